This is an optimization exercise on Yosys and OpenROAD, whose aim is small area, not a production implementation.
At most, simulation tests tie the RTL to the original design; equivalence was not proved.
The runs stand in the order in which they began. Some may have run side by side, so a run need not build on the results above it, and the first need not be the original design.
Not every run is shown, and edits may drop behaviour that the tests do not exercise.
For runs 2 and 13, only the layout was checked, not whether the RTL still works.
No driver is modelled on the clock port, so clocking that relies on it looks cheaper here than on a real chip.
Power and IR drop assume default switching activity.

**run.sh**
```bash
#!/bin/bash
# synth_recipe.tcl (not shown) runs the flow's synth.tcl, then flattens the netlist and writes it again
# the make line also repeats each setting of config.mk as NAME=value (left out here)
make -C /OpenROAD-flow-scripts/flow DESIGN_CONFIG=/design/flow/config.mk WORK_HOME=/design/flow/orfs CLKGATE_MAP_FILE= SYNTH_SCRIPT=/design/flow/synth_recipe.tcl finish
```
**config.mk**
```make
export PLATFORM = sky130hd
export DESIGN_NAME = ring_buffer
export DESIGN_NICKNAME = ring_buffer
export VERILOG_FILES = /design/flow/design.v
export SDC_FILE = /design/flow/constraint.sdc
export NUM_CORES = 4
export LEC_CHECK = 0
export CAP_MARGIN = 20
export CORE_MARGIN = 2
export CORE_UTILIZATION = 40
export PLACE_DENSITY = 0.6
export SLEW_MARGIN = 20
```
**constraint.sdc**
```tcl
create_clock -name core_clock -period 10.0 [get_ports {clk}]
set_input_delay 2.0000 -clock core_clock [delete_from_list [all_inputs] [get_ports {clk}]]
set_output_delay 2.0000 -clock core_clock [all_outputs]
set_load 0.01 [all_outputs]
```
**design.v**
```verilog
module ring_buffer (
    input  wire        clk,
    input  wire        rst,         
    input  wire        app_valid,
    input  wire [15:0] app_data,
    input  wire        cmd_valid,
    output wire        cmd_ready,
    input  wire [15:0] cmd_word,
    output reg         rsp_valid,
    output reg  [2:0]  rsp_kind,
    output reg  [23:0] rsp_data,
    output reg         rsp_end,
    output wire        faulted
);
    localparam N  = 24;    
    localparam R  = 8;     
    localparam TW = 16;    
    localparam DW = 8;     
    localparam CW = 5;     
    localparam OP_ATTACH  = 4'h1;
    localparam OP_COUNT   = 4'h2;
    localparam OP_READ    = 4'h3;
    localparam OP_CONSUME = 4'h4;
    localparam OP_DROPS   = 4'h5;
    localparam F_NONE         = 8'h00;
    localparam F_ILLEGAL      = 8'h01;
    localparam F_BAD_READER   = 8'h02;
    localparam F_NOT_ATTACHED = 8'h03;
    localparam F_READ_EMPTY   = 8'h04;
    localparam K_ACK   = 3'd0;
    localparam K_NUM   = 3'd1;
    localparam K_VAL   = 3'd2;
    localparam K_BURST = 3'd3;
    localparam K_BEAT  = 3'd4;
    localparam K_ERR   = 3'd7;
    reg [TW-1:0] data  [0:N-1];    
    reg [CW-1:0] wr;               
    reg [R-1:0]  att;              
    reg [CW-1:0] cnt   [0:R-1];    
    reg [DW-1:0] drops [0:R-1];    
    reg [CW-1:0] br    [0:R-1];    
    reg          flt;              
    reg [7:0]    fcode;            
    reg [15:0]   fcmd;             
    assign faulted = flt;
    reg         busy;
    reg [2:0]   beat_r;
    integer     k;
    always @(*) begin
        busy   = 1'b0;
        beat_r = 3'd0;
        for (k = R - 1; k >= 0; k = k - 1) begin
            if (br[k] != 0) begin
                busy   = 1'b1;
                beat_r = k[2:0];
            end
        end
    end
    assign cmd_ready = flt | ~busy;
    wire cmd_go = cmd_valid & cmd_ready;
    wire beat   = busy & ~flt;
    wire [3:0] unit = cmd_word[15:12];
    wire [3:0] op   = cmd_word[11:8];
    wire [7:0] sel  = cmd_word[7:0];
    wire [2:0] r    = sel[2:0];
    wire legal  = (unit == 4'h0) && (op >= OP_ATTACH) && (op <= OP_DROPS);
    wire r_ok   = (sel < R);
    reg [7:0] fc;
    always @(*) begin
        if (!legal)                                fc = F_ILLEGAL;
        else if (!r_ok)                            fc = F_BAD_READER;
        else if (op != OP_ATTACH && !att[r])       fc = F_NOT_ATTACHED;
        else if (op == OP_READ && cnt[r] == 0)     fc = F_READ_EMPTY;
        else                                       fc = F_NONE;
    end
    wire cmd_exec  = cmd_go & ~flt & (fc == F_NONE);    
    wire cmd_fault = cmd_go & ~flt & (fc != F_NONE);    
    wire app_do    = app_valid & ~flt & ~cmd_fault;     
    wire [2:0]    rd_r   = beat ? beat_r : r;
    wire [CW-1:0] rd_cnt = cnt[rd_r];
    wire [CW-1:0] rd_idx = (wr >= rd_cnt) ? (wr - rd_cnt) : (wr + N - rd_cnt);
    wire [TW-1:0] rd_val = data[rd_idx];
    always @(posedge clk) begin
        if (app_do)
            data[wr] <= app_data;
    end
    always @(posedge clk) begin
        if (rst)
            wr <= 0;
        else if (app_do)
            wr <= (wr == N - 1) ? 0 : wr + 1;
    end
    genvar g;
    generate
        for (g = 0; g < R; g = g + 1) begin : rdr
            wire do_attach  = cmd_exec && op == OP_ATTACH  && r == g;
            wire do_read    = cmd_exec && op == OP_READ    && r == g;
            wire do_consume = cmd_exec && op == OP_CONSUME && r == g;
            wire do_beat    = beat && beat_r == g;
            wire          att1 = do_attach ? 1'b1 : att[g];
            wire [CW-1:0] cnt1 = do_attach ? 0 : ((do_read || do_beat) ? cnt[g] - 1 : cnt[g]);
            wire [DW-1:0] drp1 = do_attach ? 0 : drops[g];
            wire app_here = app_do && att1;
            wire full     = (cnt1 == N);
            always @(posedge clk) begin
                if (rst) begin
                    att[g]   <= 1'b0;
                    cnt[g]   <= 0;
                    drops[g] <= 0;
                    br[g]    <= 0;
                end else begin
                    att[g] <= att1;
                    if (app_here && !full)
                        cnt[g] <= cnt1 + 1;
                    else
                        cnt[g] <= cnt1;
                    if (app_here && full && drp1 != {DW{1'b1}})
                        drops[g] <= drp1 + 1;
                    else
                        drops[g] <= drp1;
                    if (do_consume)
                        br[g] <= cnt[g];
                    else if (do_beat)
                        br[g] <= br[g] - 1;
                end
            end
        end
    endgenerate
    always @(posedge clk) begin
        if (rst) begin
            flt   <= 1'b0;
            fcode <= F_NONE;
            fcmd  <= 16'h0000;
        end else if (cmd_fault) begin
            flt   <= 1'b1;
            fcode <= fc;
            fcmd  <= cmd_word;
        end
    end
    always @(posedge clk) begin
        if (rst) begin
            rsp_valid <= 1'b0;
            rsp_kind  <= K_ACK;
            rsp_data  <= 24'h0;
            rsp_end   <= 1'b0;
        end else begin
            rsp_valid <= 1'b0;
            rsp_kind  <= K_ACK;
            rsp_data  <= 24'h0;
            rsp_end   <= 1'b0;
            if (cmd_go) begin
                rsp_valid <= 1'b1;
                if (flt) begin
                    rsp_kind <= K_ERR;
                    rsp_data <= {fcmd, fcode};
                end else if (fc != F_NONE) begin
                    rsp_kind <= K_ERR;
                    rsp_data <= {cmd_word, fc};
                end else begin
                    case (op)
                        OP_ATTACH: rsp_kind <= K_ACK;
                        OP_COUNT: begin
                            rsp_kind <= K_NUM;
                            rsp_data <= {{(24-CW){1'b0}}, cnt[r]};
                        end
                        OP_READ: begin
                            rsp_kind <= K_VAL;
                            rsp_data <= {{(24-TW){1'b0}}, rd_val};
                        end
                        OP_CONSUME: begin
                            rsp_kind <= K_BURST;
                            rsp_data <= {{(24-CW){1'b0}}, cnt[r]};
                            rsp_end  <= (cnt[r] == 0);
                        end
                        default: begin  
                            rsp_kind <= K_NUM;
                            rsp_data <= {{(24-DW){1'b0}}, drops[r]};
                        end
                    endcase
                end
            end else if (beat) begin
                rsp_valid <= 1'b1;
                rsp_kind  <= K_BEAT;
                rsp_data  <= {{(24-TW){1'b0}}, rd_val};
                rsp_end   <= (br[beat_r] == 1);
            end
        end
    end
endmodule
```
==> out/metrics.cfg, run 1 <==
[outcome]
status = timing/DRC/antenna clean

[critical_path]
required_ps = 10540
cp-start-kind = flip-flop
endpoint_kind = flip-flop
critPathMaxFanout = 26
cp.arrival_ps = 8600
crit_type = flip-flop to flip-flop

[floorplanning]
core_mm2 = 0.07173
start_util_pct = 40.58
pin_count = 67
row_count = 98
die-area_mm2 = 0.07495
die_w_um = 273.8
die_h_um = 273.8

[timing]
timing.final.crit_share_pct = 80.60
worstMarginPinSlew_ps = 1126
period_needed_ps = 8060
slew_violations = 0
tns_ps = 0
hold_violations = 0
relSlewSlack_pct = 24.68
rsz0062_at_grt = no
setup_viol = 0
finalClockSkew_ps = 28.62
fmax_mhz = 124.1

[detailed_routing]
wirelength_mm = 93.42
first_iter_violations = 2562
dr.pass1.iters = 7
avgRoutedWirePerCell_um = 24.71
ant_nets = 0
viasPerCell = 6.078
routed-via-count = 22980
drc_errors = 0

[synthesis]
ys_top_cells_by_area = edfxtp_1, dfxtp_1, mux4_2
ys_top_cells_by_count = edfxtp_1, nand2_1, nor2_1
yosysMostFrequentCell = edfxtp_1
synth_area_leader_cell = edfxtp_1
async_reset_ff_share_pct = 0
synth_cells = 2726
yosysWarnings = 4
synth-edff-count = 384
synth_cell_types = 88
synth_area_mm2 = 0.02911
avgSynthCellArea_um2 = 10.68
yosysSeqAreaShare_pct = 53.78
ys_seq_elements = 590
ys.flop_type = edfxtp_1
yosysTopAreaCellShare_pct = 39.61
syn_nets = 2826

[clocking]
cts-resized-gates = 0
cts_tree = built
cts_root_buf = clkbuf_16
clk_latency_ps = 640
cts.clk_slew.worst_paths_ps = 60
hold_buffers = 0
cts_buffers = 66
postCtsSetupRepairBufs = 0
clock-sinks = 590
cts.path.max_buffers = 3
htreeDepth = 3

[finish]
stdcell_count = 3780
fin_nets = 2883
drive_gt1_share_pct = 11.13
area_growth_pct = 13.93
seqCellArea_mm2 = 0.01566
diodes = 0
fillCellCount = 6467
multiInputGateArea_mm2 = 0.01273

[min_path]
hp-class = flip-flop to flip-flop

[grt]
grt_first_pass_wirelength_mm = 138.9
grt_start_max_net_pins = 80
grt_use_total_pct = 24.67
grt_pass1_vias = 22100
overflow = 0
met2_usage_pct = 40.09
grt_use_met1_pct = 32.22
busiest_layer = met2
met3_usage_pct = 3.491
antenna_found_initial = 2

[run]
maxCapViolCount = 0

[place]
dp_hpwl_mm = 63.70
placed_cells = 3665
place.gp.congestion = 1.028
io_buffers = 66

==> kinds of logic after synthesis <==
| group | share of synthesized area (%) |
|---|---|
| simple gates | 16.70 |
| compound gates | 13.48 |
| flops | 53.78 |
| buf+inv | 2.953 |
| mux | 7.341 |
| xor+xnor | 2.884 |
| fa+ha+maj | 2.854 |
==> cells in the final DEF (no fill, tap or decap), drive strengths merged, types with 14 or more instances in the layout <==
master | Yosys | routed
o41ai | 15 | 15
dfxtp | 206 | 206
nor4b | 14 | 14
nor4 | 46 | 46
mux2 | 18 | 18
edfxtp | 384 | 384
ha | 60 | 60
a21o | 14 | 14
a211oi | 18 | 18
clkdlybuf4s50 | 0 | 65
mux2i | 74 | 74
a21oi | 192 | 192
a31oi | 23 | 23
nand2 | 318 | 318
xor2 | 35 | 35
clkinv | 0 | 27
o31ai | 15 | 15
nor2 | 259 | 259
mux4 | 53 | 53
o22ai | 112 | 112
nor3 | 49 | 49
or4 | 18 | 18
or3 | 35 | 35
nand3 | 114 | 114
or2 | 15 | 15
nor2b | 16 | 16
and2 | 17 | 17
nand4 | 33 | 33
and3 | 23 | 23
o21ai | 87 | 87
inv | 86 | 89
clkbuf | 116 | 81
buf | 23 | 63
xnor2 | 60 | 60
==> final cells by class <==
type / instances / share of cell area, %
Clock buffer: 81 / 5.335
Tap cell: 950 / 3.584
Inverter: 86 / 0.9734
Timing Repair Buffer: 128 / 3.399
Sequential cell: 590 / 47.21
Multi-Input combinational cell: 1911 / 38.40
Clock inverter: 34 / 1.105
==> worst paths after layout <==
check | from | end | slack [ps] | cells past startpoint
worst max-delay path | br[2][0] | rsp_data[4] | 1940 | 24
worst min-delay path | fcmd[13] | fcmd[13] | 460 | 2
worst max register to register | br[2][0] | rsp_data[4] | 1940 | 24
worst min register to register | fcmd[13] | fcmd[13] | 460 | 2
==> flip-flops by register name (all words and copies together), names as in the netlist, 3 cells and up <==
signal	flops
br	40
cnt	40
rsp_kind	3
fcode	3
data	384
att	8
fcmd	16
wr	5
rsp_data	24
drops	64
==> critical path: stages (launching register included) <==
cell and delay (ps):
dfxtp_1 340, inv_1 120, ha_1 160, or4b_1 610
nor4_4 770, a21oi_1 480, inv_1 170, buf_4 270
a21oi_1 100, buf_4 220, mux4_2 430, nand2_1 80
nand2_1 70, ha_1 270, buf_4 280, nand2b_1 150
a31o_2 170, a21oi_1 90, o21ai_1 750, or3_1 960
o22ai_1 200, o41ai_1 450, a21oi_1 120, or4_1 530
a21oi_1 140
==> through the flow <==
step / area [um^2] / hold slack (ps) / util [%] / setup slack [ps]
floorplan: 29110 / 432.1 / - / 2879
global placement: 31010 / 440.9 / 43.23 / 1717
detailed placement: 31020 / 447.3 / 43.24 / 1728
finish: 33160 / 455.8 / 46.23 / 1940
global route: 33160 / 475.3 / 46.23 / 1535
CTS: 33160 / 455.5 / 46.22 / 2014
==> layer usage <==
layer / vias up / part of all wire (%)
met5: - / 0.032
met4: 4 / 5.2
met3: 243 / 6.9
met2: 993 / 47
met1: 11400 / 41
li1: 10340 / -
Power of run 1 is not shown: default switching activity piles up to over one toggle a cycle in this logic, so the estimate is an artifact.
==> run 2: changes to the inputs <==
==> design.v (replaced) <==
module ring_buffer (
    input  wire        clk,
    input  wire        rst,         
    input  wire        app_valid,
    input  wire [15:0] app_data,
    input  wire        cmd_valid,
    output wire        cmd_ready,
    input  wire [15:0] cmd_word,
    output reg         rsp_valid,
    output wire [2:0]  rsp_kind,
    output wire [23:0] rsp_data,
    output wire        rsp_end,
    output wire        faulted
);
    localparam N  = 24;
    localparam R  = 8;
    localparam TW = 16;
    localparam DW = 8;
    localparam CW = 5;
    localparam [CW-1:0] UNATT = 5'd28;
    localparam OP_ATTACH  = 4'h1;
    localparam OP_COUNT   = 4'h2;
    localparam OP_READ    = 4'h3;
    localparam OP_CONSUME = 4'h4;
    localparam OP_DROPS   = 4'h5;
    reg [TW-1:0] sh    [1:N];      
    reg [CW-1:0] cnt   [0:R-1];    
    reg [DW-1:0] drops [0:R-1];
    reg [CW-1:0] br;               
    reg [2:0]    brr;              
    reg          flt;
    reg [7:0]    fhi;              
    reg [15:0]   rv;               
    reg [2:0]    kr;               
    wire busy = (br != 0);
    assign faulted   = flt;
    assign cmd_ready = ~busy;      
    assign rsp_end   = ~busy;
    assign rsp_kind  = kr | {3{flt}};
    assign rsp_data  = {fhi, rv};
    wire cmd_go = cmd_valid & ~busy;
    wire [3:0] unit = cmd_word[15:12];
    wire [3:0] op   = cmd_word[11:8];
    wire [7:0] sel  = cmd_word[7:0];
    wire [2:0]    sr   = busy ? brr : sel[2:0];
    wire [CW-1:0] csel = cnt[sr];
    wire          att_s = ~(csel[4] & csel[3] & csel[2]);
    wire [TW-1:0] dsel = sh[csel];
    wire legal = (unit == 4'h0) && (op >= OP_ATTACH) && (op <= OP_DROPS);
    wire r_ok  = (sel[7:3] == 5'd0);
    reg [2:0] fc;
    always @(*) begin
        if (!legal)                           fc = 3'd1;
        else if (!r_ok)                       fc = 3'd2;
        else if (op != OP_ATTACH && !att_s)   fc = 3'd3;
        else if (op == OP_READ && csel == 0)  fc = 3'd4;
        else                                  fc = 3'd0;
    end
    wire live      = cmd_go & ~flt;
    wire cmd_fault = live & (fc != 3'd0);
    wire cmd_exec  = live & (fc == 3'd0);
    wire app_do    = app_valid & ~flt & ~cmd_fault;
    wire ex_attach  = cmd_exec & (op == OP_ATTACH);
    wire ex_read    = cmd_exec & (op == OP_READ);
    wire ex_consume = cmd_exec & (op == OP_CONSUME);
    integer i;
    always @(posedge clk) begin
        if (app_do) begin
            sh[1] <= app_data;
            for (i = 2; i <= N; i = i + 1)
                sh[i] <= sh[i-1];
        end
    end
    genvar g;
    generate
        for (g = 0; g < R; g = g + 1) begin : rdr
            wire hit  = (sr == g);
            wire clr  = ex_attach & hit;
            wire dec  = (ex_read | busy) & hit;
            wire top  = cnt[g][4] & cnt[g][3];    
            always @(posedge clk) begin
                if (rst)
                    cnt[g] <= UNATT;
                else if (clr)
                    cnt[g] <= {4'd0, app_do};
                else if (dec) begin
                    if (!app_do)
                        cnt[g] <= cnt[g] - 1'b1;
                end else if (app_do && !top)
                    cnt[g] <= cnt[g] + 1'b1;
            end
            always @(posedge clk) begin
                if (clr)
                    drops[g] <= 0;
                else if (app_do && top && !dec && drops[g] != {DW{1'b1}})
                    drops[g] <= drops[g] + 1'b1;
            end
        end
    endgenerate
    always @(posedge clk) begin
        if (rst)
            br <= 0;
        else if (ex_consume)
            br <= csel;
        else if (busy)
            br <= br - 1'b1;
    end
    always @(posedge clk) begin
        if (ex_consume)
            brr <= sel[2:0];
    end
    always @(posedge clk) begin
        if (rst) begin
            flt <= 1'b0;
            fhi <= 8'h00;
        end else if (cmd_fault) begin
            flt <= 1'b1;
            fhi <= cmd_word[15:8];
        end
    end
    always @(posedge clk) begin
        if (rst)
            rsp_valid <= 1'b0;
        else
            rsp_valid <= cmd_go | busy;
    end
    always @(posedge clk) begin
        if (!flt) begin
            if (busy) begin
                kr <= 3'd4;
                rv <= dsel;
            end else if (fc != 3'd0) begin
                kr <= 3'd0;
                rv <= {sel, 5'd0, fc};
            end else begin
                case (op)
                    OP_COUNT:   begin kr <= 3'd1; rv <= {11'd0, csel}; end
                    OP_READ:    begin kr <= 3'd2; rv <= dsel; end
                    OP_CONSUME: begin kr <= 3'd3; rv <= {11'd0, csel}; end
                    OP_DROPS:   begin kr <= 3'd1; rv <= {8'd0, drops[sel[2:0]]}; end
                    default:    begin kr <= 3'd0; rv <= 16'd0; end
                endcase
            end
        end
    end
endmodule
==> run 2 against run 1 <==
Against the previous run: critical endpoint is now cnt[0][4]; via count is 23% lower; hold slack worse by 36 ps; final cell count fell by 26%; count of clock-buffer cells in the layout is 16 lower; synthesized cell count fell by 29%; critical path depth shrank 8; area after synthesis shrank 19%; largest cell class unchanged.
==> out/metrics.cfg, run 2 <==
[place]
dp_hpwl_mm = 48.42  ; -24%
placed_cells = 2712  ; -26%
io_buffers = 66  ; unchanged
place_area_mm2 = 0.02528  ; -18%
place.gp.congestion = 0.9410  ; -8.5%

[finish]
drive_gt1_share_pct = 10.58  ; -0.55 points
fin_area_mm2 = 0.02725  ; -18%
regMostFlops = sh
diodes = 0  ; unchanged
stdcell_count = 2815  ; -26%
fin_nets = 2062  ; -28%
reg.largest.list = sh: 384 flops, drops: 64 flops, cnt: 40 flops
largest_register_ffs = 384  ; unchanged
final_cell_mix = edfxtp_1, nor2_1, nand2_1
final_common_cell = edfxtp_1
fin_util_pct = 46.44  ; +0.21 points
area_growth_pct = 15.28
fillCellCount = 5204  ; -20%

[clocking]
cts.clk_slew.worst_paths_ps = 70  ; about the same
cts.path.max_buffers = 3  ; unchanged
htreeDepth = 2  ; -1
clk_latency_ps = 630  ; about the same
cts_tree = built
cts_buffers = 55  ; -17%
clock-sinks = 525  ; -11%
cts_root_buf = clkbuf_16
hold_buffers = 0  ; unchanged
postCtsSetupRepairBufs = 0  ; unchanged
cts-resized-gates = 0  ; unchanged

[synthesis]
yosysWarnings = 20  ; +16
synth_cells = 1926  ; -29%
synth-edff-count = 406  ; +5.7%
ys_seq_elements = 525  ; -11%
yosysSeqAreaShare_pct = 61.65  ; +7.9 points
synth_area_mm2 = 0.02364  ; -19%
ys_top_cells_by_area = edfxtp_1, dfxtp_1, nor2_1
yosysMostFrequentCell = edfxtp_1
avgSynthCellArea_um2 = 12.27  ; +15%
async_reset_ff_share_pct = 0  ; unchanged
ys.flop_type = edfxtp_1
yosysTopAreaCellShare_pct = 51.57  ; +12 points
synth_area_leader_cell = edfxtp_1
synth_cell_types = 99  ; +13%
syn_nets = 1990  ; -30%
ys_top_cells_by_count = edfxtp_1, nor2_1, nand2_1

[critical_path]
critPathMaxFanout = 30  ; +15%
endpoint_kind = flip-flop
cp-start-kind = input pin
required_ps = 10440  ; -100 ps
crit_type = input pin to flip-flop
cpLargestDelayFamily = compound AO/OA/AOI/OAI gates
crit_path_top_delay_cell = clkdlybuf4s50_1
cpMostUsedCell = a21o_1
cp.arrival_ps = 7910  ; -690 ps
reg2reg_slack_ps = 3110  ; +1170 ps
r2r_cells = 17  ; -29%
cp_cell_sequence = clkdlybuf4s50_1 -> buf_4 -> nor2b_1 -> a22o_1 -> a221oi_1 -> a21o_1 -> o221ai_2 -> nor2_2 -> o31a_2 -> nor2_1 -> fa_1 -> a21o_1 -> a21o_1 -> nor4_1 -> a221o_1 -> o21ai_1
r2r-start = br[0]
cp_slowest_stage_delay_ps = 1120  ; +160 ps
timing.rr.end = cnt[0][4]
worst-path-buf-inv = 2  ; -3

[grt]
grt_start_max_net_pins = 223  ; +180%
grt_first_pass_wirelength_mm = 109.5  ; -21%
overflow = 0  ; unchanged
grt_use_total_pct = 24.05  ; -0.63 points
grt_pass1_vias = 16950  ; -23%
antenna_found_initial = 1  ; -1

[floorplanning]
die_h_um = 247.1  ; -9.7%
row_count = 89  ; -9.2%
core_mm2 = 0.05869  ; -18%
start_util_pct = 40.28  ; -0.30 points
die-area_mm2 = 0.06106  ; -19%
pin_count = 67  ; unchanged
die_w_um = 247.1  ; -9.7%

[min_path]
holdPathEnd = sh[9][2]
worstHoldStart = sh[8][2]
whs_path_depth = 0  ; -2
hp-class = flip-flop to flip-flop

[timing]
relSlewSlack_pct = 22.65  ; -2.0 points
tns_ps = 0  ; unchanged
timing.final.crit_share_pct = 74.73  ; -5.9 points
hold_violations = 0  ; unchanged
slew_violations = 0  ; unchanged
worstMarginPinSlew_ps = 1153  ; +26.92 ps
period_needed_ps = 7473  ; -587.5 ps
fmax_mhz = 133.8  ; +7.9%
rsz0062_at_grt = no
setup_viol = 0  ; unchanged
finalClockSkew_ps = 48.25  ; +19.62 ps

[detailed_routing]
dr.pass1.iters = 7  ; unchanged
avgRoutedWirePerCell_um = 26.35  ; +6.6%
routed-via-count = 17780  ; -23%
ant_nets = 0  ; unchanged
drc_errors = 0  ; unchanged
wirelength_mm = 74.16  ; -21%
viasPerCell = 6.315  ; +3.9%
first_iter_violations = 2750  ; +7.3%

[run]
maxCapViolCount = 0  ; unchanged

[outcome]
status = timing/DRC/antenna clean

-- run 2: kinds of logic (layout without fill, tap and decap cells) --
logic type | after synthesis | count (layout) | share of synthesized area [%]
AND/OR/NAND/NOR | 580 | 580 | 12.28
adder cells (fa/ha/maj) | 28 | 28 | 1.514
buffers and inverters | 130 | 246 | 2.350
flip-flops | 525 | 525 | 61.65
multiplexers | 68 | 68 | 3.192
AO/OA/AOI/OAI | 521 | 521 | 16.27
XOR/XNOR | 74 | 74 | 2.742
-- run 2: routing by layer --
layer / global-route usage [%] / routed length, um / vias to the layer above / part of all wire, %
met5: 0 / 0 / - / 0
met4: 8.292 / 2665 / 0 / 3.6
met3: 5.264 / 8371 / 169 / 11
met2: 34.73 / 31360 / 1131 / 42
met1: 35.48 / 31760 / 8749 / 43
li1: - / - / 7727 / -
-- run 2: stage by stage --
| step | hold slack [ps] | worst slack (ps) |
|---|---|---|
| 4_1_cts | 422.9 | 2725 |
| 3_5_place_dp | 432.6 | 2084 |
| 3_3_place_gp | 422.8 | 2197 |
| 5_1_grt | 436.4 | 2278 |
| 2_1_floorplan | 417.4 | 118.4 |
| 6_report | 420.1 | 2527 |
-- run 2: area by class of cell --
class | count | area, um^2 | share of cell area [%]
Clock inverter | 36 | 490.5 | 1.800
Sequential cell | 525 | 14570 | 53.48
Inverter | 28 | 112.6 | 0.4132
Multi-Input combinational cell | 1271 | 8610 | 31.59
Tap cell | 773 | 967.2 | 3.549
Clock buffer | 65 | 1424 | 5.225
Timing Repair Buffer | 117 | 1075 | 3.944
-- run 2: worst max path at each step --
| stage | startpoint | end | cells past startpoint |
|---|---|---|---|
| 5_1_grt | cmd_word[2] | cnt[5][4] | 18 |
| 3_3_place_gp | cmd_word[2] | sh[14][10] | 12 |
| 4_1_cts | cmd_word[2] | sh[14][2] | 12 |
| 2_1_floorplan | cmd_word[1] | drops[5][6] | 16 |
| 6_report | cmd_word[2] | cnt[0][4] | 16 |
| 3_5_place_dp | cmd_word[2] | sh[22][1] | 12 |
-- run 2: worst reg2reg max path, stage by stage (launching register included) --
cell and delay (ps):
dfxtp_1 340, inv_1 90, ha_1 180, nor4b_4 910
inv_2 660, mux2i_2 600, a311oi_1 260, o21ai_2 470
nand3_2 370, o21ai_2 430, o31a_2 740, nor2_1 260
fa_1 460, a21o_1 190, a21o_1 190, nor4_1 270
a221o_1 210, o21ai_1 60
Power of run 2 is not shown: the default activity estimate is doubtful for this run.
==> run 3: changes to the inputs <==
--- a/design.v
+++ b/design.v
@@ -73,9 +73,18 @@
     end
-    genvar g;
+    genvar g, b;
     generate
         for (g = 0; g < R; g = g + 1) begin : rdr
-            wire hit  = (sr == g);
-            wire clr  = ex_attach & hit;
-            wire dec  = (ex_read | busy) & hit;
-            wire top  = cnt[g][4] & cnt[g][3];    
+            wire hit = (sr == g);
+            wire clr = ex_attach & hit;
+            wire dec = (ex_read | busy) & hit;
+            wire top = cnt[g][4] & cnt[g][3];    
+            wire up = app_do & ~dec & ~top;
+            wire dn = dec & ~app_do;
+            wire [CW:0] tu, td;
+            assign tu[0] = up;
+            assign td[0] = dn;
+            for (b = 0; b < CW; b = b + 1) begin : cb
+                assign tu[b+1] = tu[b] & cnt[g][b];
+                assign td[b+1] = td[b] & ~cnt[g][b];
+            end
             always @(posedge clk) begin
@@ -85,14 +94,13 @@
                     cnt[g] <= {4'd0, app_do};
-                else if (dec) begin
-                    if (!app_do)
-                        cnt[g] <= cnt[g] - 1'b1;
-                end else if (app_do && !top)
-                    cnt[g] <= cnt[g] + 1'b1;
+                else
+                    cnt[g] <= cnt[g] ^ tu[CW-1:0] ^ td[CW-1:0];
             end
-            always @(posedge clk) begin
-                if (clr)
-                    drops[g] <= 0;
-                else if (app_do && top && !dec && drops[g] != {DW{1'b1}})
-                    drops[g] <= drops[g] + 1'b1;
+            wire dinc = app_do & top & ~dec & ~(&drops[g]);
+            wire [DW:0] dt;
+            assign dt[0] = dinc;
+            for (b = 0; b < DW; b = b + 1) begin : db
+                assign dt[b+1] = dt[b] & drops[g][b];
             end
+            always @(posedge clk)
+                drops[g] <= {DW{~clr}} & (drops[g] ^ dt[DW-1:0]);
         end
--- a/config.mk
+++ b/config.mk
@@ -10,2 +10,5 @@
 export CORE_UTILIZATION = 40
+export CTS_BUF_LIST = sky130_fd_sc_hd__clkbuf_4
+export CTS_CLUSTER_DIAMETER = 40
+export CTS_CLUSTER_SIZE = 10
 export PLACE_DENSITY = 0.6
==> run 3 against run 2 <==
Against the previous run: still clean on timing, DRC and antenna; first-iteration DRC count is 19% lower; clock skew up 44 ps; non-clock buffer count grew 1; count of clock-buffer cells in the layout increased by 33; utilization fell by 0.77 points; cell area is 3.5% lower; maximum frequency is 0.41% higher; critical path depth up 3; sequential share of layout area up 1.9 points; die area shrank 1.8%; routed wire length shrank 2.7%; flip-flop and latch count unchanged.
==> out/metrics.cfg, run 3 <==
[floorplanning]
die_h_um = 244.9  ; -0.88%
core_mm2 = 0.05759  ; -1.9%
row_count = 88  ; -1.1%
pin_count = 67  ; unchanged
start_util_pct = 40.32  ; about the same
die_w_um = 244.9  ; -0.88%
die-area_mm2 = 0.05999  ; -1.8%

[min_path]
whs_path_depth = 0  ; unchanged
worstHoldStart = sh[23][6]
hp-class = flip-flop to flip-flop
holdPathEnd = sh[24][6]

[pwr]
p_int_mw = 5.301
pwr-share-seq_pct = 41.7
p_per_area_mw_per_mm2 = 347.8
clockPowerShare_pct = 18.6
p_switching_mw = 3.844
power.ir.vdd_worst_uv = 317.7
p_leak_nw = 9.227
swShare_pct = 42.03
share_comb_of_total_power_pct = 39.7

[finish]
reg.largest.list = sh: 384 flops, drops: 64 flops, cnt: 40 flops
area_growth_pct = 13.26
fin_area_mm2 = 0.02630  ; -3.5%
largest_register_ffs = 384  ; unchanged
final_cell_mix = edfxtp_1, dfxtp_1, nor2_1
fin_nets = 2007  ; -2.7%
regMostFlops = sh
final_common_cell = edfxtp_1
drive_gt1_share_pct = 13.63  ; +3.1 points

[place]
dp_hpwl_mm = 46.17  ; -4.7%
io_buffers = 66  ; unchanged
pre_cts_slack_ps = 1891  ; -193.1 ps
place_area_mm2 = 0.02490  ; -1.5%
place.gp.congestion = 0.8985  ; -4.5%

[critical_path]
crit_type = input pin to flip-flop
cpLargestDelayFamily = compound AO/OA/AOI/OAI gates
required_ps = 10700  ; +260 ps
reg2reg_slack_ps = 3610  ; +500 ps
r2r_cells = 21  ; +4
cp_cell_sequence = clkdlybuf4s50_1 -> nor2_1 -> mux2_4 -> a222oi_1 -> a31o_2 -> nand3_4 -> o31ai_2 -> a311o_1 -> inv_16 -> o21ai_1 -> nor2_1 -> ha_1 -> ha_1 -> ha_1 -> ha_1 -> ha_1 -> ha_1 -> ha_1 -> nor2b_1
cp-start-kind = input pin
critPathMaxFanout = 179  ; +500%
cp.arrival_ps = 8140  ; +230 ps
critPathLaunch = cmd_word[2]
timing.rr.end = drops[4][6]
worst-path-stages = 19  ; +3
cpMostUsedCell = ha_1
crit_path_top_delay_cell = clkdlybuf4s50_1
endpoint_kind = flip-flop
r2r-start = br[0]
cp_slowest_stage_delay_ps = 1140  ; +20 ps
worst-path-buf-inv = 2  ; unchanged

[clocking]
cts.path.max_buffers = 3  ; unchanged
cts.clk_slew.worst_paths_ps = 120  ; +50 ps
cts-resized-gates = 0  ; unchanged
hold_buffers = 0  ; unchanged
cts_tree = built
cts_buffers = 82  ; +49%
htreeDepth = 3  ; +1
postCtsSetupRepairBufs = 0  ; unchanged
clk_latency_ps = 920  ; +290 ps
clock-sinks = 525  ; unchanged
cts_root_buf = clkbuf_4

[synthesis]
synth_cell_types = 90  ; -9.1%
synth_area_leader_cell = edfxtp_1
ys_seq_elements = 525  ; unchanged
yosysTopAreaCellShare_pct = 52.51  ; +0.94 points
avgSynthCellArea_um2 = 13.07  ; +6.5%
yosysMostFrequentCell = edfxtp_1
yosysSeqAreaShare_pct = 62.77  ; +1.1 points
ys_top_cells_by_area = edfxtp_1, dfxtp_1, ha_1
synth_cells = 1777  ; -7.7%
synth_area_mm2 = 0.02322  ; -1.8%
syn_nets = 1903  ; -4.4%
ys_top_cells_by_count = edfxtp_1, dfxtp_1, nor2_1
async_reset_ff_share_pct = 0  ; unchanged
synth-edff-count = 406  ; unchanged
yosysWarnings = 20  ; unchanged
ys.flop_type = edfxtp_1

[timing]
setup_viol = 0  ; unchanged
slew_violations = 0  ; unchanged
period_needed_ps = 7442  ; -30.51 ps
timing.final.crit_share_pct = 74.42  ; -0.31 points
worstMarginPinSlew_ps = 1085  ; -67.41 ps
tns_ps = 0  ; unchanged
rsz0062_at_grt = no
fmax_mhz = 134.4  ; +0.41%
setup_ws_ps = 2558  ; +30.51 ps
finalClockSkew_ps = 91.90  ; +43.65 ps
hold_violations = 0  ; unchanged
relSlewSlack_pct = 27.65  ; +5.0 points

[grt]
overflow = 0  ; unchanged
grt_pass1_vias = 16280  ; -4.0%
antenna_found_initial = 2  ; +1
grt_first_pass_wirelength_mm = 105.5  ; -3.6%
grt_use_total_pct = 23.80  ; -0.25 points
grt_start_max_net_pins = 180  ; -19%

[outcome]
status = timing/DRC/antenna clean

[detailed_routing]
wirelength_mm = 72.20  ; -2.7%
routed-via-count = 16760  ; -5.7%
ant_nets = 0  ; unchanged
drc_errors = 0  ; unchanged
avgRoutedWirePerCell_um = 26.63  ; +1.1%
dr.pass1.iters = 6  ; -1
first_iter_violations = 2233  ; -19%
viasPerCell = 6.180  ; -2.1%

[run]
maxCapViolCount = 0  ; unchanged

==> run 3: metal layers <==
| layer | part of all wire (%) | track usage, % | up-vias | routed length (um) |
|---|---|---|---|---|
| li1 | - | - | 7265 | - |
| met1 | 41 | 32.12 | 8395 | 29470 |
| met2 | 44 | 35.56 | 938 | 31850 |
| met3 | 11 | 6.648 | 157 | 7944 |
| met4 | 4.1 | 11.05 | 0 | 2930 |
| met5 | 0 | 0 | - | 0 |
==> run 3: area by class of cell <==
class / instances / area (um^2)
Timing Repair Buffer: 118 / 1066
Multi-Input combinational cell: 1138 / 8255
Antenna cell: 2 / 5.005
Fill cell: 5190 / 31290
Tap cell: 765 / 957.2
Clock inverter: 49 / 628.1
Sequential cell: 525 / 14570
Inverter: 16 / 76.32
Clock buffer: 98 / 735.7
==> run 3: how the worst max path moves through the flow <==
stage | to
finish | drops[4][6]
global route | drops[1][7]
CTS | drops[1][6]
detailed placement | drops[6][6]
global placement | drops[5][7]
floorplan | drops[4][6]
==> run 3: cell families after synthesis <==
kind of cell | Yosys count | synth area share (%)
buf+inv | 114 | 2.069
fa+ha+maj | 90 | 4.850
flops | 525 | 62.77
compound gates | 439 | 13.53
mux | 71 | 3.427
xor+xnor | 42 | 1.584
simple gates | 496 | 11.77
==> run 3: power by group through the flow <==
stage                     Combinational, mW  Sequential [mW]  Clock, mW
after floorplan                        2.09             3.69          0
after global placement                 3.51             3.82          0
after detailed placement               3.53             3.83          0
after CTS                              3.54             3.80       1.74
after global routing                   3.84             3.88       1.84
final                                  3.63             3.81       1.70
==> run 3: stage by stage <==
step                hold slack [ps]  cells  power [mW]  utilization (%)
floorplan                     417.4   1777       5.777                -
global route                  419.2   2711       9.550            45.67
CTS                           408.6   2708       9.080            45.61
finish                        399.7   2711       9.145            45.67
global placement              422.4   2561       7.327            43.24
detailed placement            429.8   2561       7.359            43.24
==> run 4: changes to the inputs <==
--- a/config.mk
+++ b/config.mk
@@ -10,5 +10,5 @@
 export CORE_UTILIZATION = 40
-export CTS_BUF_LIST = sky130_fd_sc_hd__clkbuf_4
-export CTS_CLUSTER_DIAMETER = 40
-export CTS_CLUSTER_SIZE = 10
+export CTS_BUF_LIST = sky130_fd_sc_hd__clkbuf_8
+export CTS_CLUSTER_DIAMETER = 50
+export CTS_CLUSTER_SIZE = 16
 export PLACE_DENSITY = 0.6
==> run 4 against run 3 <==
Against the previous run: sequential power about the same; count of clock-buffer cells in the layout shrank 44; global-route usage shrank 0.34 points; sequential share of layout area rose by 0.58 points; routed wire length down 0.74%; power shrank 2.7%; cell area down 1.0%; area after synthesis did not move; critical endpoint is now drops[6][6]; highest routed layer unchanged.
==> out/metrics.cfg, run 4 <==
[detailed_routing]
first_iter_violations = 2251  ; +0.81%
avgRoutedWirePerCell_um = 26.95  ; +1.2%
ant_nets = 0  ; unchanged
wirelength_mm = 71.66  ; -0.74%
routed-via-count = 16630  ; -0.74%
dr.pass1.iters = 5  ; -1
drc_errors = 0  ; unchanged
viasPerCell = 6.255  ; +1.2%

[timing]
setup_ws_ps = 2418  ; -139.7 ps
tns_ps = 0  ; unchanged
worstMarginPinSlew_ps = 1090  ; +4.495 ps
hold_violations = 0  ; unchanged
fmax_mhz = 131.9  ; -1.8%
relSlewSlack_pct = 27.36  ; -0.30 points
timing.final.crit_share_pct = 75.82  ; +1.4 points
period_needed_ps = 7582  ; +139.7 ps
finalClockSkew_ps = 60.72  ; -31.18 ps
rsz0062_at_grt = no
setup_viol = 0  ; unchanged
slew_violations = 0  ; unchanged

[synthesis]
ys.flop_type = edfxtp_1
async_reset_ff_share_pct = 0  ; unchanged
syn_nets = 1903  ; unchanged
synth_area_mm2 = 0.02322  ; unchanged
yosysWarnings = 20  ; unchanged
ys_seq_elements = 525  ; unchanged
synth_area_leader_cell = edfxtp_1
synth-edff-count = 406  ; unchanged
ys_top_cells_by_count = edfxtp_1, dfxtp_1, nor2_1
yosysSeqAreaShare_pct = 62.77  ; unchanged
synth_cells = 1777  ; unchanged
avgSynthCellArea_um2 = 13.07  ; unchanged
synth_cell_types = 90  ; unchanged
yosysMostFrequentCell = edfxtp_1
ys_top_cells_by_area = edfxtp_1, dfxtp_1, ha_1
yosysTopAreaCellShare_pct = 52.51  ; unchanged

[finish]
area_growth_pct = 12.10
reg.largest.list = sh: 384 flops, drops: 64 flops, cnt: 40 flops
largest_register_ffs = 384  ; unchanged
final_cell_mix = edfxtp_1, dfxtp_1, nor2_1
final_common_cell = edfxtp_1
fin_nets = 1976  ; -1.5%
fillCellCount = 5176  ; -0.27%
drive_gt1_share_pct = 10.94  ; -2.7 points
fin_area_mm2 = 0.02603  ; -1.0%
regMostFlops = sh
stdcell_count = 2659  ; -1.9%

[floorplanning]
die_h_um = 244.9  ; unchanged
core_mm2 = 0.05759  ; unchanged
start_util_pct = 40.32  ; unchanged
row_count = 88  ; unchanged
pin_count = 67  ; unchanged
die_w_um = 244.9  ; unchanged
die-area_mm2 = 0.05999  ; unchanged

[grt]
antenna_found_initial = 2  ; unchanged
grt_use_total_pct = 23.46  ; -0.34 points
overflow = 0  ; unchanged
grt_start_max_net_pins = 180  ; unchanged
grt_pass1_vias = 15960  ; -2.0%
grt_first_pass_wirelength_mm = 104.4  ; -1.1%

[clocking]
clock-sinks = 525  ; unchanged
cts_root_buf = clkbuf_8
cts_buffers = 52  ; -37%
cts.clk_slew.worst_paths_ps = 120  ; about the same
cts-resized-gates = 0  ; unchanged
cts.path.max_buffers = 3  ; unchanged
htreeDepth = 2  ; -1
clk_latency_ps = 710  ; -210 ps
cts_tree = built
hold_buffers = 0  ; unchanged
postCtsSetupRepairBufs = 0  ; unchanged

[place]
dp_hpwl_mm = 46.17  ; unchanged
io_buffers = 66  ; unchanged
place_area_mm2 = 0.02490  ; unchanged
pre_cts_slack_ps = 1891  ; unchanged
placed_cells = 2561  ; unchanged
place.gp.congestion = 0.8985  ; unchanged

[critical_path]
required_ps = 10560  ; -140 ps
crit_type = input pin to flip-flop
cp.arrival_ps = 8140  ; about the same
endpoint_kind = flip-flop
critPathMaxFanout = 179  ; unchanged
cp-start-kind = input pin

[min_path]
hp-class = flip-flop to flip-flop

[pwr]
p_per_area_mw_per_mm2 = 341.7  ; -1.7%
power.ir.vdd_worst_uv = 327.4  ; +3.0%
finalPower_mw = 8.894  ; -2.7%
p_leak_nw = 9.081  ; -1.6%

[outcome]
status = timing/DRC/antenna clean

[run]
maxCapViolCount = 0  ; unchanged

[run 4: layer usage]
| layer | up-vias | part of all wire, % | global-route usage (%) |
|---|---|---|---|
| li1 | 7161 | - | - |
| met1 | 8337 | 41 | 32.77 |
| met2 | 964 | 44 | 34.84 |
| met3 | 169 | 10 | 5.270 |
| met4 | 0 | 4.8 | 10.69 |
| met5 | - | 0 | 0 |
[run 4: cell families after synthesis]
group                    count (synthesis)  share of synthesized area, %
AND/OR/NAND/NOR                        496                         11.77
flip-flops                             525                         62.77
multiplexers                            71                         3.427
buffers and inverters                  114                         2.069
adder cells (fa/ha/maj)                 90                         4.850
XOR/XNOR                                42                         1.584
AO/OA/AOI/OAI                          439                         13.53
[run 4: through the flow]
step / utilization, % / hold slack [ps]
floorplan: - / 417.4
global placement: 43.24 / 422.4
detailed placement: 43.24 / 429.8
CTS: 45.19 / 406.6
global route: 45.20 / 415.8
finish: 45.20 / 423.8
[run 4: power breakdown]
group / internal (mW) / switching [mW]
Combinational: 1.12 / 2.50
Sequential: 3.34 / 0.474
Clock: 0.599 / 0.858
[run 4: cell type report]
type                       instances  area (um^2)  area share [%]
antenna                            2        5.005         0.01923
tap                              765        957.2           3.678
clock inverter                    42        377.9           1.452
sequential                       525        14570           55.99
multi-input combinational       1138         8255           31.72
timing repair buffer             117         1039           3.990
clock buffer                      54        743.2           2.855
inverter                          16        76.32          0.2932
[run 4: final timing paths]
| check | from | end | slack (ps) | cells past startpoint |
|---|---|---|---|---|
| worst min register to register | sh[18][6] | sh[19][6] | 420 | 0 |
| worst max register to register | br[0] | drops[6][6] | 3650 | 21 |
| worst min-delay path | sh[18][6] | sh[19][6] | 420 | 0 |
| worst max-delay path | cmd_word[2] | drops[6][6] | 2420 | 19 |
[run 4: critical path: stages]
cell	delay (ps)
clkdlybuf4s50_1	1130
nor2_1	260
mux2_4	380
a222oi_1	560
a31o_2	500
nand3_4	210
o31ai_2	390
a311o_1	490
inv_16	310
o21ai_1	250
nor2_1	80
ha_1	190
ha_1	190
ha_1	180
ha_1	180
ha_1	180
ha_1	180
ha_1	260
nor2b_1	120
==> run 5: changes to the inputs <==
==> flow/run.sh (new file) <==
#!/bin/bash
# Own layout flow: the standard synthesis, then its combinational logic
# re-mapped for area with ABC (flip-flops kept as they are), then the
# standard ORFS layout from that netlist. Each tool's output goes to a log
# file of its own in the work folder.
set -euo pipefail
W=$PWD
F=$W/flow
R=$W/orfs/results/$FLOW_PLATFORM/ring_buffer/base
LIB=$FLOW_HOME/platforms/$FLOW_PLATFORM/lib/sky130_fd_sc_hd__tt_025C_1v80.lib

# 1. standard synthesis (unchanged)
bash standard.sh synth > $W/log_1_synth.log 2>&1

# 2. re-map the gates between the registers
cp $R/1_2_yosys.v $W/standard_synth.v
REABC_LIB=$LIB REABC_IN=$W/standard_synth.v REABC_OUT=$W/reabc.v \
REABC_SCRIPT=$F/reabc.abc REABC_STAT=$W/reabc_stat.txt \
  yosys -c $F/reabc.tcl > $W/log_2_reabc.log 2>&1
cp $W/reabc.v $R/1_2_yosys.v
rm -f $R/1_synth.odb $R/1_synth.sdc

# 3. the standard layout from the new netlist
bash standard.sh BUFFER_PORTS_ARGS="-buffer_cell sky130_fd_sc_hd__buf_1" finish > $W/log_3_layout.log 2>&1
test -f $W/out/final.def
==> flow/reabc.abc (new file) <==
strash
&get -n
&deepsyn -T 60
&put
dch -f
amap
==> flow/reabc.tcl (new file) <==
# Re-map the combinational logic of the standard synthesis netlist for area.
# The flip-flops are kept as they are (same instances, names and cell types);
# only the gates between them are re-synthesized with ABC.
yosys -import
set lib $::env(REABC_LIB)
set net $::env(REABC_IN)
set out $::env(REABC_OUT)
set top $::env(FLOW_TOP)
read_liberty -ignore_miss_func $lib
read_verilog $net
hierarchy -top $top
# keep every sequential cell as an instance
setattr -mod -set keep_hierarchy 1 {sky130_fd_sc_hd__*df*} {sky130_fd_sc_hd__*dl*} {sky130_fd_sc_hd__*sdf*}
flatten
select -module $top t:\$scopeinfo
delete
select -clear
# drop the library's modules and read them back as black boxes
delete {sky130_fd_sc_hd__*}
read_liberty -lib $lib
hierarchy -top $top
opt_clean
abc -script $::env(REABC_SCRIPT) -liberty $lib -dont_use sky130_fd_sc_hd__probe_p_8 -dont_use sky130_fd_sc_hd__probec_p_8 -dont_use {sky130_fd_sc_hd__lpflow_*}
splitnets
opt_clean -purge
hilomap -singleton -hicell sky130_fd_sc_hd__conb_1 HI -locell sky130_fd_sc_hd__conb_1 LO
insbuf -buf sky130_fd_sc_hd__buf_1 A X
opt_clean -purge
tee -o $::env(REABC_STAT) stat -liberty $lib
check -assert
select $top
write_verilog -noattr -nohex -nodec -selected $out
==> standard.sh (new file) <==
#!/bin/bash
# synth_recipe.tcl (not shown) runs the flow's synth.tcl, then flattens the netlist and writes it again
# the make line also repeats each setting of config.mk as NAME=value (left out here)
make -C /OpenROAD-flow-scripts/flow DESIGN_CONFIG=/design/flow/config.mk WORK_HOME=/design/flow/orfs CLKGATE_MAP_FILE= SYNTH_SCRIPT=/design/flow/synth_recipe.tcl "${@:-finish}"
removed: run.sh
==> run 5 against run 4 <==
Against the previous run: still clean; synthesized cell count decreased by 9.4%; power decreased by 18%; count of clock-buffer cells in the layout decreased by 4; critical path type unchanged; highest routed layer is now met5.
==> out/metrics.cfg, run 5 <==
[timing]
relSlewSlack_pct = 20.62  ; -6.7 points
whs_ps = 434.7  ; +10.88 ps
setup_viol = 0  ; unchanged
tns_ps = 0  ; unchanged
fmax_mhz = 131.2  ; -0.50%
finalClockSkew_ps = 38.47  ; -22.25 ps
hold_violations = 0  ; unchanged
rsz0062_at_grt = no
worstMarginPinSlew_ps = 1186  ; +96.66 ps
timing.final.crit_share_pct = 76.20  ; +0.38 points
period_needed_ps = 7620  ; +38.04 ps
setup_ws_ps = 2380  ; -38.04 ps
slew_violations = 0  ; unchanged

[finish]
final_cell_mix = edfxtp_1, nor2_1, nand2_1
fillCellCount = 4517  ; -13%
fin_area_mm2 = 0.02337  ; -10%
seqCellArea_mm2 = 0.01457  ; unchanged
drive_gt1_share_pct = 10.14  ; -0.80 points
largest_register_ffs = 384  ; unchanged
reg.largest.list = sh: 384 flops, drops: 64 flops, cnt: 40 flops
regMostFlops = sh
final_common_cell = edfxtp_1
area_growth_pct = 13.94
diodes = 0  ; -2
multiInputGateArea_mm2 = 0.005712  ; -31%
fin_nets = 1793  ; -9.3%

[grt]
grt_first_pass_wirelength_mm = 91.25  ; -13%
overflow = 0  ; unchanged
antenna_found_initial = 2  ; unchanged
grt_pass1_vias = 14220  ; -11%
grt_start_max_net_pins = 149  ; -17%
met2_usage_pct = 34.73  ; -0.10 points
grt_use_total_pct = 23.13  ; -0.33 points
busiest_layer = met2
grt_use_met1_pct = 32.80  ; about the same
met3_usage_pct = 5.472  ; +0.20 points

[detailed_routing]
viasPerCell = 6.005  ; -4.0%
avgRoutedWirePerCell_um = 25.20  ; -6.5%
routed-via-count = 14810  ; -11%
wirelength_mm = 62.15  ; -13%
first_iter_violations = 2265  ; +0.62%
dr.pass1.iters = 8  ; +3
ant_nets = 0  ; unchanged
drc_errors = 0  ; unchanged

[clocking]
clk_latency_ps = 680  ; -30 ps
cts-resized-gates = 0  ; unchanged
cts_root_buf = clkbuf_8
cts_tree = built
hold_buffers = 0  ; unchanged
cts.path.max_buffers = 3  ; unchanged
cts_buffers = 48  ; -7.7%
clock-sinks = 525  ; unchanged
htreeDepth = 2  ; unchanged
postCtsSetupRepairBufs = 0  ; unchanged
cts.clk_slew.worst_paths_ps = 110  ; about the same

[critical_path]
cp_slowest_stage_delay_ps = 670  ; -460 ps
cpMostUsedCell = nor2_1
crit_type = input pin to flip-flop
worst-path-stages = 28  ; +9
endpoint_kind = flip-flop
crit_path_top_delay_cell = nor4_1
cp-start-kind = input pin
cpLargestDelayFamily = simple AND/OR/NAND/NOR gates
r2r_cells = 30  ; +43%
required_ps = 10600  ; +40 ps
critPathMaxFanout = 11  ; -94%
reg2reg_slack_ps = 2950  ; -700 ps
cp.arrival_ps = 8220  ; +80 ps
worst-path-buf-inv = 9  ; +7

[outcome]
status = timing/DRC/antenna clean

[synthesis]
synth_area_mm2 = 0.02051  ; -12%
syn_nets = 1646  ; -14%
yosysWarnings = 20  ; unchanged
synth_cells = 1610  ; -9.4%
avgSynthCellArea_um2 = 12.74  ; -2.5%

[place]
place_area_mm2 = 0.02224  ; -11%
pre_cts_slack_ps = 1905  ; +14.51 ps
place.gp.congestion = 0.9824  ; +9.3%
dp_hpwl_mm = 41.86  ; -9.3%
io_buffers = 66  ; unchanged

[pwr]
power.ir.vdd_worst_uv = 187.6  ; -43%
p_per_area_mw_per_mm2 = 310.2  ; -9.2%
finalPower_mw = 7.249  ; -18%
p_leak_nw = 7.589  ; -16%

[floorplanning]
pin_count = 67  ; unchanged
die-area_mm2 = 0.05311  ; -11%
row_count = 82  ; -6.8%
die_w_um = 230.5  ; -5.9%
start_util_pct = 40.72  ; +0.40 points
core_mm2 = 0.05038  ; -13%
die_h_um = 230.5  ; -5.9%

[min_path]
whs_path_depth = 0  ; unchanged
hp-class = flip-flop to flip-flop

[run]
maxCapViolCount = 0  ; unchanged

-- run 5: area by class of cell --
cell class | count | share of cell area [%]
flip-flops and latches | 525 | 62.36
multi-input cells | 943 | 24.44
well taps | 672 | 3.598
clock buffers | 50 | 2.944
repair buffers | 109 | 2.511
inverters | 130 | 2.270
clock inverters | 37 | 1.879
-- run 5: through the flow --
step | instances | util (%)
2_1_floorplan | 1610 | -
3_3_place_gp | 2379 | 44.14
3_5_place_dp | 2379 | 44.15
4_1_cts | 2466 | 46.39
5_1_grt | 2466 | 46.39
6_report | 2466 | 46.39
-- run 5: path summary, 6_finish.rpt --
check,from,end
setup reg to reg,br[0],drops[2][4]
setup / recovery,cmd_word[0],drops[2][4]
hold reg to reg,sh[23][11],sh[24][11]
hold / removal,sh[23][11],sh[24][11]
-- run 5: routing by layer --
layer  up-vias  part of all wire, %
li1       6593                    -
met1      7266                   42
met2       812                   44
met3       136                   11
met4         2                  3.6
met5         -                0.013
-- run 5: power by group --
group | switching (mW) | leakage (nW) | total (mW) | internal, mW
clock network | 0.808 | 0.580 | 1.49 | 0.678
registers | 0.345 | 4.81 | 3.34 | 3.00
logic | 1.70 | 2.20 | 2.42 | 0.723
total | 2.85 | 7.59 | 7.25 | 4.40
==> run 6: changes to the inputs <==
--- a/design.v
+++ b/design.v
@@ -135,18 +135,24 @@
     always @(posedge clk) begin
+        if (busy)
+            kr <= 3'd4;
+        else
+            case (op)
+                OP_COUNT, OP_DROPS: kr <= 3'd1;
+                OP_READ:            kr <= 3'd2;
+                OP_CONSUME:         kr <= 3'd3;
+                default:            kr <= 3'd0;
+            endcase
+    end
+    always @(posedge clk) begin
         if (!flt) begin
-            if (busy) begin
-                kr <= 3'd4;
+            if (busy)
                 rv <= dsel;
-            end else if (fc != 3'd0) begin
-                kr <= 3'd0;
+            else if (fc != 3'd0)
                 rv <= {sel, 5'd0, fc};
-            end else begin
+            else
                 case (op)
-                    OP_COUNT:   begin kr <= 3'd1; rv <= {11'd0, csel}; end
-                    OP_READ:    begin kr <= 3'd2; rv <= dsel; end
-                    OP_CONSUME: begin kr <= 3'd3; rv <= {11'd0, csel}; end
-                    OP_DROPS:   begin kr <= 3'd1; rv <= {8'd0, drops[sel[2:0]]}; end
-                    default:    begin kr <= 3'd0; rv <= 16'd0; end
+                    OP_COUNT, OP_CONSUME: rv <= {11'd0, csel};
+                    OP_READ:              rv <= dsel;
+                    default:              rv <= {8'd0, drops[sel[2:0]]};
                 endcase
-            end
         end
==> run 6 against run 5 <==
Against the previous run: count of clock-buffer cells in the layout unchanged; die area about the same; global-route usage decreased by 1.0 points; sequential share of layout area rose by 0.48 points; hold slack got worse by 0.65 ps; critical path depth rose by 8; final cell count decreased by 0.69%; critical endpoint is now cnt[6][4]; largest cell class unchanged.
==> out/metrics.cfg, run 6 <==
[floorplanning]
pin_count = 67  ; unchanged
die_w_um = 230.4  ; about the same
start_util_pct = 40.71  ; about the same
core_mm2 = 0.05038  ; unchanged
die-area_mm2 = 0.05310  ; about the same
row_count = 82  ; unchanged
die_h_um = 230.4  ; about the same

[clocking]
cts_root_buf = clkbuf_8
postCtsSetupRepairBufs = 0  ; unchanged
cts.path.max_buffers = 3  ; unchanged
htreeDepth = 2  ; unchanged
cts_buffers = 50  ; +4.2%
clk_latency_ps = 680  ; about the same
cts.clk_slew.worst_paths_ps = 100  ; about the same
hold_buffers = 0  ; unchanged
cts_tree = built
clock-sinks = 525  ; unchanged

[grt]
grt_use_total_pct = 22.09  ; -1.0 points
grt_start_max_net_pins = 171  ; +15%
antenna_found_initial = 1  ; -1
grt_pass1_vias = 14130  ; -0.63%
grt_first_pass_wirelength_mm = 87.96  ; -3.6%
overflow = 0  ; unchanged

[critical_path]
endpoint_kind = flip-flop
reg2reg_slack_ps = 1210  ; -1740 ps
cpMostUsedCell = nor2_1
cp-start-kind = flip-flop
crit_type = flip-flop to flip-flop
cp_slowest_stage_delay_ps = 580  ; -90 ps
critPathMaxFanout = 170  ; +159
crit_path_top_delay_cell = o2111ai_1
required_ps = 10630  ; +30 ps
cp.arrival_ps = 9420  ; +1200 ps

[detailed_routing]
avgRoutedWirePerCell_um = 24.29  ; -3.6%
ant_nets = 0  ; unchanged
dr.pass1.iters = 6  ; -2
wirelength_mm = 59.48  ; -4.3%
routed-via-count = 14750  ; -0.39%
first_iter_violations = 1722  ; -24%
viasPerCell = 6.023  ; +0.30%
drc_errors = 0  ; unchanged

[place]
io_buffers = 66  ; unchanged
placed_cells = 2360  ; -0.80%
place.gp.congestion = 0.9253  ; -5.8%
dp_hpwl_mm = 39.58  ; -5.5%

[timing]
relSlewSlack_pct = 26.78  ; +6.2 points
timing.final.crit_share_pct = 87.88  ; +12 points
period_needed_ps = 8788  ; +1168 ps
finalClockSkew_ps = 47.44  ; +8.968 ps
setup_viol = 0  ; unchanged
fmax_mhz = 113.8  ; -13%
hold_violations = 0  ; unchanged
rsz0062_at_grt = no
slew_violations = 0  ; unchanged
tns_ps = 0  ; unchanged
worstMarginPinSlew_ps = 1092  ; -94.05 ps

[synthesis]
synth_cells = 1588  ; -1.4%
synth_area_mm2 = 0.02051  ; about the same
avgSynthCellArea_um2 = 12.91  ; +1.4%
syn_nets = 1624  ; -1.3%
yosysWarnings = 20  ; unchanged

[finish]
final_cell_mix = edfxtp_1, nor2_1, nand2_1
largest_register_ffs = 384  ; unchanged
fin_nets = 1776  ; -0.95%
regMostFlops = sh
diodes = 0  ; unchanged
final_common_cell = edfxtp_1
area_growth_pct = 12.87
reg.largest.list = sh: 384 flops, drops: 64 flops, cnt: 40 flops
fin_util_pct = 45.95  ; -0.45 points
drive_gt1_share_pct = 8.441  ; -1.7 points
stdcell_count = 2449  ; -0.69%

[min_path]
hp-class = flip-flop to flip-flop

[outcome]
status = timing/DRC/antenna clean

[run]
maxCapViolCount = 0  ; unchanged

run 6: cell count changes in the layout (fill, tap and decap cells not counted), sizes merged, moves of 6 or more:
cell | previous run | this run
a211oi | 11 | 19
nand4 | 28 | 19
or3 | 4 | 13
a21oi | 37 | 44
a22o | 10 | 27
nor2b | 11 | 4
nand2 | 145 | 128
nor4 | 10 | 18
o211ai | 20 | 8
nor2 | 213 | 194
o221ai | 11 | 5
a222oi | 56 | 42
clkinv | 143 | 131
run 6: critical path: cells and delay by family, from the launching register on:
kind,cells,cell delay (ps)
AO/OA/AOI/OAI,6,1890
AND/OR/NAND/NOR,17,3300
flip-flops,1,320
buffers and inverters,13,3230
run 6: routing by layer:
metal	track usage [%]	routed length [um]	up-vias	share of wire [%]
met5	0	0	-	0
met4	8.387	2403	0	4.0
met3	4.854	5461	140	9.2
met2	34.99	27340	737	46
met1	29.80	24280	7292	41
li1	-	-	6582	-
run 6: metrics by stage:
step / cell area, um^2 / setup slack, ps / hold slack (ps)
2_1_floorplan: 20510 / 692.0 / 418.8
3_3_place_gp: 22050 / 1282 / 428.2
3_5_place_dp: 22050 / 843.9 / 434.4
4_1_cts: 23140 / 1101 / 434.7
5_1_grt: 23150 / 55.10 / 429.8
6_report: 23150 / 1212 / 434.0
run 6: timing repair:
action,4_1_cts,5_1_grt
endpoints found under the setup margin,0,4
hold endpoints to repair,0,0
resized for setup,0,1
run 6: path summary, 6_finish.rpt:
| kind | cells after the start | start | end |
|---|---|---|---|
| setup / recovery | 36 | br[1] | cnt[6][4] |
| hold / removal | 0 | sh[7][5] | sh[8][5] |
| setup reg to reg | 36 | br[1] | cnt[6][4] |
| hold reg to reg | 0 | sh[7][5] | sh[8][5] |
run 6: cell type report:
cell class,instances,area (um^2)
Tap cell,672,840.8
Timing Repair Buffer,112,593.1
Multi-Input combinational cell,931,5609
Inverter,120,476.7
Clock inverter,39,394.1
Fill cell,4525,27230
Sequential cell,525,14540
Clock buffer,50,688.2
Power of run 6 is not shown: the default activity estimate is doubtful for this run.
==> run 7: changes to the inputs <==
--- a/flow/run.sh
+++ b/flow/run.sh
@@ -23,3 +23,3 @@
 # 3. the standard layout from the new netlist
-bash standard.sh BUFFER_PORTS_ARGS="-buffer_cell sky130_fd_sc_hd__buf_1" finish > $W/log_3_layout.log 2>&1
+bash standard.sh BUFFER_PORTS_ARGS="-buffer_cell sky130_fd_sc_hd__buf_1" RECOVER_POWER=100 finish > $W/log_3_layout.log 2>&1
 test -f $W/out/final.def
--- a/config.mk
+++ b/config.mk
@@ -7,5 +7,5 @@
 export LEC_CHECK = 0
-export CAP_MARGIN = 20
+export CAP_MARGIN = 0
 export CORE_MARGIN = 2
-export CORE_UTILIZATION = 40
+export CORE_UTILIZATION = 65
 export CTS_BUF_LIST = sky130_fd_sc_hd__clkbuf_8
@@ -13,3 +13,3 @@
 export CTS_CLUSTER_SIZE = 16
-export PLACE_DENSITY = 0.6
-export SLEW_MARGIN = 20
+export PLACE_DENSITY = 0.75
+export SLEW_MARGIN = 0
==> run 7 against run 6 <==
Against the previous run: the layout now fails its checks (capacitance limit, slew limit); critical path depth fell by 8; die area decreased by 38%; non-clock buffer count fell by 7; via count shrank 0.38%; cell area is 2.9% lower; sequential share of layout area grew 1.8 points; area after synthesis did not move; first-iteration DRC count is 16% higher; routed wire length decreased by 7.0%; largest cell class unchanged; highest routed layer unchanged.
==> out/metrics.cfg, run 7 <==
[place]
pre_cts_slack_ps = 940.3  ; +96.37 ps
io_buffers = 66  ; unchanged
dp_hpwl_mm = 35.89  ; -9.3%
place.gp.congestion = 0.9777  ; +5.7%

[clocking]
cts_root_buf = clkbuf_8
clock-sinks = 525  ; unchanged
htreeDepth = 2  ; unchanged
cts-resized-gates = 0  ; unchanged
postCtsSetupRepairBufs = 0  ; unchanged
clk_latency_ps = 620  ; -60 ps
cts_tree = built
hold_buffers = 0  ; unchanged
cts.path.max_buffers = 3  ; unchanged
cts.clk_slew.worst_paths_ps = 100  ; about the same
cts_buffers = 45  ; -10%

[critical_path]
r2r_cells = 28  ; -22%
crit_type = flip-flop to flip-flop
r2r-start = br[1]
required_ps = 10180  ; -450 ps
critPathMaxFanout = 179  ; +5.3%
cp-start-kind = flip-flop
crit_path_top_delay_cell = clkbuf_4
critPathLaunch = br[1]
reg2reg_slack_ps = 990  ; -230 ps
cp_slowest_stage_delay_ps = 1840  ; +1260 ps
endpoint_kind = flip-flop
timing.rr.end = sh[11][8]
cp.arrival_ps = 9200  ; -220 ps

[detailed_routing]
first_iter_violations = 2002  ; +16%
routed-via-count = 14700  ; -0.38%
drc_errors = 0  ; unchanged
dr.pass1.iters = 6  ; unchanged
wirelength_mm = 55.29  ; -7.0%
viasPerCell = 6.803  ; +13%
ant_nets = 0  ; unchanged
avgRoutedWirePerCell_um = 25.60  ; +5.4%

[finish]
fin_nets = 1764  ; -0.68%
final_cell_mix = edfxtp_1, nor2_1, nand2_1
area_growth_pct = 9.646
largest_register_ffs = 384  ; unchanged
final_common_cell = edfxtp_1
diodes = 0  ; unchanged
regMostFlops = sh
drive_gt1_share_pct = 7.110  ; -1.3 points
reg.largest.list = sh: 384 flops, drops: 64 flops, cnt: 40 flops

[grt]
grt_first_pass_wirelength_mm = 83.12  ; -5.5%
grt_start_max_net_pins = 180  ; +5.3%
busiest_layer = met2
grt_pass1_vias = 14080  ; -0.34%
grt_use_total_pct = 33.79  ; +12 points
met3_usage_pct = 6.598  ; +1.7 points
grt_use_met1_pct = 44.01  ; +14 points
antenna_found_initial = 1  ; unchanged
met2_usage_pct = 54.04  ; +19 points
overflow = 0  ; unchanged

[min_path]
holdPathEnd = sh[17][6]
worstHoldStart = sh[16][6]
whs_path_depth = 0  ; unchanged
hp-class = flip-flop to flip-flop

[floorplanning]
die_w_um = 181.6  ; -21%
pin_count = 67  ; unchanged
row_count = 65  ; -21%
die_h_um = 181.6  ; -21%
die-area_mm2 = 0.03299  ; -38%
core_mm2 = 0.03131  ; -38%
start_util_pct = 65.49  ; +25 points

[synthesis]
avgSynthCellArea_um2 = 12.91  ; unchanged
yosysWarnings = 20  ; unchanged
synth_cells = 1588  ; unchanged
synth_area_mm2 = 0.02051  ; unchanged
syn_nets = 1624  ; unchanged

[outcome]
failed_checks = capacitance limit, slew limit
status = complete, but fails checks

[timing]
timing.final.crit_share_pct = 90.14  ; +2.3 points
worstMarginPinSlew_ps = 2360  ; +1268 ps
period_needed_ps = 9014  ; +226.3 ps
tns_ps = 0  ; unchanged
fmax_mhz = 110.9  ; -2.5%
finalClockSkew_ps = 19.58  ; -27.86 ps
setup_viol = 0  ; unchanged
relSlewSlack_pct = -57.34  ; -84 points
hold_violations = 0  ; unchanged
slew_violations = 257  ; +257
setup_ws_ps = 985.8  ; -226.3 ps
rsz0062_at_grt = no

[run]
maxCapViolCount = 3  ; +3

run 7: cell type report:
cell class | count | area [um^2]
timing repair buffer | 105 | 538.0
inverter | 120 | 466.7
multi-input combinational | 931 | 5584
clock buffer | 48 | 660.6
tap | 402 | 503.0
sequential | 525 | 14540
clock inverter | 29 | 188.9
fill | 2121 | 8826
run 7: worst max-delay path by stage:
stage,endpoint,slack [ps]
2_1_floorplan,cnt[0][4],690
3_3_place_gp,drops[2][6],1240
3_5_place_dp,drops[2][6],940
4_1_cts,drops[2][6],1370
5_1_grt,sh[3][3],210
6_report,sh[11][8],990
run 7: metal layers:
| layer | part of all wire, % | vias up |
|---|---|---|
| met5 | 0 | - |
| met4 | 5.9 | 0 |
| met3 | 9.9 | 187 |
| met2 | 47 | 860 |
| met1 | 37 | 7093 |
| li1 | - | 6555 |
run 7: metrics by stage:
step | util, % | std cells | cell area, um^2 | hold slack (ps)
after floorplan | - | 1588 | 20510 | 418.8
after global placement | 69.15 | 2083 | 21650 | 428.6
after detailed placement | 69.15 | 2083 | 21650 | 434.3
after CTS | 71.86 | 2160 | 22500 | 451.4
after global routing | 71.81 | 2160 | 22490 | 457.2
final | 71.81 | 2160 | 22490 | 446.7
run 7: critical path, delay by kind of cell, from the launching register on:
kind | cells | cell delay, ps
buffers and inverters | 12 | 4350
AND/OR/NAND/NOR | 13 | 2470
flip-flops | 1 | 330
AO/OA/AOI/OAI | 3 | 1140
Power of run 7 is not shown: the default activity estimate is doubtful for this run.
==> run 8: changes to the inputs <==
--- a/flow/run.sh
+++ b/flow/run.sh
@@ -23,3 +23,3 @@
 # 3. the standard layout from the new netlist
-bash standard.sh BUFFER_PORTS_ARGS="-buffer_cell sky130_fd_sc_hd__buf_1" RECOVER_POWER=100 finish > $W/log_3_layout.log 2>&1
+bash standard.sh BUFFER_PORTS_ARGS="-buffer_cell sky130_fd_sc_hd__buf_1" finish > $W/log_3_layout.log 2>&1
 test -f $W/out/final.def
--- a/config.mk
+++ b/config.mk
@@ -7,3 +7,3 @@
 export LEC_CHECK = 0
-export CAP_MARGIN = 0
+export CAP_MARGIN = 20
 export CORE_MARGIN = 2
@@ -11,5 +11,5 @@
 export CTS_BUF_LIST = sky130_fd_sc_hd__clkbuf_8
-export CTS_CLUSTER_DIAMETER = 50
-export CTS_CLUSTER_SIZE = 16
+export CTS_CLUSTER_DIAMETER = 40
+export CTS_CLUSTER_SIZE = 24
 export PLACE_DENSITY = 0.75
-export SLEW_MARGIN = 0
+export SLEW_MARGIN = 20
==> run 8 against run 7 <==
Against the previous run: now clean on timing, DRC and antenna; global-route usage is 0.058 points lower; routed wire length is 0.40% lower; area after synthesis unchanged; final cell count up 0.79%; clock skew rose by 21 ps; flip-flop and latch count is the same; critical path depth grew 11.
==> out/metrics.cfg, run 8 <==
[outcome]
status = timing/DRC/antenna clean

[min_path]
worstHoldStart = sh[22][6]
holdPathEnd = sh[23][6]
whs_path_depth = 0  ; unchanged
hp-class = flip-flop to flip-flop

[detailed_routing]
wirelength_mm = 55.07  ; -0.40%
dr.pass1.iters = 7  ; +1
routed-via-count = 14660  ; -0.23%
first_iter_violations = 2046  ; +2.2%
drc_errors = 0  ; unchanged
routed-wl-met3_mm = 5.705  ; +3.9%
wl_met1_mm = 20.41  ; -0.91%
wl_met2_mm = 25.68  ; -0.93%
ant_nets = 0  ; unchanged
viasPerCell = 6.734  ; -1.0%
top_layer_used = met4
avgRoutedWirePerCell_um = 25.30  ; -1.2%

[timing]
timing.final.crit_share_pct = 86.83  ; -3.3 points
setup_viol = 0  ; unchanged
slew_violations = 0  ; -100%
finalClockSkew_ps = 40.52  ; +20.94 ps
period_needed_ps = 8683  ; -331.1 ps
relSlewSlack_pct = 32.00  ; +89 points
tns_ps = 0  ; unchanged
worstMarginPinSlew_ps = 1013  ; -1347 ps
fmax_mhz = 115.2  ; +3.8%
whs_ps = 437.3  ; -9.359 ps
hold_violations = 0  ; unchanged
rsz0062_at_grt = no

[synthesis]
syn_nets = 1624  ; unchanged
synth_cells = 1588  ; unchanged
yosysWarnings = 20  ; unchanged
synth_area_mm2 = 0.02051  ; unchanged
avgSynthCellArea_um2 = 12.91  ; unchanged

[critical_path]
crit_path_top_delay_cell = o22ai_1
worst-path-buf-inv = 12  ; unchanged
required_ps = 10490  ; +310 ps
timing.rr.end = drops[2][6]
crit_type = flip-flop to flip-flop
cpMostUsedCell = nor2_1
cp.arrival_ps = 9170  ; -30 ps
reg2reg_slack_ps = 1320  ; +330 ps
endpoint_kind = flip-flop
cpLargestDelayFamily = simple AND/OR/NAND/NOR gates
critPathMaxFanout = 151  ; -16%
cp_slowest_stage_delay_ps = 580  ; -1260 ps
cp-start-kind = flip-flop
r2r-start = br[1]
r2r_cells = 39  ; +39%

[place]
place.gp.congestion = 0.9777  ; unchanged
place_area_mm2 = 0.02165  ; unchanged
dp_hpwl_mm = 35.89  ; unchanged
io_buffers = 66  ; unchanged

[clocking]
cts.path.max_buffers = 3  ; unchanged
clk_latency_ps = 640  ; +20 ps
cts_buffers = 50  ; +11%
cts.clk_slew.worst_paths_ps = 100  ; about the same
htreeDepth = 2  ; unchanged
postCtsSetupRepairBufs = 0  ; unchanged
hold_buffers = 0  ; unchanged
cts_root_buf = clkbuf_8
cts-resized-gates = 0  ; unchanged
cts_tree = built
clock-sinks = 525  ; unchanged

[finish]
final_common_cell = edfxtp_1
fillCellCount = 2069  ; -2.5%
largest_register_ffs = 384  ; unchanged
regMostFlops = sh
reg.largest.list = sh: 384 flops, drops: 64 flops, cnt: 40 flops
area_growth_pct = 11.40
fin_nets = 1769  ; +0.28%
fin_area_mm2 = 0.02284  ; +1.6%
fin_util_pct = 72.96  ; +1.1 points
diodes = 0  ; unchanged
drive_gt1_share_pct = 8.620  ; +1.5 points
final_cell_mix = edfxtp_1, nor2_1, nand2_1

[run]
maxCapViolCount = 0  ; -3

[floorplanning]
row_count = 65  ; unchanged
core_mm2 = 0.03131  ; unchanged
die_w_um = 181.6  ; unchanged
pin_count = 67  ; unchanged
die_h_um = 181.6  ; unchanged
start_util_pct = 65.49  ; unchanged
die-area_mm2 = 0.03299  ; unchanged

[grt]
grt_first_pass_wirelength_mm = 83.28  ; +0.20%
grt_start_max_net_pins = 180  ; unchanged
antenna_found_initial = 1  ; unchanged
overflow = 0  ; unchanged
grt_pass1_vias = 14190  ; +0.72%
grt_use_total_pct = 33.73  ; -0.058 points

[run 8: cell count changes in the layout (fill, tap and decap cells not counted), sizes merged]
cell      change
clkinv        +1
buf           +5
bufinv        +4
clkbuf        +5
clkinvlp      +2
[run 8: metal layers]
layer	track usage, %	vias up
met4	17.89	0
met1	43.99	6976
li1	-	6597
met3	6.538	189
met5	0	-
met2	54.30	899
[run 8: area by class of cell]
| cell class | instances | area (um^2) | share of cell area, % |
|---|---|---|---|
| Tap cell | 402 | 503.0 | 2.202 |
| Clock inverter | 36 | 395.4 | 1.731 |
| Inverter | 120 | 466.7 | 2.043 |
| Sequential cell | 525 | 14540 | 63.67 |
| Timing Repair Buffer | 105 | 553.0 | 2.421 |
| Clock buffer | 58 | 798.3 | 3.494 |
| Multi-Input combinational cell | 931 | 5584 | 24.44 |
[run 8: per-stage QoR]
step,std cells,setup slack (ps)
floorplan,1588,692.0
global placement,2083,1244
detailed placement,2083,940.3
CTS,2177,1404
global route,2177,333.8
finish,2177,1317
[run 8: worst max-delay path by stage]
stage,startpoint,end,cells past startpoint
5_1_grt,br[1],drops[2][6],39
2_1_floorplan,cmd_word[0],cnt[0][4],25
3_5_place_dp,cmd_word[2],drops[2][6],31
6_report,br[1],drops[2][6],39
3_3_place_gp,cmd_word[2],drops[2][6],31
4_1_cts,br[1],drops[2][6],39
Power of run 8 is not shown: the default activity estimate is doubtful for this run.
==> run 9: changes to the inputs <==
--- a/config.mk
+++ b/config.mk
@@ -11,4 +11,4 @@
 export CTS_BUF_LIST = sky130_fd_sc_hd__clkbuf_8
-export CTS_CLUSTER_DIAMETER = 40
-export CTS_CLUSTER_SIZE = 24
+export CTS_CLUSTER_DIAMETER = 50
+export CTS_CLUSTER_SIZE = 16
 export PLACE_DENSITY = 0.75
==> run 9 against run 8 <==
Against the previous run: sequential share of layout area up 0.97 points; utilization down 1.1 points; largest cell class unchanged; still clean; routed wire length up 0.26%; non-clock buffer count unchanged; clock skew down 18 ps; cell area down 1.5%; via count about the same; synthesized cell count unchanged; first-iteration DRC count up 0.34%; critical path depth unchanged; final cell count down 0.78%; die area unchanged.
==> out/metrics.cfg, run 9 <==
[place]
dp_hpwl_mm = 35.89  ; unchanged
placed_cells = 2083  ; unchanged
io_buffers = 66  ; unchanged
place.gp.congestion = 0.9777  ; unchanged
place_area_mm2 = 0.02165  ; unchanged

[timing]
fmax_mhz = 114.9  ; -0.26%
relSlewSlack_pct = 32.62  ; +0.62 points
timing.final.crit_share_pct = 87.06  ; +0.23 points
hold_violations = 0  ; unchanged
tns_ps = 0  ; unchanged
whs_ps = 451.7  ; +14.38 ps
period_needed_ps = 8706  ; +22.80 ps
rsz0062_at_grt = no
worstMarginPinSlew_ps = 1004  ; -9.285 ps
slew_violations = 0  ; unchanged
finalClockSkew_ps = 22.02  ; -18.50 ps
setup_viol = 0  ; unchanged

[synthesis]
yosysWarnings = 20  ; unchanged
avgSynthCellArea_um2 = 12.91  ; unchanged
syn_nets = 1624  ; unchanged
synth_cells = 1588  ; unchanged
synth_area_mm2 = 0.02051  ; unchanged

[floorplanning]
die_w_um = 181.6  ; unchanged
row_count = 65  ; unchanged
die-area_mm2 = 0.03299  ; unchanged
die_h_um = 181.6  ; unchanged
start_util_pct = 65.49  ; unchanged
pin_count = 67  ; unchanged
core_mm2 = 0.03131  ; unchanged

[grt]
grt_use_total_pct = 33.79  ; +0.058 points
overflow = 0  ; unchanged
grt_first_pass_wirelength_mm = 83.12  ; -0.20%
grt_pass1_vias = 14080  ; -0.71%
grt_start_max_net_pins = 180  ; unchanged
antenna_found_initial = 1  ; unchanged

[critical_path]
cp_slowest_stage_delay_ps = 570  ; about the same
critPathMaxFanout = 151  ; unchanged
cp.arrival_ps = 9180  ; about the same
crit_path_top_delay_cell = o22ai_1
required_ps = 10480  ; about the same
cpMostUsedCell = nor2_1
crit_type = flip-flop to flip-flop
endpoint_kind = flip-flop
cpLargestDelayFamily = simple AND/OR/NAND/NOR gates
worst-path-buf-inv = 12  ; unchanged
cp-start-kind = flip-flop

[clocking]
hold_buffers = 0  ; unchanged
clock-sinks = 525  ; unchanged
cts_root_buf = clkbuf_8
cts-resized-gates = 0  ; unchanged
cts_tree = built
cts.path.max_buffers = 3  ; unchanged
clk_latency_ps = 630  ; about the same
cts_buffers = 45  ; -10%
postCtsSetupRepairBufs = 0  ; unchanged
htreeDepth = 2  ; unchanged
cts.clk_slew.worst_paths_ps = 100  ; about the same

[finish]
regMostFlops = sh
drive_gt1_share_pct = 7.110  ; -1.5 points
fin_nets = 1764  ; -0.28%
diodes = 0  ; unchanged
reg.largest.list = sh: 384 flops, drops: 64 flops, cnt: 40 flops
fin_area_mm2 = 0.02250  ; -1.5%
area_growth_pct = 9.719
final_cell_mix = edfxtp_1, nor2_1, nand2_1
stdcell_count = 2160  ; -0.78%
final_common_cell = edfxtp_1
largest_register_ffs = 384  ; unchanged

[detailed_routing]
routed-via-count = 14670  ; +0.082%
wirelength_mm = 55.21  ; +0.26%
dr.pass1.iters = 6  ; -1
ant_nets = 0  ; unchanged
viasPerCell = 6.793  ; +0.87%
drc_errors = 0  ; unchanged
avgRoutedWirePerCell_um = 25.56  ; +1.1%
first_iter_violations = 2053  ; +0.34%

[run]
maxCapViolCount = 0  ; unchanged

[min_path]
hp-class = flip-flop to flip-flop

[outcome]
status = timing/DRC/antenna clean

-- run 9: metrics by stage --
| step | util [%] | setup slack (ps) |
|---|---|---|
| after floorplan | - | 692.0 |
| after global placement | 69.15 | 1244 |
| after detailed placement | 69.15 | 940.3 |
| after CTS | 71.86 | 1369 |
| after global routing | 71.86 | 265.1 |
| final | 71.86 | 1294 |
-- run 9: final cells by class --
type	count	area [um^2]
sequential	525	14540
fill	2118	8811
multi-input combinational	931	5584
clock buffer	48	660.6
timing repair buffer	105	553.0
tap	402	503.0
inverter	120	466.7
clock inverter	29	188.9
-- run 9: path summary, 6_finish.rpt --
check / cells after the start / slack [ps] / endpoint / startpoint
worst max-delay path: 39 / 1290 / drops[2][6] / br[1]
worst min-delay path: 0 / 450 / sh[8][5] / sh[7][5]
worst max register to register: 39 / 1290 / drops[2][6] / br[1]
worst min register to register: 0 / 450 / sh[8][5] / sh[7][5]
-- run 9: routing by layer --
metal | part of all wire (%) | up-vias | wire length, um | global-route usage [%]
li1 | - | 6552 | - | -
met1 | 38 | 7067 | 20740 | 44.01
met2 | 46 | 860 | 25650 | 54.04
met3 | 9.8 | 194 | 5432 | 6.598
met4 | 6.1 | 0 | 3385 | 18.73
met5 | 0 | - | 0 | 0
Power of run 9 is not shown: the default activity estimate is doubtful for this run.
==> run 10: changes to the inputs <==
--- a/config.mk
+++ b/config.mk
@@ -9,3 +9,3 @@
 export CORE_MARGIN = 2
-export CORE_UTILIZATION = 65
+export CORE_UTILIZATION = 72
 export CTS_BUF_LIST = sky130_fd_sc_hd__clkbuf_8
@@ -13,3 +13,3 @@
 export CTS_CLUSTER_SIZE = 16
-export PLACE_DENSITY = 0.75
+export PLACE_DENSITY = 0.8
 export SLEW_MARGIN = 20
==> run 10 against run 9 <==
Against the previous run: count of clock-buffer cells in the layout decreased by 3; routed wire length increased by 0.51%; global-route usage increased by 3.0 points; largest cell class unchanged; highest routed layer unchanged.
==> out/metrics.cfg, run 10 <==
[clocking]
cts.clk_slew.worst_paths_ps = 100  ; about the same
postCtsSetupRepairBufs = 0  ; unchanged
cts_tree = built
cts_root_buf = clkbuf_8
htreeDepth = 2  ; unchanged
cts_buffers = 42  ; -6.7%
cts-resized-gates = 0  ; unchanged
cts.path.max_buffers = 3  ; unchanged
clk_latency_ps = 590  ; -40 ps
clock-sinks = 525  ; unchanged
hold_buffers = 0  ; unchanged

[finish]
largest_register_ffs = 384  ; unchanged
fin_nets = 1761  ; -0.17%
fillCellCount = 1598  ; -25%
final_cell_mix = edfxtp_1, nor2_1, nand2_1
reg.largest.list = sh: 384 flops, drops: 64 flops, cnt: 40 flops
diodes = 0  ; unchanged
multiInputGateArea_mm2 = 0.005587  ; about the same
stdcell_count = 2131  ; -1.3%
seqCellArea_mm2 = 0.01454  ; unchanged
area_growth_pct = 9.237
regMostFlops = sh
final_common_cell = edfxtp_1
drive_gt1_share_pct = 6.503  ; -0.61 points
fin_util_pct = 80.19  ; +8.3 points

[min_path]
hp-class = flip-flop to flip-flop
whs_path_depth = 0  ; unchanged

[place]
io_buffers = 66  ; unchanged
placed_cells = 2059  ; -1.2%
dp_hpwl_mm = 36.01  ; +0.32%
place.gp.congestion = 0.9923  ; +1.5%

[detailed_routing]
ant_nets = 0  ; unchanged
drc_errors = 0  ; unchanged
dr.pass1.iters = 9  ; +3
avgRoutedWirePerCell_um = 26.04  ; +1.9%
viasPerCell = 7.050  ; +3.8%
routed-via-count = 15020  ; +2.4%
wirelength_mm = 55.50  ; +0.51%
first_iter_violations = 2216  ; +7.9%

[timing]
worstMarginPinSlew_ps = 1097  ; +93.32 ps
tns_ps = 0  ; unchanged
timing.final.crit_share_pct = 88.38  ; +1.3 points
rsz0062_at_grt = no
slew_violations = 0  ; unchanged
setup_viol = 0  ; unchanged
relSlewSlack_pct = 26.85  ; -5.8 points
finalClockSkew_ps = 30.09  ; +8.064 ps
period_needed_ps = 8838  ; +132.6 ps
hold_violations = 0  ; unchanged
fmax_mhz = 113.1  ; -1.5%

[critical_path]
crit_type = flip-flop to flip-flop
r2r_cells = 39  ; unchanged
critPathMaxFanout = 141  ; -6.6%
required_ps = 10450  ; -30 ps
cp.arrival_ps = 9290  ; +110 ps
crit_path_top_delay_cell = o22ai_1
cp-start-kind = flip-flop
cpMostUsedCell = nor2_1
cp_slowest_stage_delay_ps = 570  ; about the same
endpoint_kind = flip-flop

[grt]
grt_use_total_pct = 36.81  ; +3.0 points
met3_usage_pct = 6.552  ; -0.046 points
busiest_layer = met2
grt_use_met1_pct = 47.19  ; +3.2 points
antenna_found_initial = 0  ; -1
grt_pass1_vias = 14410  ; +2.3%
grt_first_pass_wirelength_mm = 83.09  ; about the same
grt_start_max_net_pins = 142  ; -21%
met2_usage_pct = 60.32  ; +6.3 points
overflow = 0  ; unchanged

[synthesis]
synth_area_mm2 = 0.02051  ; unchanged
yosysWarnings = 20  ; unchanged
syn_nets = 1624  ; unchanged
synth_cells = 1588  ; unchanged
avgSynthCellArea_um2 = 12.91  ; unchanged

[floorplanning]
pin_count = 67  ; unchanged
die-area_mm2 = 0.02985  ; -9.5%
core_mm2 = 0.02793  ; -11%
row_count = 61  ; -6.2%
start_util_pct = 73.41  ; +7.9 points
die_h_um = 172.8  ; -4.9%
die_w_um = 172.8  ; -4.9%

[outcome]
status = timing/DRC/antenna clean

[run]
maxCapViolCount = 0  ; unchanged

==> run 10: cell count changes in the layout (fill, tap and decap cells not counted), moves of 2 or more <==
cell,before,now
inv_1,8,15
clkinv_2,5,1
clkbuf_8,48,45
clkinv_1,124,122
clkinv_4,2,0
==> run 10: metal layers <==
metal  routed length, um  part of all wire (%)
met5                   0                     0
met4                3456                   6.2
met3                6313                    11
met2               26550                    48
met1               19180                    35
==> run 10: cell type report <==
| cell class | instances | share of cell area (%) |
|---|---|---|
| Clock buffer | 45 | 2.765 |
| Clock inverter | 27 | 0.7652 |
| Timing Repair Buffer | 105 | 2.413 |
| Multi-Input combinational cell | 931 | 24.94 |
| Tap cell | 378 | 2.111 |
| Sequential cell | 525 | 64.92 |
| Inverter | 120 | 2.083 |
==> run 10: stage by stage <==
stage / instance area (um^2) / hold slack [ps] / setup WS, ps
global placement: 21610 / 426.7 / 1238
CTS: 22400 / 448.3 / 1302
finish: 22400 / 444.1 / 1162
detailed placement: 21610 / 429.3 / 881.5
floorplan: 20510 / 418.8 / 692.0
global route: 22400 / 461.5 / 214.3
==> run 10: critical path: cells and delay by family (launching register included) <==
kind,cells,cell delay (ps)
AOI/OAI and AO/OA,6,1720
buffers and inverters,12,2700
DFF,1,330
and+or+nand+nor,21,3820
==> run 10: path summary, 6_finish.rpt <==
| path | startpoint | endpoint | slack, ps |
|---|---|---|---|
| max | br[1] | drops[6][6] | 1160 |
| min | sh[22][11] | sh[23][11] | 440 |
| max reg2reg | br[1] | drops[6][6] | 1160 |
| min reg2reg | sh[22][11] | sh[23][11] | 440 |
Power of run 10 is not shown: the default activity estimate is doubtful for this run.
==> run 11: changes to the inputs <==
--- a/config.mk
+++ b/config.mk
@@ -11,4 +11,4 @@
 export CTS_BUF_LIST = sky130_fd_sc_hd__clkbuf_8
-export CTS_CLUSTER_DIAMETER = 50
-export CTS_CLUSTER_SIZE = 16
+export CTS_CLUSTER_DIAMETER = 60
+export CTS_CLUSTER_SIZE = 18
 export PLACE_DENSITY = 0.8
==> run 11 against run 10 <==
Against the previous run: critical path type unchanged; global-route usage down 0.65 points; routed wire length shrank 1.8%; hold slack gained 5.0 ps; die area unchanged; final cell count fell by 0.56%; critical path depth fell by 2; clock skew rose by 7.0 ps; synthesized cell count did not move; register-to-register slack lost 110 ps.
==> out/metrics.cfg, run 11 <==
[timing]
hold_violations = 0  ; unchanged
relSlewSlack_pct = 25.65  ; -1.2 points
worstMarginPinSlew_ps = 1115  ; +17.98 ps
setup_viol = 0  ; unchanged
tns_ps = 0  ; unchanged
rsz0062_at_grt = no
finalClockSkew_ps = 37.08  ; +6.991 ps
timing.final.crit_share_pct = 89.46  ; +1.1 points
period_needed_ps = 8946  ; +107.3 ps
fmax_mhz = 111.8  ; -1.2%
slew_violations = 0  ; unchanged

[floorplanning]
pin_count = 67  ; unchanged
row_count = 61  ; unchanged
die_w_um = 172.8  ; unchanged
die_h_um = 172.8  ; unchanged
die-area_mm2 = 0.02985  ; unchanged
core_mm2 = 0.02793  ; unchanged
start_util_pct = 73.41  ; unchanged

[place]
dp_hpwl_mm = 36.01  ; unchanged
place.gp.congestion = 0.9923  ; unchanged
io_buffers = 66  ; unchanged

[critical_path]
critPathMaxFanout = 141  ; unchanged
crit_path_top_delay_cell = o22ai_1
required_ps = 10450  ; about the same
crit_type = flip-flop to flip-flop
cpMostUsedCell = nor2_1
cp_slowest_stage_delay_ps = 580  ; about the same
cp.arrival_ps = 9390  ; +100 ps
cp-start-kind = flip-flop
endpoint_kind = flip-flop

[finish]
regMostFlops = sh
drive_gt1_share_pct = 6.031  ; -0.47 points
area_growth_pct = 8.499
diodes = 0  ; unchanged
largest_register_ffs = 384  ; unchanged
fin_nets = 1755  ; -0.34%
reg.largest.list = sh: 384 flops, drops: 64 flops, cnt: 40 flops
final_cell_mix = edfxtp_1, nor2_1, nand2_1
final_common_cell = edfxtp_1

[min_path]
hp-class = flip-flop to flip-flop

[detailed_routing]
routed-via-count = 14800  ; -1.5%
viasPerCell = 6.983  ; -0.96%
avgRoutedWirePerCell_um = 25.71  ; -1.3%
wirelength_mm = 54.48  ; -1.8%
ant_nets = 0  ; unchanged
drc_errors = 0  ; unchanged
first_iter_violations = 2228  ; +0.54%
dr.pass1.iters = 6  ; -3

[clocking]
cts_root_buf = clkbuf_8
hold_buffers = 0  ; unchanged
clock-sinks = 525  ; unchanged
cts.clk_slew.worst_paths_ps = 100  ; about the same
htreeDepth = 2  ; unchanged
cts.path.max_buffers = 3  ; unchanged
postCtsSetupRepairBufs = 0  ; unchanged
cts_tree = built
cts_buffers = 36  ; -14%
cts-resized-gates = 0  ; unchanged
clk_latency_ps = 610  ; +20 ps

[grt]
grt_first_pass_wirelength_mm = 81.87  ; -1.5%
grt_use_total_pct = 36.16  ; -0.65 points
antenna_found_initial = 0  ; unchanged
grt_pass1_vias = 14280  ; -0.89%
overflow = 0  ; unchanged
grt_start_max_net_pins = 142  ; unchanged

[outcome]
status = timing/DRC/antenna clean

[synthesis]
synth_area_mm2 = 0.02051  ; unchanged
yosysWarnings = 20  ; unchanged
synth_cells = 1588  ; unchanged
syn_nets = 1624  ; unchanged
avgSynthCellArea_um2 = 12.91  ; unchanged

[run]
maxCapViolCount = 0  ; unchanged

run 11: worst max-delay path: cells and delay by family (launching register included):
kind	cells	cell delay (ps)
simple gates	20	3980
buf+inv	12	2760
compound gates	5	1570
flops	1	330
run 11: layout make-up:
class / instances / area [um^2]
sequential: 525 / 14540
fill: 1630 / 5684
multi-input combinational: 931 / 5587
timing repair buffer: 105 / 540.5
clock buffer: 39 / 536.8
tap: 378 / 473.0
inverter: 120 / 466.7
clock inverter: 21 / 102.6
run 11: per-layer routing:
layer / vias to the layer above / global-route usage [%] / share of wire (%)
met5: - / 0 / 0
met4: 0 / 19.24 / 6.3
met3: 231 / 6.574 / 11
met2: 1037 / 59.39 / 48
li1: 6514 / - / -
met1: 7014 / 46.58 / 35
run 11: worst paths after layout:
path / to / slack, ps / depth (start not counted) / startpoint
max: drops[4][6] / 1050 / 37 / br[1]
min: sh[24][4] / 450 / 0 / sh[23][4]
max reg2reg: drops[4][6] / 1050 / 37 / br[1]
min reg2reg: sh[24][4] / 450 / 0 / sh[23][4]
run 11: stage by stage:
step | std cells | hold slack [ps] | utilization [%] | setup slack (ps) | cell area (um^2)
floorplan | 1588 | 418.8 | - | 692.0 | 20510
global placement | 2059 | 426.7 | 77.36 | 1238 | 21610
detailed placement | 2059 | 429.3 | 77.36 | 881.5 | 21610
CTS | 2119 | 447.2 | 79.65 | 1275 | 22250
global route | 2119 | 461.0 | 79.65 | 174.8 | 22250
finish | 2119 | 449.1 | 79.65 | 1054 | 22250
Power of run 11 is not shown: the default activity estimate is doubtful for this run.
==> run 12: changes to the inputs <==
--- a/config.mk
+++ b/config.mk
@@ -12,3 +12,3 @@
 export CTS_CLUSTER_DIAMETER = 60
-export CTS_CLUSTER_SIZE = 18
+export CTS_CLUSTER_SIZE = 20
 export PLACE_DENSITY = 0.8
==> run 12 against run 11 <==
Against the previous run: still clean on timing, DRC and antenna; hold slack got worse by 10 ps; cell area decreased by 0.12%; flip-flop and latch count unchanged; utilization decreased by 0.099 points; global-route usage decreased by 0.12 points; register-to-register slack improved by 120 ps; die area unchanged; critical path type unchanged.
==> out/metrics.cfg, run 12 <==
[outcome]
status = timing/DRC/antenna clean

[grt]
grt_pass1_vias = 14270  ; -0.091%
overflow = 0  ; unchanged
grt_use_total_pct = 36.04  ; -0.12 points
antenna_found_initial = 0  ; unchanged
grt_first_pass_wirelength_mm = 81.63  ; -0.29%
grt_start_max_net_pins = 142  ; unchanged

[timing]
worstMarginPinSlew_ps = 1123  ; +7.522 ps
finalClockSkew_ps = 22.89  ; -14.19 ps
hold_violations = 0  ; unchanged
timing.final.crit_share_pct = 88.23  ; -1.2 points
period_needed_ps = 8823  ; -122.4 ps
setup_viol = 0  ; unchanged
slew_violations = 0  ; unchanged
fmax_mhz = 113.3  ; +1.4%
tns_ps = 0  ; unchanged
rsz0062_at_grt = no
relSlewSlack_pct = 25.15  ; -0.50 points

[finish]
area_growth_pct = 8.365
largest_register_ffs = 384  ; unchanged
diodes = 0  ; unchanged
reg.largest.list = sh: 384 flops, drops: 64 flops, cnt: 40 flops
final_cell_mix = edfxtp_1, nor2_1, nand2_1
drive_gt1_share_pct = 5.943  ; -0.088 points
final_common_cell = edfxtp_1
regMostFlops = sh
fin_nets = 1753  ; -0.11%

[place]
place.gp.congestion = 0.9923  ; unchanged
io_buffers = 66  ; unchanged
dp_hpwl_mm = 36.01  ; unchanged

[critical_path]
r2r_cells = 39  ; +5.4%
cp-start-kind = flip-flop
cpMostUsedCell = nor2_1
timing.rr.end = drops[6][6]
reg2reg_slack_ps = 1180  ; +120 ps
crit_type = flip-flop to flip-flop
worst-path-buf-inv = 12  ; unchanged
endpoint_kind = flip-flop
cp.arrival_ps = 9260  ; -130 ps
required_ps = 10440  ; about the same
crit_path_top_delay_cell = o22ai_1
r2r-start = br[0]
cpLargestDelayFamily = simple AND/OR/NAND/NOR gates
critPathMaxFanout = 141  ; unchanged
cp_slowest_stage_delay_ps = 580  ; about the same

[clocking]
clk_latency_ps = 590  ; -20 ps
cts_root_buf = clkbuf_8
cts_tree = built
cts_buffers = 34  ; -5.6%
cts-resized-gates = 0  ; unchanged
cts.path.max_buffers = 3  ; unchanged
hold_buffers = 0  ; unchanged
clock-sinks = 525  ; unchanged
cts.clk_slew.worst_paths_ps = 120  ; +20 ps
postCtsSetupRepairBufs = 0  ; unchanged
htreeDepth = 2  ; unchanged

[detailed_routing]
ant_nets = 0  ; unchanged
routed-via-count = 14950  ; +1.1%
first_iter_violations = 2142  ; -3.9%
dr.pass1.iters = 8  ; +2
viasPerCell = 7.083  ; +1.4%
drc_errors = 0  ; unchanged
avgRoutedWirePerCell_um = 25.76  ; +0.18%
wirelength_mm = 54.37  ; -0.20%

[synthesis]
avgSynthCellArea_um2 = 12.91  ; unchanged
synth_area_mm2 = 0.02051  ; unchanged
synth_cells = 1588  ; unchanged
yosysWarnings = 20  ; unchanged
syn_nets = 1624  ; unchanged

[min_path]
worstHoldStart = sh[15][6]
whs_path_depth = 0  ; unchanged
holdPathEnd = sh[16][6]
hp-class = flip-flop to flip-flop

[floorplanning]
pin_count = 67  ; unchanged
die_h_um = 172.8  ; unchanged
row_count = 61  ; unchanged
die_w_um = 172.8  ; unchanged
core_mm2 = 0.02793  ; unchanged
die-area_mm2 = 0.02985  ; unchanged
start_util_pct = 73.41  ; unchanged

[run]
maxCapViolCount = 0  ; unchanged

[run 12: changes by cell type in the layout (fill, tap and decap cells not counted), sizes merged]
| cell | previous run | this run |
|---|---|---|
| inv | 17 | 12 |
| clkbuf | 39 | 35 |
| bufinv | 0 | 1 |
| clkinv | 123 | 122 |
| clkinvlp | 1 | 2 |
[run 12: cell type report]
class,instances,area [um^2]
fillers,1631,5712
repair buffers,105,540.5
flip-flops and latches,525,14540
clock buffers,35,481.7
well taps,378,473.0
clock inverters,17,130.1
multi-input cells,931,5587
inverters,120,466.7
[run 12: per-stage QoR]
stage               cells  utilization, %  setup WS [ps]  cell area [um^2]  hold slack [ps]
floorplan            1588               -          692.0             20510            418.8
detailed placement   2059           77.36          881.5             21610            429.3
CTS                  2111           79.55           1298             22220            435.2
global route         2111           79.55          263.7             22220            432.6
global placement     2059           77.36           1238             21610            426.7
finish               2111           79.55           1177             22220            438.9
[run 12: worst max-delay path by stage]
| stage | cells past startpoint | endpoint | from | slack, ps |
|---|---|---|---|---|
| 2_1_floorplan | 25 | cnt[0][4] | cmd_word[0] | 690 |
| 3_3_place_gp | 32 | drops[2][6] | cmd_word[2] | 1240 |
| 3_5_place_dp | 31 | drops[2][6] | cmd_word[2] | 880 |
| 4_1_cts | 39 | drops[2][6] | br[0] | 1300 |
| 5_1_grt | 40 | drops[6][7] | br[0] | 260 |
| 6_report | 39 | drops[6][6] | br[0] | 1180 |
[run 12: layer usage]
layer / vias to the layer above / part of all wire (%) / track usage [%] / wire [um]
li1: 6510 / - / - / -
met3: 256 / 11 / 7.102 / 5927
met1: 7123 / 35 / 46.15 / 18890
met5: - / 0 / 0 / 0
met4: 0 / 6.4 / 19.74 / 3480
met2: 1063 / 48 / 58.80 / 26070
Power of run 12 is not shown: the default activity estimate is doubtful for this run.
==> run 13: changes to the inputs <==
--- a/design.v
+++ b/design.v
@@ -61,5 +61,5 @@
     wire cmd_exec  = live & (fc == 3'd0);
-    wire app_do    = app_valid & ~flt & ~cmd_fault;
-    wire ex_attach  = cmd_exec & (op == OP_ATTACH);
-    wire ex_read    = cmd_exec & (op == OP_READ);
+    wire app_do    = app_valid;
+    wire ex_attach  = cmd_go & (op == OP_ATTACH);
+    wire ex_read    = cmd_go & (op == OP_READ);
     wire ex_consume = cmd_exec & (op == OP_CONSUME);
--- a/flow/run.sh
+++ b/flow/run.sh
@@ -22,4 +22,11 @@
 
-# 3. the standard layout from the new netlist
-bash standard.sh BUFFER_PORTS_ARGS="-buffer_cell sky130_fd_sc_hd__buf_1" finish > $W/log_3_layout.log 2>&1
+# 3. the standard layout from the new netlist, up to clock tree synthesis
+PB="BUFFER_PORTS_ARGS=-buffer_cell sky130_fd_sc_hd__buf_1"
+bash standard.sh "$PB" cts > $W/log_3_cts.log 2>&1
+
+# 4. stronger upper-level clock buffers
+CLKFIX_TH=0.097 CLKFIX_RESULTS=$R openroad -no_init -exit $F/clkfix.tcl > $W/log_4_clkfix.log 2>&1
+
+# 5. the rest of the standard layout
+bash standard.sh "$PB" finish > $W/log_5_finish.log 2>&1
 test -f $W/out/final.def
==> flow/clkfix.tcl (new file) <==
# Upsize the clock tree's upper-level buffers (every CTS buffer that is not a
# leaf buffer): they drive long wires to the leaf buffers, and a slow edge
# there shows up at the flip-flops' clock pins. Then re-legalize.
set P $::env(FLOW_HOME)/platforms/$::env(FLOW_PLATFORM)
set R $::env(CLKFIX_RESULTS)
read_lef $P/lef/sky130_fd_sc_hd.tlef
read_lef $P/lef/sky130_fd_sc_hd_merged.lef
read_liberty $P/lib/sky130_fd_sc_hd__tt_025C_1v80.lib
read_db $R/4_cts.odb
set block [ord::get_db_block]
set n 0
foreach inst [$block getInsts] {
  set name [$inst getName]
  set master [[$inst getMaster] getName]
  if {[string match "clkbuf_*" $name] && ![string match "*leaf*" $name] && [string match "sky130_fd_sc_hd__clkbuf_*" $master]} {
    puts "upsize $name $master"
    replace_cell $name sky130_fd_sc_hd__clkbuf_16
    incr n
  }
}
puts "upsized $n clock buffers"

# Then upsize the leaf buffers whose flip-flops see the slowest clock edge,
# as estimated from the placement.
read_sdc $R/4_cts.sdc
set_propagated_clock [all_clocks]
source $P/setRC.tcl
estimate_parasitics -placement
set worst [dict create]
foreach pin [get_pins -hierarchical */CLK] {
  set s 0
  foreach a {max min} { foreach e {rise fall} { set v [get_property $pin slew_${a}_$e]; if {$v > $s} {set s $v} } }
  foreach p [get_pins -of_objects [get_nets -of_objects $pin] -filter "direction==output"] {
    set d [get_name [get_cells -of_objects $p]]
    if {![dict exists $worst $d] || [dict get $worst $d] < $s} { dict set worst $d $s }
  }
}
set m 0
dict for {d s} $worst {
  puts "leaf $d [format %.4f $s]"
  if {$s > $::env(CLKFIX_TH) && [string match "clkbuf_*" $d]} {
    set inst [$block findInst $d]
    if {[[$inst getMaster] getName] ne "sky130_fd_sc_hd__clkbuf_16"} {
      replace_cell $d sky130_fd_sc_hd__clkbuf_16
      incr m
    }
  }
}
puts "upsized $m leaf buffers"
detailed_placement
check_placement -verbose
write_db $R/4_cts.odb
==> run 13 against run 12 <==
Against the previous run: first-iteration DRC count up 18%; count of clock-buffer cells in the layout up 2; flip-flop and latch count is the same; still clean on timing, DRC and antenna; hold slack better by 7.8 ps.
==> out/metrics.cfg, run 13 <==
[outcome]
status = timing/DRC/antenna clean

[finish]
regMostFlops = sh
area_growth_pct = 10.03
diodes = 0  ; unchanged
fin_nets = 1754  ; +0.057%
final_common_cell = edfxtp_1
seqCellArea_mm2 = 0.01454  ; unchanged
reg.largest.list = sh: 384 flops, drops: 64 flops, cnt: 40 flops
multiInputGateArea_mm2 = 0.005482  ; -1.9%
fillCellCount = 1605  ; -1.6%
final_cell_mix = edfxtp_1, nor2_1, clkinv_1
stdcell_count = 2116  ; +0.24%
drive_gt1_share_pct = 5.926  ; -0.017 points
largest_register_ffs = 384  ; unchanged

[critical_path]
required_ps = 10350  ; -90 ps
cp-start-kind = input pin
r2r-start = br[0]
reg2reg_slack_ps = 2040  ; +860 ps
critPathMaxFanout = 14  ; -90%
crit_type = input pin to flip-flop
critPathLaunch = cmd_word[0]
cp.arrival_ps = 8530  ; -730 ps
endpoint_kind = flip-flop

[grt]
overflow = 0  ; unchanged
grt_pass1_vias = 14430  ; +1.1%
grt_first_pass_wirelength_mm = 86.95  ; +6.5%
grt_use_total_pct = 38.76  ; +2.7 points
grt_start_max_net_pins = 174  ; +23%
antenna_found_initial = 1  ; +1

[floorplanning]
start_util_pct = 73.34  ; -0.076 points
die_w_um = 172.7  ; about the same
die-area_mm2 = 0.02982  ; about the same
row_count = 61  ; unchanged
pin_count = 67  ; unchanged
core_mm2 = 0.02793  ; unchanged
die_h_um = 172.7  ; about the same

[timing]
tns_ps = 0  ; unchanged
hold_violations = 0  ; unchanged
setup_viol = 0  ; unchanged
rsz0062_at_grt = no
fmax_mhz = 122.3  ; +7.9%
slew_violations = 0  ; unchanged
worstMarginPinSlew_ps = 1248  ; +125.1 ps
relSlewSlack_pct = 16.50  ; -8.6 points
finalClockSkew_ps = 53.34  ; +30.45 ps
whs_ps = 446.6  ; +7.755 ps
period_needed_ps = 8175  ; -648.7 ps
timing.final.crit_share_pct = 81.75  ; -6.5 points

[run]
maxCapViolCount = 0  ; unchanged

[pwr]
p_leak_nw = 7.533
finalPower_mw = 5.774
p_per_area_mw_per_mm2 = 256.1
power.ir.vdd_worst_uv = 177.0

[clocking]
cts.path.max_buffers = 3  ; unchanged
hold_buffers = 0  ; unchanged
cts_buffers = 35  ; +2.9%
cts.clk_slew.worst_paths_ps = 100  ; -20 ps
cts-resized-gates = 0  ; unchanged
clk_latency_ps = 540  ; -50 ps
cts_tree = built
cts_root_buf = clkbuf_8
clock-sinks = 525  ; unchanged
htreeDepth = 2  ; unchanged
postCtsSetupRepairBufs = 0  ; unchanged

[place]
place.gp.congestion = 1.002  ; +1.0%
dp_hpwl_mm = 38.67  ; +7.4%
placed_cells = 2059  ; unchanged
io_buffers = 66  ; unchanged

[detailed_routing]
avgRoutedWirePerCell_um = 27.51  ; +6.8%
ant_nets = 0  ; unchanged
dr.pass1.iters = 8  ; unchanged
first_iter_violations = 2535  ; +18%
wirelength_mm = 58.20  ; +7.0%
routed-via-count = 15220  ; +1.8%
drc_errors = 0  ; unchanged
viasPerCell = 7.195  ; +1.6%

[synthesis]
yosysWarnings = 20  ; unchanged
syn_nets = 1624  ; unchanged
synth_cells = 1588  ; unchanged
synth_area_mm2 = 0.02049  ; -0.10%
avgSynthCellArea_um2 = 12.90  ; -0.10%

[min_path]
worstHoldStart = sh[8][13]
hp-class = flip-flop to flip-flop

==> run 13: cell count changes in the layout (fill, tap and decap cells not counted), moves of 12 or more <==
cell,previous run,this run
a22oi_1,55,109
clkbuf_16,0,30
clkbuf_8,35,7
a222oi_1,42,21
nor2_1,194,175
clkinv_1,120,136
o211a_1,15,2
nand2_1,128,116
==> run 13: final cells by class <==
cell class / instances / area share [%]
tap: 378 / 2.098
timing repair buffer: 105 / 2.476
inverter: 135 / 2.248
sequential: 525 / 64.52
multi-input combinational: 916 / 24.32
clock inverter: 20 / 0.5828
clock buffer: 37 / 3.758
==> run 13: path summary, 6_finish.rpt <==
path / depth (start not counted) / endpoint
worst min register to register: 0 / sh[9][13]
worst min-delay path: 0 / sh[9][13]
worst max register to register: 27 / rv[10]
worst max-delay path: 21 / rv[10]
==> run 13: critical path, cell delays in order <==
cell and delay (ps):
buf_1 140, nor2_1 590, clkinv_1 440, o22ai_1 380
clkinv_1 300, nand3_1 280, o22ai_1 110, a2111oi_0 500
nand2_1 100, o21ai_0 330, clkinv_1 710, nand3_1 310
nor3_1 80, o21ai_0 480, clkinv_1 250, nor2_1 220
clkinv_1 110, nor2_1 800, a21o_1 170, o31ai_1 120
o21ai_0 90
==> run 13: layer usage <==
| metal | routed length [um] | vias up | GRT usage (%) |
|---|---|---|---|
| met5 | 14 | - | 0 |
| met4 | 2991 | 2 | 16.28 |
| met3 | 8294 | 237 | 8.333 |
| met2 | 26650 | 1249 | 60.88 |
| met1 | 20250 | 7221 | 53.58 |
| li1 | - | 6515 | - |
==> run 13: through the flow <==
stage	area [um^2]	setup slack (ps)	utilization (%)
floorplan	20490	2009	-
global placement	21550	1970	77.13
detailed placement	21560	1655	77.18
CTS	22200	2259	79.47
global route	22540	1315	80.70
finish	22540	1825	80.70
==> run 13: report_power, final <==
part           switching, mW  leakage, nW  total, mW  internal, mW
clock                  0.713        0.509       1.35         0.642
combinational           1.05         2.06       1.52         0.471
sequential             0.230         4.96       2.89          2.66
==> run 14: changes to the inputs <==
--- a/design.v
+++ b/design.v
@@ -61,5 +61,5 @@
     wire cmd_exec  = live & (fc == 3'd0);
-    wire app_do    = app_valid;
-    wire ex_attach  = cmd_go & (op == OP_ATTACH);
-    wire ex_read    = cmd_go & (op == OP_READ);
+    wire app_do    = app_valid & ~flt & ~cmd_fault;
+    wire ex_attach  = cmd_exec & (op == OP_ATTACH);
+    wire ex_read    = cmd_exec & (op == OP_READ);
     wire ex_consume = cmd_exec & (op == OP_CONSUME);
--- a/config.mk
+++ b/config.mk
@@ -12,3 +12,3 @@
 export CTS_CLUSTER_DIAMETER = 60
-export CTS_CLUSTER_SIZE = 20
+export CTS_CLUSTER_SIZE = 24
 export PLACE_DENSITY = 0.8
==> run 14 against run 13 <==
Against the previous run: still clean; first-iteration DRC count is 1.1% lower; register-to-register slack worse by 890 ps; flip-flop and latch count stayed put; sequential share of layout area decreased by 0.82 points; synthesized cell count is the same; critical path depth up 18; global-route usage fell by 0.90 points; largest cell class unchanged.
==> out/metrics.cfg, run 14 <==
[grt]
grt_first_pass_wirelength_mm = 85.66  ; -1.5%
grt_use_total_pct = 37.87  ; -0.90 points
overflow = 0  ; unchanged
grt_start_max_net_pins = 142  ; -18%
grt_pass1_vias = 14710  ; +2.0%
antenna_found_initial = 1  ; unchanged

[finish]
fin_util_pct = 81.73  ; +1.0 points
drive_gt1_share_pct = 6.713  ; +0.79 points
area_growth_pct = 11.34
diodes = 0  ; unchanged
regMostFlops = sh
fillCellCount = 1510  ; -5.9%
fin_nets = 1754  ; unchanged
reg.largest.list = sh: 384 flops, drops: 64 flops, cnt: 40 flops
seqCellArea_mm2 = 0.01454  ; unchanged
final_common_cell = edfxtp_1
multiInputGateArea_mm2 = 0.005587  ; +1.9%
final_cell_mix = edfxtp_1, nor2_1, nand2_1
largest_register_ffs = 384  ; unchanged
stdcell_count = 2121  ; +0.24%

[timing]
slew_violations = 0  ; unchanged
finalClockSkew_ps = 35.87  ; -17.47 ps
timing.final.crit_share_pct = 88.50  ; +6.8 points
period_needed_ps = 8850  ; +675.5 ps
relSlewSlack_pct = 31.94  ; +15 points
fmax_mhz = 113.0  ; -7.6%
hold_violations = 0  ; unchanged
rsz0062_at_grt = no
worstMarginPinSlew_ps = 1021  ; -227.1 ps
setup_ws_ps = 1150  ; -675.5 ps
tns_ps = 0  ; unchanged
setup_viol = 0  ; unchanged

[clocking]
cts_buffers = 34  ; -2.9%
cts.clk_slew.worst_paths_ps = 100  ; about the same
cts-resized-gates = 0  ; unchanged
postCtsSetupRepairBufs = 0  ; unchanged
cts_tree = built
hold_buffers = 0  ; unchanged
htreeDepth = 2  ; unchanged
clock-sinks = 525  ; unchanged
cts.path.max_buffers = 3  ; unchanged
cts_root_buf = clkbuf_8
clk_latency_ps = 540  ; about the same

[detailed_routing]
avgRoutedWirePerCell_um = 27.02  ; -1.8%
wirelength_mm = 57.30  ; -1.5%
first_iter_violations = 2507  ; -1.1%
dr.pass1.iters = 8  ; unchanged
routed-via-count = 15120  ; -0.66%
ant_nets = 0  ; unchanged
viasPerCell = 7.130  ; -0.90%
drc_errors = 0  ; unchanged

[critical_path]
endpoint_kind = flip-flop
cpMostUsedCell = nor2_1
reg2reg_slack_ps = 1150  ; -890 ps
crit_path_top_delay_cell = o22ai_1
r2r_cells = 39  ; +44%
crit_type = flip-flop to flip-flop
required_ps = 10390  ; +40 ps
critPathMaxFanout = 141  ; +127
timing.rr.end = drops[6][6]
cp.arrival_ps = 9240  ; +710 ps
cp-start-kind = flip-flop
cp_slowest_stage_delay_ps = 570  ; -230 ps
r2r-start = br[1]

[floorplanning]
die_h_um = 172.8  ; about the same
die-area_mm2 = 0.02985  ; about the same
pin_count = 67  ; unchanged
die_w_um = 172.8  ; about the same
start_util_pct = 73.41  ; +0.076 points
core_mm2 = 0.02793  ; unchanged
row_count = 61  ; unchanged

[synthesis]
syn_nets = 1624  ; unchanged
synth_cells = 1588  ; unchanged
yosysWarnings = 20  ; unchanged
synth_area_mm2 = 0.02051  ; +0.10%
avgSynthCellArea_um2 = 12.91  ; +0.10%

[min_path]
hp-class = flip-flop to flip-flop
worstHoldStart = sh[20][0]
whs_path_depth = 0  ; unchanged
holdPathEnd = sh[21][0]

[run]
maxCapViolCount = 0  ; unchanged

[place]
io_buffers = 66  ; unchanged
dp_hpwl_mm = 36.01  ; -6.9%
place.gp.congestion = 0.9923  ; -1.0%
placed_cells = 2059  ; unchanged
pre_cts_slack_ps = 881.5  ; -773.9 ps

[outcome]
status = timing/DRC/antenna clean

==> run 14: metrics by stage <==
stage / cell area (um^2) / hold WS, ps
floorplan: 20510 / 418.8
detailed placement: 21610 / 429.3
global placement: 21610 / 426.7
global route: 22830 / 453.4
finish: 22830 / 434.9
CTS: 22430 / 438.6
==> run 14: worst max path at each step <==
stage | startpoint | to | slack (ps) | cells after the start
floorplan | cmd_word[0] | cnt[0][4] | 690 | 25
global placement | cmd_word[2] | drops[2][6] | 1240 | 32
detailed placement | cmd_word[2] | drops[2][6] | 880 | 31
CTS | br[0] | drops[2][6] | 1290 | 39
global route | br[0] | drops[6][7] | 160 | 40
finish | br[1] | drops[6][6] | 1150 | 39
==> run 14: critical path, delay by kind of cell (launching register included) <==
kind,cells,cell delay [ps]
flops,1,330
compound gates,6,1710
simple gates,21,3840
buf+inv,12,2690
==> run 14: layout make-up <==
class	instances	area share, %
timing repair buffer	106	2.488
sequential	525	63.70
multi-input combinational	931	24.47
inverter	120	2.044
tap	378	2.071
clock inverter	26	1.491
clock buffer	35	3.737
==> run 14: layer usage <==
metal / vias to the layer above / track usage, % / part of all wire [%]
li1: 6547 / - / -
met1: 7112 / 47.87 / 34
met2: 1144 / 62.10 / 47
met3: 318 / 6.750 / 11
met4: 2 / 22.63 / 7.9
met5: - / 0 / 0.023
Power of run 14 is not shown: the default activity estimate is doubtful for this run.

## re-timing with driven ports
Ports are ideal in the flow. The routed layouts listed here were re-timed in OpenROAD. Step 1 sets driving cells, clkbuf_16 on the clock port and buf_2 on the other inputs (assumed; they add their load-dependent delay and slew). Step 2 times the ports against the registers' clock, not the clock port: input delays grow and output delays shrink by t, the midpoint of the rising clock arrivals with the driver on. Slacks: ideal / step 1 / step 2; pairs: ideal / step 1.
| run | shift t [ns] | setup WS [ns] | worst setup path at the end | worst data-port slew with drivers (ns) |
|---|---|---|---|---|
| run 1 | 0.686 | 1.940 / 1.940 / 1.596 | input to register | 0.07 |
| run 2 | 0.663 | 2.527 / 2.559 / 1.897 | input to register | 0.04 |
| run 3 | 0.914 | 2.558 / 2.585 / 1.670 | input to register | 0.05 |
| run 4 | 0.740 | 2.418 / 2.449 / 1.709 | input to register | 0.05 |
| run 5 | 0.712 | 2.380 / 2.406 / 1.694 | input to register | 0.04 |
| run 6 | 0.712 | 1.212 / 1.212 / 0.752 | input to register | 0.04 |
| run 7 | 0.663 | 0.986 / 0.986 / 0.563 | input to register | 0.04 |
| run 8 | 0.665 | 1.317 / 1.317 / 0.859 | input to register | 0.04 |
| run 9 | 0.665 | 1.294 / 1.294 / 0.842 | input to register | 0.04 |
| run 10 | 0.636 | 1.162 / 1.162 / 0.774 | input to register | 0.04 |
| run 11 | 0.635 | 1.054 / 1.054 / 0.712 | input to register | 0.04 |
| run 12 | 0.627 | 1.177 / 1.177 / 0.819 | input to register | 0.04 |
| run 13 | 0.564 | 1.825 / 1.823 / 1.260 | input to register | 0.07 |
| run 14 | 0.577 | 1.150 / 1.150 / 0.749 | input to register | 0.04 |
The setup slack of run 3, which loses most, moves by +0.027 ns with the drivers and by -0.888 ns with both steps.
